From an optimization exercise on the open Yosys and OpenROAD flow, aimed at small area, a short achievable clock period and few clock cycles; shortcuts taken in it are not production practice.
In this exercise RTL edits were held to simulation tests only and were not proved equivalent to the original.
Order is by start time. A run may have started before the one above it ended, and the first run may already hold edits.
The series may have gaps, and a smaller design here may also do less where the tests do not look.
Power and IR drop assume default switching activity.

`flow/design.v`:
```
module max17320_uce (
    input  wire        clk,
    input  wire        rst,         
    input  wire        cmd_valid,
    input  wire [31:0] cmd_word,
    output wire        cmd_ready,
    output reg         rsp_valid,
    output wire [31:0] res_o,
    output wire [31:0] aux_o,
    output wire [15:0] stat_o,
    output wire [31:0] errval_o
);
    localparam [7:0] OP_LDRS  = 8'h01, OP_LDP   = 8'h02, OP_CLRE  = 8'h03,
                     OP_CVOLT = 8'h10, OP_CPCT  = 8'h11, OP_CTEMP = 8'h12,
                     OP_CCAP  = 8'h13, OP_CCUR  = 8'h14, OP_CTIME = 8'h15,
                     OP_CVTHB = 8'h16, OP_ETEMP = 8'h17, OP_PCFG  = 8'h20,
                     OP_VVTH  = 8'h30, OP_EVTHB = 8'h31, OP_EVTH  = 8'h32,
                     OP_PACK  = 8'h33, OP_PACKS = 8'h34, OP_UNPK  = 8'h35,
                     OP_UNPKS = 8'h36, OP_DVTH  = 8'h37;
    localparam [2:0] ERR_OK = 3'd0, ERR_INVAL = 3'd1, ERR_ILLEGAL = 3'd2,
                     ERR_NOTCAL = 3'd3, ERR_CALLOCK = 3'd4;
    localparam [15:0] MASK_THTYPE  = 16'h0020;
    localparam [15:0] MASK_CPV     = 16'h00C0;
    localparam [15:0] MASK_REGMODE = 16'h0300;
    localparam [15:0] MASK_CADENCE = 16'h0C00;
    localparam integer DIV_BITS = 29;
    reg [15:0] p0, p1, p2, p3, p4, p5;
    reg [15:0] rsense;
    reg [31:0] res, aux, errval;
    reg [2:0]  st_err;
    reg        st_rv, st_calv, st_se;
    assign res_o    = res;
    assign aux_o    = aux;
    assign errval_o = errval;
    assign stat_o   = {10'd0, st_se, st_calv, st_rv, st_err};
    reg        busy;       
    reg        div_run;    
    reg [4:0]  div_cnt;    
    reg [31:0] cmd_q;      
    reg [28:0] div_num;    
    reg [15:0] div_rem;    
    reg        div_neg;    
    assign cmd_ready = ~busy;
    wire [7:0]  opc = cmd_q[31:24];
    wire [7:0]  sel = cmd_q[23:16];
    wire [15:0] imm = cmd_q[15:0];
    function valid_vth;
        input [15:0] v;
        begin
            valid_vth = (v[15] == 1'b0) && (v <= 16'd5100) && ((v % 16'd20) == 16'd0);
        end
    endfunction
    function [7:0] vth_byte;
        input [15:0] v;
        reg [15:0] q;
        begin
            q = v / 16'd20;
            vth_byte = q[7:0];
        end
    endfunction
    reg legal;
    always @(*) begin
        case (opc)
            OP_LDRS, OP_CVOLT, OP_CPCT, OP_CTEMP, OP_CCAP, OP_CCUR, OP_CTIME,
            OP_CVTHB, OP_ETEMP, OP_VVTH, OP_EVTHB, OP_UNPK, OP_UNPKS, OP_DVTH:
                legal = (sel == 8'h00);
            OP_LDP:
                legal = (cmd_q[23:19] == 5'd0) && (cmd_q[18:16] <= 3'd5);
            OP_CLRE, OP_PCFG, OP_EVTH, OP_PACK, OP_PACKS:
                legal = (cmd_q[23:0] == 24'd0);
            default:
                legal = 1'b0;
        endcase
    end
    wire is_div = legal && st_calv && ((opc == OP_CCAP) || (opc == OP_CCUR));
    wire [15:0] imm_abs  = imm[15] ? (~imm + 16'd1) : imm;
    wire [28:0] cap_num  = imm * 29'd5000;
    wire [28:0] cur_num  = imm_abs * 29'd15625;
    wire [16:0] div_shift = {div_rem, div_num[28]};
    wire [16:0] div_diff  = div_shift - {1'b0, rsense};
    wire        div_qbit  = ~div_diff[16];
    wire [15:0] div_rem_n = div_qbit ? div_diff[15:0] : div_shift[15:0];
    wire [31:0] div_q = div_neg ? (32'd0 - {3'd0, div_num}) : {3'd0, div_num};
    wire [31:0] div_r = div_neg ? (32'd0 - {16'd0, div_rem}) : {16'd0, div_rem};
    reg        fail;
    reg [2:0]  fcode;
    reg [31:0] finfo;
    reg        compute;    
    reg [31:0] r_val, a_val;
    always @(*) begin
        fail    = 1'b0;
        fcode   = ERR_OK;
        finfo   = 32'd0;
        compute = 1'b1;
        r_val   = 32'd0;
        a_val   = 32'd0;
        if (!legal) begin
            fail  = 1'b1;
            fcode = ERR_ILLEGAL;
            finfo = cmd_q;
        end else begin
            case (opc)
                OP_LDRS: begin
                    compute = 1'b0;
                    if (st_calv) begin
                        fail = 1'b1; fcode = ERR_CALLOCK; finfo = {16'd0, imm};
                    end else if (imm == 16'd0) begin
                        fail = 1'b1; fcode = ERR_INVAL; finfo = 32'd0;
                    end
                end
                OP_LDP, OP_CLRE: begin
                    compute = 1'b0;
                end
                OP_CVOLT: r_val = imm * 32'd625;
                OP_CPCT:  r_val = {16'd0, imm};
                OP_CTEMP: r_val = {{16{imm[15]}}, imm};
                OP_CCAP, OP_CCUR: begin
                    if (!st_calv) begin
                        fail = 1'b1; fcode = ERR_NOTCAL; finfo = {16'd0, imm};
                    end else begin
                        r_val = div_q;
                        a_val = div_r;
                    end
                end
                OP_CTIME: r_val = imm * 32'd45;
                OP_CVTHB: begin
                    if (imm[15:8] != 8'd0) begin
                        fail = 1'b1; fcode = ERR_INVAL; finfo = {16'd0, imm};
                    end else
                        r_val = imm[7:0] * 32'd20;
                end
                OP_ETEMP: r_val = {16'd0, imm};
                OP_PCFG: begin
                    if (p0 < 16'd2 || p0 > 16'd4) begin
                        fail = 1'b1; fcode = ERR_INVAL; finfo = {16'd0, p0};
                    end else if (p1 > 16'd4) begin
                        fail = 1'b1; fcode = ERR_INVAL; finfo = {16'd0, p1};
                    end else if ((p2 & ~MASK_THTYPE) != 16'd0) begin
                        fail = 1'b1; fcode = ERR_INVAL; finfo = {16'd0, p2};
                    end else if ((p3 & ~MASK_CPV) != 16'd0) begin
                        fail = 1'b1; fcode = ERR_INVAL; finfo = {16'd0, p3};
                    end else if ((p4 & ~MASK_REGMODE) != 16'd0) begin
                        fail = 1'b1; fcode = ERR_INVAL; finfo = {16'd0, p4};
                    end else if ((p5 & ~MASK_CADENCE) != 16'd0) begin
                        fail = 1'b1; fcode = ERR_INVAL; finfo = {16'd0, p5};
                    end else
                        r_val = {16'd0, ((p0 - 16'd2) | (p1 << 2) | p2 | p3 | p4 | p5)};
                end
                OP_VVTH: r_val = {31'd0, valid_vth(imm)};
                OP_EVTHB: begin
                    if (!valid_vth(imm)) begin
                        fail = 1'b1; fcode = ERR_INVAL; finfo = {{16{imm[15]}}, imm};
                    end else
                        r_val = {24'd0, vth_byte(imm)};
                end
                OP_EVTH: begin
                    if (!valid_vth(p0)) begin
                        fail = 1'b1; fcode = ERR_INVAL; finfo = {{16{p0[15]}}, p0};
                    end else if (!valid_vth(p1)) begin
                        fail = 1'b1; fcode = ERR_INVAL; finfo = {{16{p1[15]}}, p1};
                    end else
                        r_val = {16'd0, vth_byte(p1), vth_byte(p0)};
                end
                OP_PACK: begin
                    if (p0 > 16'd255) begin
                        fail = 1'b1; fcode = ERR_INVAL; finfo = {16'd0, p0};
                    end else if (p1 > 16'd255) begin
                        fail = 1'b1; fcode = ERR_INVAL; finfo = {16'd0, p1};
                    end else
                        r_val = {16'd0, p1[7:0], p0[7:0]};
                end
                OP_PACKS: begin
                    if ($signed(p0) < -16'sd128 || $signed(p0) > 16'sd127) begin
                        fail = 1'b1; fcode = ERR_INVAL; finfo = {{16{p0[15]}}, p0};
                    end else if ($signed(p1) < -16'sd128 || $signed(p1) > 16'sd127) begin
                        fail = 1'b1; fcode = ERR_INVAL; finfo = {{16{p1[15]}}, p1};
                    end else
                        r_val = {16'd0, p1[7:0], p0[7:0]};
                end
                OP_UNPK: begin
                    r_val = {24'd0, imm[15:8]};
                    a_val = {24'd0, imm[7:0]};
                end
                OP_UNPKS: begin
                    r_val = {{24{imm[15]}}, imm[15:8]};
                    a_val = {{24{imm[7]}}, imm[7:0]};
                end
                OP_DVTH: begin
                    r_val = imm[15:8] * 32'd20;
                    a_val = imm[7:0] * 32'd20;
                end
                default: ;
            endcase
        end
    end
    wire accept = cmd_valid && !busy;
    wire finish = busy && (div_run ? (div_cnt == 5'd0) : !is_div);
    always @(posedge clk) begin
        if (rst) begin
            busy      <= 1'b0;
            div_run   <= 1'b0;
            rsp_valid <= 1'b0;
            p0 <= 16'd0; p1 <= 16'd0; p2 <= 16'd0;
            p3 <= 16'd0; p4 <= 16'd0; p5 <= 16'd0;
            rsense  <= 16'd0;
            res     <= 32'd0;
            aux     <= 32'd0;
            errval  <= 32'd0;
            st_err  <= ERR_OK;
            st_rv   <= 1'b0;
            st_calv <= 1'b0;
            st_se   <= 1'b0;
        end else begin
            rsp_valid <= 1'b0;
            if (accept) begin
                cmd_q <= cmd_word;
                busy  <= 1'b1;
            end else if (busy && !div_run && is_div) begin
                div_run <= 1'b1;
                div_cnt <= DIV_BITS[4:0];
                div_rem <= 16'd0;
                div_num <= (opc == OP_CCUR) ? cur_num : cap_num;
                div_neg <= (opc == OP_CCUR) && imm[15];
            end else if (div_run && div_cnt != 5'd0) begin
                div_rem <= div_rem_n;
                div_num <= {div_num[27:0], div_qbit};
                div_cnt <= div_cnt - 5'd1;
            end else if (finish) begin
                busy      <= 1'b0;
                div_run   <= 1'b0;
                rsp_valid <= 1'b1;
                if (fail) begin
                    st_err <= fcode;
                    errval <= finfo;
                    st_se  <= 1'b1;
                    st_rv  <= 1'b0;
                    res    <= 32'd0;
                    aux    <= 32'd0;
                end else begin
                    st_err <= ERR_OK;
                    errval <= 32'd0;
                    if (compute) begin
                        res   <= r_val;
                        aux   <= a_val;
                        st_rv <= 1'b1;
                    end
                    case (opc)
                        OP_LDRS: begin
                            rsense  <= imm;
                            st_calv <= 1'b1;
                        end
                        OP_LDP: begin
                            case (cmd_q[18:16])
                                3'd0: p0 <= imm;
                                3'd1: p1 <= imm;
                                3'd2: p2 <= imm;
                                3'd3: p3 <= imm;
                                3'd4: p4 <= imm;
                                default: p5 <= imm;
                            endcase
                        end
                        OP_CLRE: st_se <= 1'b0;
                        default: ;
                    endcase
                end
            end
        end
    end
endmodule
```
`flow/run.sh`:
```
#!/bin/bash
# synth_recipe.tcl (not shown) runs the flow's synth.tcl, then flattens the netlist and writes it again
# the make line also repeats each setting of config.mk as NAME=value (left out here)
make -C /OpenROAD-flow-scripts/flow DESIGN_CONFIG=/design/flow/config.mk WORK_HOME=/design/flow/orfs CLKGATE_MAP_FILE= SYNTH_SCRIPT=/design/flow/synth_recipe.tcl finish
```
`flow/config.mk`:
```
export PLATFORM = sky130hd
export DESIGN_NAME = max17320_uce
export DESIGN_NICKNAME = max17320_uce
export VERILOG_FILES = /design/flow/design.v
export SDC_FILE = /design/flow/constraint.sdc
export NUM_CORES = 4
export LEC_CHECK = 0
export CAP_MARGIN = 20
export CORE_MARGIN = 2
export CORE_UTILIZATION = 40
export PLACE_DENSITY = 0.6
export SLEW_MARGIN = 20
```
`flow/constraint.sdc`:
```
create_clock -name core_clock -period 13.5 [get_ports {clk}]
set_input_delay 2.7000 -clock core_clock [delete_from_list [all_inputs] [get_ports {clk}]]
set_output_delay 2.7000 -clock core_clock [all_outputs]
set_load 0.01 [all_outputs]
```
==> impl_metrics.toml, run 1 <==
[outcome]
status = "finished clean"

[logic_synthesis]
seq_area_frac_synth = 0.185
synth-edff-count = 83
synth_cell_types = 144
synth_top_area_cell = "dfxtp_1"
ys_ff_latch = 283
ys_top_cells_by_count = "nor2_1, nand2_1, inv_1"
synth_cells = 4428
ys_warn_count = 1
synth_most_common_cell = "nor2_1"
async_reset_ff_frac = 0
synth-main-ff-cell = "dfxtp_1"
synth_area_leaders = "dfxtp_1, ha_1, edfxtp_1"
synth_top_area_share = 0.114
avgSynthCellArea_um2 = 7.93
synthesis.area_um2 = 35100

[critical_path]
path_class = "reg -> reg"
crit_top_cell = "or3_1"
worst-r2r-cell-count = 44
setup.worst_path.start_class = "register"
crit_arrival_ns = 13.29
crit_path_end_kind = "register"
critPathSlowestCell = "or3_1"
worstPathRequired_ns = 13.95
crit_fanout = 10
max_stage_delay_ns = 0.52

[place]
gp_congestion = 1.01
placed_cell_area_um2 = 38100
dpl.hpwl_mm = 95.7
io_buffers = 138

[global_routing]
overflow = 0
grt_pass1_wl_mm = 190
grt_usage = 0.266
grt_pass1_vias = 32100
antenna_found_initial = 3
grt_max_degree = 99

[layout]
diodes = 0
layout-drive-gt1-share = 0.0996
final_util = 0.457
fillers = 8612
syn_to_final_growth_pct = 13.1
final_nets = 4972
stdcell_area_um2 = 39700

[timing]
tightest_slew_ns = 1.15
skew_ns = 0.0250
finalCriticalPeriod_ns = 12.84
min_period_over_period = 0.951
slew-limit-headroom = 0.235
maxSlewViolCount = 0
fmax_mhz = 77.9
hold_slack_ns = 0.449
final.setup.tns_ns = 0
setup_viol = 0
hold_viol = 0

[job]
cap_violations = 0

[power_and_ir_drop]
clock_power_share = 0.180
power_density_nw_per_um2 = 142
ir_drop_v = 0.000215
p_seq_frac = 0.159
pwr-share-comb = 0.661
p_leak_uw = 0.0166
switching_share = 0.472
p_int_uw = 2970
p_switching_uw = 2650

[routing]
wl_per_cell_um = 21.9
wl_mm = 125
routed-via-count = 34600
drc = 0
drt_iter0_markers = 3185
first_pass_iters = 7
ant_nets = 0
via_per_inst = 6.04

[floorplan]
num_io_pins = 149
coreArea_um2 = 86900
die_h_um = 300
start_util = 0.404
num_rows = 108
die_w_um = 300
die_area_um2 = 90100

[clock_tree]
cts_root_buffer = "clkbuf_16"
insertion_delay_ns = 0.57
cts_tree = "done"
htreeDepth = 2
clock_sinks = 283
cts_buffers = 37
cts.clk_slew.worst_paths_ns = 0.06
cts_hold_buf = 0
cts_buffer_depth = 3

[min_path]
min_path_cells = 2
hp-class = "reg -> reg"
==> cells by family (layout without fill, tap and decap cells) <==
| family | count (synthesis) | count (layout) | synth area share |
|---|---|---|---|
| AOI/OAI and AO/OA | 1278 | 1278 | 0.255 |
| xor gates and xnor gates | 270 | 270 | 0.0681 |
| adders and majority gates | 402 | 402 | 0.169 |
| buffers and inverters | 592 | 722 | 0.0701 |
| DFF | 283 | 283 | 0.185 |
| muxes | 187 | 187 | 0.0543 |
| other | 1 | 10 | 0.000107 |
| and+or+nand+nor | 1415 | 1416 | 0.199 |
==> power by group through the flow <==
| stage | clock, uW | sequential (uW) | combinational, uW |
|---|---|---|---|
| 3_3_place_gp | 0 | 911 | 3610 |
| 6_report | 1010 | 893 | 3720 |
| 3_5_place_dp | 0 | 911 | 3610 |
| 5_1_grt | 1060 | 894 | 4100 |
| 2_1_floorplan | 0 | 914 | 2680 |
| 4_1_cts | 1030 | 893 | 3650 |
==> area by class of cell <==
class	instances	area (um2)	share of cell area
Multi-Input combinational cell	3563	26500	0.668
Sequential cell	283	6500	0.164
Timing Repair Buffer	319	2740	0.0690
Tap cell	1155	1450	0.0364
Inverter	336	1260	0.0319
Clock buffer	51	1050	0.0264
Clock inverter	16	166	0.00419
==> per-stage QoR <==
stage                     setup slack [ns]  cells  power [uW]
after detailed placement           -0.0636   5642        4520
after CTS                            0.239   5709        5560
after global routing               -0.0352   5723        6050
final                                0.663   5723        5620
after global placement              -0.181   5642        4530
after floorplan                       1.38   4437        3600
==> layout by cell type (no fill, tap or decap), types with 137 or more instances in the layout <==
master / Yosys / routed
a21oi_1: 282 / 281
buf_4: 41 / 182
clkdlybuf4s50_1: 0 / 137
dfxtp_1: 200 / 198
ha_1: 277 / 276
inv_1: 333 / 332
mux2i_1: 163 / 163
nand2_1: 375 / 373
nor2_1: 424 / 421
o21ai_0: 228 / 224
xnor2_1: 193 / 185
==> layer usage <==
layer / GRT usage / routed length, um
met3: 0.0335 / 8650
met4: 0.107 / 5410
met5: 0 / 39
met2: 0.426 / 56400
met1: 0.362 / 54900
==> path summary, 6_finish.rpt <==
kind	slack, ns	startpoint	end
hold reg to reg	0.45	st_err[1]	st_err[1]
setup reg to reg	0.66	cmd_q[4]	res[5]
setup / recovery	0.66	cmd_q[4]	res[5]
hold / removal	0.45	st_err[1]	st_err[1]
==> what timing repair did <==
item                       in CTS  in global routing
gates resized for setup         1                 57
setup buffers                   0                 13
cloned                          0                  1
setup endpoints to repair      78                196
pin swaps                       0                 10
==> registers in the layout, summed over array words and instances, names as in the netlist, 17 cells and up <==
signal and flops:
cmd_q 32, errval 32, res 30, div_num 29, aux 17
==> worst max-delay path, delay by kind of cell, from the launching register on <==
| family | cells | cell delay (ns) |
|---|---|---|
| compound gates | 19 | 5.52 |
| xor+xnor | 1 | 0.17 |
| flops | 1 | 0.42 |
| simple gates | 17 | 4.61 |
| buf+inv | 3 | 0.61 |
| fa+ha+maj | 1 | 0.28 |
| mux | 3 | 1.04 |
Testbench counts, summed over its fixed seeds: cycles 46,324.
==> inputs of run 2 (changes only) <==
--- a/flow/design.v
+++ b/flow/design.v
@@ -26,2 +26,7 @@
     localparam integer DIV_BITS = 29;
+    localparam integer DSTEP    = 2;
+    localparam integer DFULL    = DIV_BITS / DSTEP;            
+    localparam integer DLAST    = DIV_BITS - DFULL * DSTEP;    
+    localparam integer DEDGES   = DFULL + (DLAST != 0);
+    localparam integer DTAIL    = (DLAST != 0) ? DLAST : DSTEP;
     reg [15:0] p0, p1, p2, p3, p4, p5;
@@ -35,9 +40,8 @@
     assign stat_o   = {10'd0, st_se, st_calv, st_rv, st_err};
-    reg        busy;       
-    reg        div_run;    
+    reg        busy;
+    reg        div_run;
     reg [4:0]  div_cnt;    
+    reg        div_neg;
     reg [31:0] cmd_q;      
-    reg [28:0] div_num;    
-    reg [15:0] div_rem;    
-    reg        div_neg;    
+    reg [15:0] div_rem;
     assign cmd_ready = ~busy;
@@ -46,14 +50,8 @@
     wire [15:0] imm = cmd_q[15:0];
-    function valid_vth;
+    function [8:0] vth;    
         input [15:0] v;
+        reg [10:0] p;
         begin
-            valid_vth = (v[15] == 1'b0) && (v <= 16'd5100) && ((v % 16'd20) == 16'd0);
-        end
-    endfunction
-    function [7:0] vth_byte;
-        input [15:0] v;
-        reg [15:0] q;
-        begin
-            q = v / 16'd20;
-            vth_byte = q[7:0];
+            p = v[12:2] * 11'd1229;
+            vth = {(v[15:13] == 3'd0) && (v[1:0] == 2'd0) && (p[10:8] == 3'd0), p[7:0]};
         end
@@ -75,11 +73,31 @@
     wire is_div = legal && st_calv && ((opc == OP_CCAP) || (opc == OP_CCUR));
-    wire [15:0] imm_abs  = imm[15] ? (~imm + 16'd1) : imm;
-    wire [28:0] cap_num  = imm * 29'd5000;
-    wire [28:0] cur_num  = imm_abs * 29'd15625;
-    wire [16:0] div_shift = {div_rem, div_num[28]};
-    wire [16:0] div_diff  = div_shift - {1'b0, rsense};
-    wire        div_qbit  = ~div_diff[16];
-    wire [15:0] div_rem_n = div_qbit ? div_diff[15:0] : div_shift[15:0];
-    wire [31:0] div_q = div_neg ? (32'd0 - {3'd0, div_num}) : {3'd0, div_num};
-    wire [31:0] div_r = div_neg ? (32'd0 - {16'd0, div_rem}) : {16'd0, div_rem};
+    wire        ccur_neg = (opc == OP_CCUR) && imm[15];
+    wire [15:0] imm_abs  = ccur_neg ? (16'd0 - imm) : imm;
+    wire [28:0] cap_num  = {imm, 12'd0} + {imm, 10'd0} - {imm, 7'd0} + {imm, 3'd0};
+    wire [28:0] cur_num  = {imm_abs, 14'd0} - {imm_abs, 10'd0} + {imm_abs, 8'd0}
+                         + {imm_abs, 3'd0} + imm_abs;
+    wire [28:0] num_init = (opc == OP_CCUR) ? cur_num : cap_num;
+    reg [15:0] st_rem [0:DSTEP];
+    reg [DSTEP-1:0] st_q;
+    reg [16:0] st_sh, st_df;
+    integer i;
+    always @(*) begin
+        st_rem[0] = div_rem;
+        for (i = 0; i < DSTEP; i = i + 1) begin
+            st_sh = {st_rem[i], cmd_q[28 - i]};
+            st_df = st_sh - {1'b0, rsense};
+            st_q[DSTEP-1-i] = ~st_df[16];
+            st_rem[i+1] = st_df[16] ? st_sh[15:0] : st_df[15:0];
+        end
+    end
+    wire [28:0] q_fin = {cmd_q[28-DTAIL:0], st_q[DSTEP-1 -: DTAIL]};
+    wire [15:0] r_fin = st_rem[DTAIL];
+    wire [31:0] div_q = div_neg ? (32'd0 - {3'd0, q_fin}) : {3'd0, q_fin};
+    wire [31:0] div_r = div_neg ? (32'd0 - {16'd0, r_fin}) : {16'd0, r_fin};
+    wire [8:0] vth_a = vth(opc[1] ? p0 : imm);
+    wire [8:0] vth_b = vth(p1);
+    wire [25:0] volt = {imm, 9'd0} + {imm, 7'd0} - {imm, 4'd0} + imm;
+    wire [21:0] tim  = {imm, 6'd0} - {imm, 4'd0} - {imm, 2'd0} + imm;
+    wire [12:0] lo20 = {imm[7:0], 4'd0} + {imm[7:0], 2'd0};
+    wire [12:0] hi20 = {imm[15:8], 4'd0} + {imm[15:8], 2'd0};
     reg        fail;
@@ -87,3 +105,3 @@
     reg [31:0] finfo;
-    reg        compute;    
+    reg        compute;
     reg [31:0] r_val, a_val;
@@ -110,6 +128,4 @@
                 end
-                OP_LDP, OP_CLRE: begin
-                    compute = 1'b0;
-                end
-                OP_CVOLT: r_val = imm * 32'd625;
+                OP_LDP, OP_CLRE: compute = 1'b0;
+                OP_CVOLT: r_val = {6'd0, volt};
                 OP_CPCT:  r_val = {16'd0, imm};
@@ -117,10 +133,5 @@
                 OP_CCAP, OP_CCUR: begin
-                    if (!st_calv) begin
-                        fail = 1'b1; fcode = ERR_NOTCAL; finfo = {16'd0, imm};
-                    end else begin
-                        r_val = div_q;
-                        a_val = div_r;
-                    end
-                end
-                OP_CTIME: r_val = imm * 32'd45;
+                    fail = 1'b1; fcode = ERR_NOTCAL; finfo = {16'd0, imm};
+                end
+                OP_CTIME: r_val = {10'd0, tim};
                 OP_CVTHB: begin
@@ -129,3 +140,3 @@
                     end else
-                        r_val = imm[7:0] * 32'd20;
+                        r_val = {19'd0, lo20};
                 end
@@ -146,23 +157,24 @@
                     end else
-                        r_val = {16'd0, ((p0 - 16'd2) | (p1 << 2) | p2 | p3 | p4 | p5)};
-                end
-                OP_VVTH: r_val = {31'd0, valid_vth(imm)};
+                        r_val = {20'd0, p5[11:10], p4[9:8], p3[7:6], p2[5],
+                                 p1[2:0], p0[1:0] - 2'd2};
+                end
+                OP_VVTH: r_val = {31'd0, vth_a[8]};
                 OP_EVTHB: begin
-                    if (!valid_vth(imm)) begin
+                    if (!vth_a[8]) begin
                         fail = 1'b1; fcode = ERR_INVAL; finfo = {{16{imm[15]}}, imm};
                     end else
-                        r_val = {24'd0, vth_byte(imm)};
+                        r_val = {24'd0, vth_a[7:0]};
                 end
                 OP_EVTH: begin
-                    if (!valid_vth(p0)) begin
+                    if (!vth_a[8]) begin
                         fail = 1'b1; fcode = ERR_INVAL; finfo = {{16{p0[15]}}, p0};
-                    end else if (!valid_vth(p1)) begin
+                    end else if (!vth_b[8]) begin
                         fail = 1'b1; fcode = ERR_INVAL; finfo = {{16{p1[15]}}, p1};
                     end else
-                        r_val = {16'd0, vth_byte(p1), vth_byte(p0)};
+                        r_val = {16'd0, vth_b[7:0], vth_a[7:0]};
                 end
                 OP_PACK: begin
-                    if (p0 > 16'd255) begin
+                    if (p0[15:8] != 8'd0) begin
                         fail = 1'b1; fcode = ERR_INVAL; finfo = {16'd0, p0};
-                    end else if (p1 > 16'd255) begin
+                    end else if (p1[15:8] != 8'd0) begin
                         fail = 1'b1; fcode = ERR_INVAL; finfo = {16'd0, p1};
@@ -172,5 +184,5 @@
                 OP_PACKS: begin
-                    if ($signed(p0) < -16'sd128 || $signed(p0) > 16'sd127) begin
+                    if (p0[15:7] != {9{p0[15]}}) begin
                         fail = 1'b1; fcode = ERR_INVAL; finfo = {{16{p0[15]}}, p0};
-                    end else if ($signed(p1) < -16'sd128 || $signed(p1) > 16'sd127) begin
+                    end else if (p1[15:7] != {9{p1[15]}}) begin
                         fail = 1'b1; fcode = ERR_INVAL; finfo = {{16{p1[15]}}, p1};
@@ -188,4 +200,4 @@
                 OP_DVTH: begin
-                    r_val = imm[15:8] * 32'd20;
-                    a_val = imm[7:0] * 32'd20;
+                    r_val = {19'd0, hi20};
+                    a_val = {19'd0, lo20};
                 end
@@ -195,4 +207,4 @@
     end
-    wire accept = cmd_valid && !busy;
-    wire finish = busy && (div_run ? (div_cnt == 5'd0) : !is_div);
+    wire accept  = cmd_valid && !busy;
+    wire div_end = div_run && (div_cnt == 5'd1);
     always @(posedge clk) begin
@@ -217,15 +229,24 @@
                 busy  <= 1'b1;
-            end else if (busy && !div_run && is_div) begin
+            end else if (div_run) begin
+                div_rem <= st_rem[DSTEP];
+                cmd_q[28:0] <= {cmd_q[28-DSTEP:0], st_q};
+                div_cnt <= div_cnt - 5'd1;
+                if (div_end) begin
+                    busy      <= 1'b0;
+                    div_run   <= 1'b0;
+                    rsp_valid <= 1'b1;
+                    st_err    <= ERR_OK;
+                    errval    <= 32'd0;
+                    res       <= div_q;
+                    aux       <= div_r;
+                    st_rv     <= 1'b1;
+                end
+            end else if (busy && is_div) begin
                 div_run <= 1'b1;
-                div_cnt <= DIV_BITS[4:0];
+                div_cnt <= DEDGES[4:0];
                 div_rem <= 16'd0;
-                div_num <= (opc == OP_CCUR) ? cur_num : cap_num;
-                div_neg <= (opc == OP_CCUR) && imm[15];
-            end else if (div_run && div_cnt != 5'd0) begin
-                div_rem <= div_rem_n;
-                div_num <= {div_num[27:0], div_qbit};
-                div_cnt <= div_cnt - 5'd1;
-            end else if (finish) begin
+                div_neg <= ccur_neg;
+                cmd_q[28:0] <= num_init;
+            end else if (busy) begin
                 busy      <= 1'b0;
-                div_run   <= 1'b0;
                 rsp_valid <= 1'b1;
==> run 2 against run 1 <==
Net effect:
- setup slack gained 5.1 ns
- first-iteration DRC count shrank 20%
- final cell count fell by 28%
- die area down 25%
- clock skew increased by 0.0035 ns
- register-to-register slack better by 5.1 ns
- wire length fell by 18%
- clock power is 16% lower
- sequential power fell by 4.8%
- combinational power is 48% lower
==> impl_metrics.toml, run 2 <==
[clock_tree]
cts_hold_buf = 0
cts_root_buffer = "clkbuf_16"
htreeDepth = 1
cts_buffer_depth = 3
cts_buffers = 30
cts.clk_slew.worst_paths_ns = 0.07
cts_tree = "done"
ctsResizeCount = 0
insertion_delay_ns = 0.61
clock_sinks = 254
postCtsSetupBuffers = 0

[logic_synthesis]
synth_top_area_cell = "dfxtp_1"
seq_area_frac_synth = 0.215
synthesis.area_um2 = 26200
synth_most_common_cell = "nor2_1"
async_reset_ff_frac = 0
synth_area_leaders = "dfxtp_1, ha_1, fa_1"
ys_top_cells_by_count = "nor2_1, ha_1, a21oi_1"
synth_cell_types = 99
synth-edff-count = 54
synth_top_area_share = 0.153
synth-main-ff-cell = "dfxtp_1"
ys_warn_count = 2
ys_ff_latch = 254
avgSynthCellArea_um2 = 8.18
synth_cells = 3204

[critical_path]
worstPathRequired_ns = 13.98
critPathSlowestCell = "o21ai_0"
critPathBufInv = 5
path_class = "reg -> reg"
setup.worst_path.start_class = "register"
path_cells = "buf_4 -> inv_1 -> o21ai_0 -> ha_1 -> xor2_1 -> ha_1 -> ha_1 -> inv_1 -> fa_1 -> fa_1 -> inv_1 -> ha_1 -> a21o_1 -> a21o_1 -> xnor2_1 -> a22oi_1 -> or3_1 -> o21a_2 -> buf_4 -> o21ai_0 -> o221a_2"
reg2reg_from = "cmd_q[2]"
crit_arrival_ns = 8.19
crit_fanout = 60
reg2reg_slack_ns = 5.80
worst-r2r-cell-count = 21
crit_top_cell = "ha_1"
crit_path_end_kind = "register"
r2r-end = "aux[4]"
cpLargestDelayFamily = "compound AO/OA/AOI/OAI gates"
max_stage_delay_ns = 0.75

[floorplan]
start_util = 0.406
num_rows = 93
coreArea_um2 = 64600
die_h_um = 260
die_area_um2 = 67600
num_io_pins = 149
die_w_um = 260

[place]
io_buffers = 138
gp_congestion = 0.969
dp_slack_ns = 5.97
dpl.hpwl_mm = 77.6

[global_routing]
grt_max_degree = 88
grt_pass1_vias = 23300
grt_pass1_wl_mm = 152
grt_usage = 0.297
antenna_found_initial = 2
overflow = 0

[routing]
wl_per_cell_um = 25.2
wl_mm = 103
drt_iter0_markers = 2555
routed-via-count = 24900
drc = 0
via_per_inst = 6.07
ant_nets = 0
first_pass_iters = 6

[power_and_ir_drop]
p_leak_uw = 0.0125
ir_drop_v = 0.000101
power_density_nw_per_um2 = 125
power_uw = 3650

[layout]
fillers = 6487
final_nets = 3646
multi_input_area_um2 = 18900
final_util = 0.452
mostFrequentLayoutCell = "nor2_1"
final_cell_mix = "nor2_1, ha_1, a21oi_1"
reg.largest.list = "cmd_q (32), errval (32), res (30)"
layout-drive-gt1-share = 0.0536
syn_to_final_growth_pct = 11.3
seqCellArea_um2 = 5630
diodes = 0

[timing]
final.setup.tns_ns = 0
skew_ns = 0.0285
maxSlewViolCount = 0
hold_viol = 0
slew-limit-headroom = 0.289
fmax_mhz = 130
fin_ws_ns = 5.80
hold_slack_ns = 0.452
setup_viol = 0
rsz0062_at_grt = "false"
finalCriticalPeriod_ns = 7.70
min_period_over_period = 0.571
tightest_slew_ns = 1.07

[outcome]
status = "finished clean"

[min_path]
min_path_cells = 2
hp-start = "errval[24]"
hp-class = "reg -> reg"
worstHoldEndpoint = "errval[24]"

[job]
cap_violations = 0
-- run 2: changes by cell type after synthesis, moves of 31 or more --
cell,delta
a22o_1,-39
a31oi_1,-34
inv_1,-111
mux2i_1,-31
nand2_1,-149
nand3_1,-54
nor2_1,-124
nor3_1,-34
o21ai_1,-36
o21bai_1,-35
o31ai_1,-31
xnor2_1,-52
-- run 2: worst max path at each step --
| stage | start | end | cells after the start |
|---|---|---|---|
| detailed placement | cmd_q[2] | aux[4] | 21 |
| global route | cmd_q[2] | aux[4] | 21 |
| CTS | cmd_q[2] | aux[4] | 21 |
| floorplan | cmd_q[25] | errval[8] | 24 |
| finish | cmd_q[2] | aux[4] | 21 |
| global placement | cmd_q[2] | aux[4] | 21 |
-- run 2: cell type report --
cell class,instances,area share
clock buffer,32,0.0263
clock inverter,24,0.00793
inverter,225,0.0289
multi-input combinational,2522,0.646
sequential,254,0.193
tap,855,0.0367
timing repair buffer,192,0.0611
-- run 2: per-stage QoR --
step	instances	instance area (um2)
after detailed placement	4048	28200
after floorplan	3213	26200
after CTS	4104	29200
after global placement	4048	28200
final	4104	29200
after global routing	4104	29200
-- run 2: routing by layer --
layer | part of all wire | track usage | up-vias | routed length, um
met5 | 0.000087 | 0 | - | 9
met4 | 0.039 | 0.101 | 2 | 4020
met3 | 0.085 | 0.0431 | 199 | 8770
met2 | 0.45 | 0.471 | 1227 | 46100
met1 | 0.43 | 0.413 | 12000 | 44500
li1 | - | - | 11500 | -
-- run 2: cells by family after synthesis --
| logic type | Yosys count | synth area share |
|---|---|---|
| adder cells (fa/ha/maj) | 387 | 0.212 |
| buffers and inverters | 437 | 0.0693 |
| AND/OR/NAND/NOR | 891 | 0.162 |
| AO/OA/AOI/OAI | 891 | 0.218 |
| flip-flops | 254 | 0.215 |
| multiplexers | 146 | 0.0566 |
| other | 1 | 0.000143 |
| XOR/XNOR | 197 | 0.0674 |
-- run 2: worst register-to-register path, cell delays in order (launching register included) --
cell and delay (ns):
edfxtp_1 0.32, buf_4 0.35, inv_1 0.42, o21ai_0 0.75
ha_1 0.30, xor2_1 0.16, ha_1 0.25, ha_1 0.27
inv_1 0.05, fa_1 0.51, fa_1 0.54, inv_1 0.04
ha_1 0.32, a21o_1 0.17, a21o_1 0.20, xnor2_1 0.26
a22oi_1 0.34, or3_1 0.54, o21a_2 0.46, buf_4 0.59
o21ai_0 0.42, o221a_2 0.31
-- run 2: report_power, final --
part	leakage, uW	switching, uW	internal, uW	total (uW)
logic	0.00986	1220	727	1950
clock network	0.000485	373	473	845
registers	0.00212	37.9	812	850
Testbench counts for the RTL of run 2, summed over its fixed seeds: cycles 27,124.
==> inputs of run 3 (changes only) <==
--- a/flow/design.v
+++ b/flow/design.v
@@ -25,23 +25,25 @@
     localparam [15:0] MASK_CADENCE = 16'h0C00;
-    localparam integer DIV_BITS = 29;
-    localparam integer DSTEP    = 2;
-    localparam integer DFULL    = DIV_BITS / DSTEP;            
-    localparam integer DLAST    = DIV_BITS - DFULL * DSTEP;    
-    localparam integer DEDGES   = DFULL + (DLAST != 0);
-    localparam integer DTAIL    = (DLAST != 0) ? DLAST : DSTEP;
+    localparam [1:0] PH_EXEC = 2'd0,    
+                     PH_DIV  = 2'd1,    
+                     PH_NORM = 2'd2,    
+                     PH_VTH  = 2'd3;    
     reg [15:0] p0, p1, p2, p3, p4, p5;
-    reg [15:0] rsense;
-    reg [31:0] res, aux, errval;
+    reg [15:0] rsense;     
+    reg [3:0]  rs_sh;
+    reg [31:0] rr;         
+    reg [15:0] ax;         
+    reg        ax_hi;      
     reg [2:0]  st_err;
     reg        st_rv, st_calv, st_se;
-    assign res_o    = res;
-    assign aux_o    = aux;
-    assign errval_o = errval;
+    wire ef = |st_err;
+    assign res_o    = ef ? 32'd0 : rr;
+    assign errval_o = ef ? rr : 32'd0;
+    assign aux_o    = {{16{ax_hi}}, ax};
     assign stat_o   = {10'd0, st_se, st_calv, st_rv, st_err};
     reg        busy;
-    reg        div_run;
-    reg [4:0]  div_cnt;    
+    reg [1:0]  phase;
+    reg [3:0]  cnt;        
     reg        div_neg;
     reg [31:0] cmd_q;      
-    reg [15:0] div_rem;
+    reg [15:0] div_rem;    
     assign cmd_ready = ~busy;
@@ -52,6 +54,14 @@
         input [15:0] v;
-        reg [10:0] p;
+        reg [10:0] x, b;
+        reg br, y;
+        integer k;
         begin
-            p = v[12:2] * 11'd1229;
-            vth = {(v[15:13] == 3'd0) && (v[1:0] == 2'd0) && (p[10:8] == 3'd0), p[7:0]};
+            x = v[12:2];
+            br = 1'b0;
+            for (k = 0; k < 11; k = k + 1) begin
+                y = (k >= 2) ? b[k-2] : 1'b0;
+                b[k] = x[k] ^ y ^ br;
+                br = (~x[k] & (y | br)) | (y & br);
+            end
+            vth = {(v[15:13] == 3'd0) && (v[1:0] == 2'd0) && (b[10:8] == 3'd0), b[7:0]};
         end
@@ -72,11 +82,28 @@
     end
-    wire is_div = legal && st_calv && ((opc == OP_CCAP) || (opc == OP_CCUR));
-    wire        ccur_neg = (opc == OP_CCUR) && imm[15];
-    wire [15:0] imm_abs  = ccur_neg ? (16'd0 - imm) : imm;
-    wire [28:0] cap_num  = {imm, 12'd0} + {imm, 10'd0} - {imm, 7'd0} + {imm, 3'd0};
-    wire [28:0] cur_num  = {imm_abs, 14'd0} - {imm_abs, 10'd0} + {imm_abs, 8'd0}
-                         + {imm_abs, 3'd0} + imm_abs;
-    wire [28:0] num_init = (opc == OP_CCUR) ? cur_num : cap_num;
-    reg [15:0] st_rem [0:DSTEP];
-    reg [DSTEP-1:0] st_q;
+    wire is_div  = legal && st_calv && ((opc == OP_CCAP) || (opc == OP_CCUR));
+    wire is_vth  = legal && ((opc == OP_VVTH) || (opc == OP_EVTHB) || (opc == OP_EVTH));
+    wire is_norm = legal && (opc == OP_LDRS) && !st_calv && (imm != 16'd0);
+    wire        m_cur = opc[2] & ~opc[0];        
+    wire        m_tim = opc[2] &  opc[0];        
+    wire        m_neg = m_cur & imm[15];         
+    wire [28:0] ma    = {13'd0, imm ^ {16{m_neg}}};
+    reg  [28:0] t0, t1, t2, t3, t4, t5;
+    always @(*) begin
+        if (m_cur) begin             
+            t0 = ma << 14; t1 = ~(ma << 10); t2 = ma << 8; t3 = ma << 3; t4 = ma;
+            t5 = m_neg ? 29'd15626 : 29'd1;
+        end else if (m_tim) begin    
+            t0 = ma << 5;  t1 = ma << 3;     t2 = ma << 2; t3 = ma;      t4 = 29'd0;
+            t5 = 29'd0;
+        end else begin               
+            t0 = ma << 9;  t1 = ma << 7;     t2 = ~(ma << 4); t3 = ma;   t4 = 29'd0;
+            t5 = 29'd1;
+        end
+    end
+    wire [28:0] prod = t0 + t1 + t2 + t3 + t4 + t5;
+    wire [28:0] num  = m_cur ? prod : {prod[25:0], 3'd0};
+    wire [15:0] rem_init = rs_sh[0] ? {1'b0, num[28:14]} : {2'b0, num[28:15]};
+    wire [28:0] quo_init = rs_sh[0] ? {num[13:0], 15'd0} : {num[14:0], 14'd0};
+    reg [15:0] st_rem [0:2];
+    reg [1:0]  st_q;
     reg [16:0] st_sh, st_df;
@@ -85,6 +112,6 @@
         st_rem[0] = div_rem;
-        for (i = 0; i < DSTEP; i = i + 1) begin
+        for (i = 0; i < 2; i = i + 1) begin
             st_sh = {st_rem[i], cmd_q[28 - i]};
             st_df = st_sh - {1'b0, rsense};
-            st_q[DSTEP-1-i] = ~st_df[16];
+            st_q[1-i] = ~st_df[16];
             st_rem[i+1] = st_df[16] ? st_sh[15:0] : st_df[15:0];
@@ -92,10 +119,12 @@
     end
-    wire [28:0] q_fin = {cmd_q[28-DTAIL:0], st_q[DSTEP-1 -: DTAIL]};
-    wire [15:0] r_fin = st_rem[DTAIL];
-    wire [31:0] div_q = div_neg ? (32'd0 - {3'd0, q_fin}) : {3'd0, q_fin};
-    wire [31:0] div_r = div_neg ? (32'd0 - {16'd0, r_fin}) : {16'd0, r_fin};
-    wire [8:0] vth_a = vth(opc[1] ? p0 : imm);
-    wire [8:0] vth_b = vth(p1);
-    wire [25:0] volt = {imm, 9'd0} + {imm, 7'd0} - {imm, 4'd0} + imm;
-    wire [21:0] tim  = {imm, 6'd0} - {imm, 4'd0} - {imm, 2'd0} + imm;
+    wire [28:0] q_fin = {cmd_q[27:0], st_q[1]};
+    wire [15:0] r_fin = st_rem[1] >> rs_sh;
+    wire [28:0] q_out = div_neg ? 29'd0 - q_fin : q_fin;
+    wire [15:0] r_out = div_neg ? 16'd0 - r_fin : r_fin;
+    wire        q_sgn = div_neg & (|q_fin);
+    wire        r_sgn = div_neg & (|r_fin);
+    wire [8:0] vth_a = {cnt[0], div_rem[7:0]};     
+    wire [8:0] vth_b = {cnt[1], div_rem[15:8]};
+    wire [8:0] vth_na = vth(opc[1] ? p0 : imm);
+    wire [8:0] vth_nb = vth(p1);
     wire [12:0] lo20 = {imm[7:0], 4'd0} + {imm[7:0], 2'd0};
@@ -106,3 +135,4 @@
     reg        compute;
-    reg [31:0] r_val, a_val;
+    reg [31:0] r_val;
+    reg [16:0] a_val;      
     always @(*) begin
@@ -113,3 +143,3 @@
         r_val   = 32'd0;
-        a_val   = 32'd0;
+        a_val   = 17'd0;
         if (!legal) begin
@@ -129,3 +159,3 @@
                 OP_LDP, OP_CLRE: compute = 1'b0;
-                OP_CVOLT: r_val = {6'd0, volt};
+                OP_CVOLT: r_val = {6'd0, prod[25:0]};
                 OP_CPCT:  r_val = {16'd0, imm};
@@ -135,3 +165,3 @@
                 end
-                OP_CTIME: r_val = {10'd0, tim};
+                OP_CTIME: r_val = {10'd0, prod[21:0]};
                 OP_CVTHB: begin
@@ -193,3 +223,3 @@
                     r_val = {24'd0, imm[15:8]};
-                    a_val = {24'd0, imm[7:0]};
+                    a_val = {1'b0, 8'd0, imm[7:0]};
                 end
@@ -197,3 +227,3 @@
                     r_val = {{24{imm[15]}}, imm[15:8]};
-                    a_val = {{24{imm[7]}}, imm[7:0]};
+                    a_val = {imm[7], {8{imm[7]}}, imm[7:0]};
                 end
@@ -201,3 +231,3 @@
                     r_val = {19'd0, hi20};
-                    a_val = {19'd0, lo20};
+                    a_val = {4'd0, lo20};
                 end
@@ -208,3 +238,19 @@
     wire accept  = cmd_valid && !busy;
-    wire div_end = div_run && (div_cnt == 5'd1);
+    wire in_exec = busy && (phase == PH_EXEC);
+    wire in_div  = busy && (phase == PH_DIV);
+    wire in_norm = busy && (phase == PH_NORM);
+    wire in_vth  = busy && (phase == PH_VTH);
+    wire div_end = in_div && (cnt == 4'd1);
+    wire nrm_end = in_norm && cmd_q[15];
+    wire fin     = (in_exec && !is_div && !is_vth && !is_norm) || in_vth;
+    wire        ldp_we = fin && legal && (opc == OP_LDP);
+    wire [15:0] p_d    = rst ? 16'd0 : imm;
+    always @(posedge clk) begin
+        if (rst || (ldp_we && cmd_q[18:16] == 3'd0)) p0 <= p_d;
+        if (rst || (ldp_we && cmd_q[18:16] == 3'd1)) p1 <= p_d;
+        if (rst || (ldp_we && cmd_q[18:16] == 3'd2)) p2 <= p_d;
+        if (rst || (ldp_we && cmd_q[18:16] == 3'd3)) p3 <= p_d;
+        if (rst || (ldp_we && cmd_q[18:16] == 3'd4)) p4 <= p_d;
+        if (rst || (ldp_we && cmd_q[18:16] == 3'd5)) p5 <= p_d;
+    end
     always @(posedge clk) begin
@@ -212,10 +258,6 @@
             busy      <= 1'b0;
-            div_run   <= 1'b0;
             rsp_valid <= 1'b0;
-            p0 <= 16'd0; p1 <= 16'd0; p2 <= 16'd0;
-            p3 <= 16'd0; p4 <= 16'd0; p5 <= 16'd0;
-            rsense  <= 16'd0;
-            res     <= 32'd0;
-            aux     <= 32'd0;
-            errval  <= 32'd0;
+            rr      <= 32'd0;
+            ax      <= 16'd0;
+            ax_hi   <= 1'b0;
             st_err  <= ERR_OK;
@@ -229,23 +271,42 @@
                 busy  <= 1'b1;
-            end else if (div_run) begin
-                div_rem <= st_rem[DSTEP];
-                cmd_q[28:0] <= {cmd_q[28-DSTEP:0], st_q};
-                div_cnt <= div_cnt - 5'd1;
+                phase <= PH_EXEC;
+            end else if (in_div) begin
+                div_rem <= st_rem[2];
+                cmd_q[28:0] <= {cmd_q[26:0], st_q};
+                cnt <= cnt - 4'd1;
                 if (div_end) begin
                     busy      <= 1'b0;
-                    div_run   <= 1'b0;
                     rsp_valid <= 1'b1;
                     st_err    <= ERR_OK;
-                    errval    <= 32'd0;
-                    res       <= div_q;
-                    aux       <= div_r;
+                    rr        <= {{3{q_sgn}}, q_out};
+                    ax        <= r_out;
+                    ax_hi     <= r_sgn;
                     st_rv     <= 1'b1;
                 end
-            end else if (busy && is_div) begin
-                div_run <= 1'b1;
-                div_cnt <= DEDGES[4:0];
-                div_rem <= 16'd0;
-                div_neg <= ccur_neg;
-                cmd_q[28:0] <= num_init;
-            end else if (busy) begin
+            end else if (in_norm) begin
+                if (nrm_end) begin
+                    busy      <= 1'b0;
+                    rsp_valid <= 1'b1;
+                    st_err    <= ERR_OK;
+                    if (ef) rr <= 32'd0;
+                    rsense    <= cmd_q[15:0];
+                    st_calv   <= 1'b1;
+                end else begin
+                    cmd_q[15:0] <= {cmd_q[14:0], 1'b0};
+                    rs_sh <= rs_sh + 4'd1;
+                end
+            end else if (in_exec && is_div) begin
+                phase   <= PH_DIV;
+                cnt     <= 4'd8 + {1'b0, rs_sh[3:1]};
+                div_rem <= rem_init;
+                div_neg <= m_neg;
+                cmd_q[28:0] <= quo_init;
+            end else if (in_exec && is_norm) begin
+                phase <= PH_NORM;
+                rs_sh <= 4'd0;
+            end else if (in_exec && is_vth) begin
+                phase   <= PH_VTH;
+                div_rem <= {vth_nb[7:0], vth_na[7:0]};
+                cnt     <= {2'b0, vth_nb[8], vth_na[8]};
+            end else if (fin) begin
                 busy      <= 1'b0;
@@ -254,33 +315,18 @@
                     st_err <= fcode;
-                    errval <= finfo;
+                    rr     <= finfo;
                     st_se  <= 1'b1;
                     st_rv  <= 1'b0;
-                    res    <= 32'd0;
-                    aux    <= 32'd0;
+                    ax     <= 16'd0;
+                    ax_hi  <= 1'b0;
                 end else begin
                     st_err <= ERR_OK;
-                    errval <= 32'd0;
                     if (compute) begin
-                        res   <= r_val;
-                        aux   <= a_val;
+                        rr    <= r_val;
+                        ax    <= a_val[15:0];
+                        ax_hi <= a_val[16];
                         st_rv <= 1'b1;
+                    end else if (ef) begin
+                        rr    <= 32'd0;
                     end
-                    case (opc)
-                        OP_LDRS: begin
-                            rsense  <= imm;
-                            st_calv <= 1'b1;
-                        end
-                        OP_LDP: begin
-                            case (cmd_q[18:16])
-                                3'd0: p0 <= imm;
-                                3'd1: p1 <= imm;
-                                3'd2: p2 <= imm;
-                                3'd3: p3 <= imm;
-                                3'd4: p4 <= imm;
-                                default: p5 <= imm;
-                            endcase
-                        end
-                        OP_CLRE: st_se <= 1'b0;
-                        default: ;
-                    endcase
+                    if (opc == OP_CLRE) st_se <= 1'b0;
                 end
==> run 3 against run 2 <==
Net effect:
- non-clock buffer count rose by 11
- die area decreased by 12%
- fmax up 4.6%
- highest routed layer unchanged
==> impl_metrics.toml, run 3 <==
[outcome]
status = "finished clean"

[timing]
rsz0062_at_grt = "false"
final.setup.tns_ns = 0
setup_viol = 0
skew_ns = 0.0166
finalCriticalPeriod_ns = 7.37
hold_viol = 0
tightest_slew_ns = 1.28
min_period_over_period = 0.546
maxSlewViolCount = 0
slew-limit-headroom = 0.144
fmax_mhz = 136

[critical_path]
path_class = "reg -> reg"
crit_path_end_kind = "register"
reg2reg_from = "cmd_q[24]"
setup.worst_path.start_class = "register"
crit_arrival_ns = 7.68
reg2reg_slack_ns = 6.13
worstPathRequired_ns = 13.81
worst-r2r-cell-count = 22
startpoint = "cmd_q[24]"
r2r-end = "div_rem[4]"
crit_fanout = 63

[logic_synthesis]
synth-edff-count = 171
synth_area_leaders = "edfxtp_1, fa_1, ha_1"
avgSynthCellArea_um2 = 8.24
synth-main-ff-cell = "edfxtp_1"
ys_top_cells_by_count = "nand2_1, nor2_1, a21oi_1"
async_reset_ff_frac = 0
synthesis.area_um2 = 22900
synth_cell_types = 99
seq_area_frac_synth = 0.274
ys_ff_latch = 228
synth_top_area_cell = "edfxtp_1"
synth_cells = 2777
synth_top_area_share = 0.224
synth_most_common_cell = "nand2_1"
ys_warn_count = 2

[routing]
ant_nets = 0
wl_mm = 102
wl_per_cell_um = 28.5
routed-via-count = 23100
drt_iter0_markers = 3058
drc = 0
first_pass_iters = 10
via_per_inst = 6.46

[floorplan]
start_util = 0.405
coreArea_um2 = 56500
die_w_um = 243
num_rows = 87
die_area_um2 = 59200
die_h_um = 243
num_io_pins = 149

[global_routing]
antenna_found_initial = 2
grt_pass1_wl_mm = 148
grt_pass1_vias = 22200
overflow = 0
grt_usage = 0.334
grt_max_degree = 68

[clock_tree]
cts_root_buffer = "clkbuf_16"
insertion_delay_ns = 0.56
postCtsSetupBuffers = 0
htreeDepth = 1
ctsResizeCount = 0
cts.clk_slew.worst_paths_ns = 0.06
cts_tree = "done"
cts_buffer_depth = 3
cts_buffers = 26
clock_sinks = 228
cts_hold_buf = 0

[min_path]
hp-class = "reg -> reg"
min_path_cells = 2
worstHoldEndpoint = "rr[9]"
hp-start = "rr[9]"

[layout]
fillers = 5538
reg.largest.list = "cmd_q (32), rr (32)"
layout-drive-gt1-share = 0.0687
syn_to_final_growth_pct = 12.6
final_cell_mix = "nand2_1, nor2_1, a21oi_1"
final_nets = 3019
mostFrequentLayoutCell = "nand2_1"

[place]
dpl.hpwl_mm = 77.6
gp_congestion = 1.01
io_buffers = 138

[job]
cap_violations = 0
-- run 3: stage by stage --
step	area (um2)	cells	setup WS, ns	hold slack (ns)	utilization
2_1_floorplan	22900	2787	6.91	0.436	-
3_3_place_gp	24800	3519	6.40	0.452	0.440
3_5_place_dp	24800	3519	6.36	0.457	0.440
4_1_cts	25800	3567	6.34	0.466	0.456
5_1_grt	25800	3567	5.78	0.495	0.456
6_report	25800	3568	6.13	0.461	0.456
-- run 3: how the worst max path moves through the flow --
stage	endpoint	slack, ns	depth (start not counted)
2_1_floorplan	div_rem[12]	6.91	23
3_3_place_gp	div_rem[4]	6.40	22
3_5_place_dp	div_rem[4]	6.36	23
4_1_cts	div_rem[4]	6.34	22
5_1_grt	div_rem[4]	5.78	22
6_report	div_rem[4]	6.13	22
-- run 3: cell families (layout without fill, tap and decap cells) --
kind of cell / Yosys count / in the layout / share of synthesized area
and+or+nand+nor: 914 / 914 / 0.193
AOI/OAI and AO/OA: 853 / 853 / 0.249
buffers and inverters: 402 / 426 / 0.0720
DFF: 228 / 228 / 0.274
adders and majority gates: 193 / 193 / 0.131
xor gates and xnor gates: 120 / 120 / 0.0459
muxes: 65 / 65 / 0.0352
other: 2 / 13 / 0.000328
-- run 3: layout make-up --
class | instances | area [um2] | share of cell area
clock inverters | 9 | 135 | 0.00524
flip-flops and latches | 228 | 6280 | 0.243
multi-input cells | 2157 | 15100 | 0.586
repair buffers | 203 | 1860 | 0.0723
diodes | 1 | 2.50 | 0.0000970
clock buffers | 39 | 803 | 0.0311
well taps | 756 | 946 | 0.0367
inverters | 175 | 657 | 0.0255
-- run 3: metal layers --
metal,vias to the layer above,GRT usage,share of wire
li1,10200,-,-
met1,11100,0.425,0.39
met2,1412,0.527,0.44
met3,328,0.0720,0.097
met4,2,0.181,0.066
met5,-,0,0.00013
-- run 3: critical path, stage by stage (launching register included) --
cell	delay, ns
edfxtp_1	0.32
buf_4	0.42
clkinv_1	0.19
nand2_2	0.11
buf_4	0.55
nor2_1	0.16
a21oi_1	0.34
fa_1	0.48
fa_1	0.51
fa_1	0.42
ha_1	0.33
nor2b_1	0.14
o21a_1	0.17
o21ai_0	0.31
a211oi_1	0.17
nor3_1	0.46
nor3_1	0.18
or3_1	0.38
a21oi_1	0.19
xor2_1	0.50
mux2i_1	0.20
or2_2	0.32
a31o_2	0.24
Testbench counts for the RTL of run 3, summed over its fixed seeds: cycles 23,652.
Power of run 3 is not shown: the default activity estimate is doubtful for this run.
==> inputs of run 4 (changes only) <==
--- a/flow/design.v
+++ b/flow/design.v
@@ -31,2 +31,3 @@
     reg [15:0] rsense;     
+    reg [17:0] rs3;        
     reg [3:0]  rs_sh;
@@ -104,7 +105,19 @@
     wire [28:0] num  = m_cur ? prod : {prod[25:0], 3'd0};
-    wire [15:0] rem_init = rs_sh[0] ? {1'b0, num[28:14]} : {2'b0, num[28:15]};
-    wire [28:0] quo_init = rs_sh[0] ? {num[13:0], 15'd0} : {num[14:0], 14'd0};
-    reg [15:0] st_rem [0:2];
-    reg [1:0]  st_q;
-    reg [16:0] st_sh, st_df;
+    localparam integer R4N   = 2;
+    localparam integer DSTEP = 2 * R4N;
+    reg [1:0] dj;          
+    reg [3:0] dcyc;        
+    integer jj;
+    always @(*) begin
+        jj   = (48 + 2 - 14 - rs_sh) % DSTEP;    
+        dj   = jj;
+        dcyc = (14 + rs_sh + jj + DSTEP - 2) / DSTEP;
+    end
+    wire [15:0] rem_init = {1'b0, num[28:14]} >> dj;
+    wire [28:0] quo_init = num << (5'd15 - dj);
+    reg [15:0] st_rem [0:R4N];
+    reg [DSTEP-1:0] st_q;
+    reg [17:0] st_r4;
+    reg [18:0] st_d1, st_d2, st_d3;
+    reg [18:0] st_d1_first;    
     integer i;
@@ -112,10 +125,16 @@
         st_rem[0] = div_rem;
-        for (i = 0; i < 2; i = i + 1) begin
-            st_sh = {st_rem[i], cmd_q[28 - i]};
-            st_df = st_sh - {1'b0, rsense};
-            st_q[1-i] = ~st_df[16];
-            st_rem[i+1] = st_df[16] ? st_sh[15:0] : st_df[15:0];
+        for (i = 0; i < R4N; i = i + 1) begin
+            st_r4 = {st_rem[i], cmd_q[28 - 2*i], cmd_q[27 - 2*i]};
+            st_d1 = {1'b0, st_r4} - {3'b0, rsense};
+            st_d2 = {1'b0, st_r4} - {2'b0, rsense, 1'b0};
+            st_d3 = {1'b0, st_r4} - {1'b0, rs3};
+            if (i == 0) st_d1_first = st_d1;
+            st_q[DSTEP-1-2*i] = ~st_d2[18];
+            st_q[DSTEP-2-2*i] = ~st_d3[18] | (~st_d1[18] & st_d2[18]);
+            st_rem[i+1] = ~st_d3[18] ? st_d3[15:0] :
+                          ~st_d2[18] ? st_d2[15:0] :
+                          ~st_d1[18] ? st_d1[15:0] : st_r4[15:0];
         end
     end
-    wire [28:0] q_fin = {cmd_q[27:0], st_q[1]};
+    wire [28:0] q_fin = {cmd_q[26:0], st_q[DSTEP-1 -: 2]};
     wire [15:0] r_fin = st_rem[1] >> rs_sh;
@@ -243,3 +262,3 @@
     wire div_end = in_div && (cnt == 4'd1);
-    wire nrm_end = in_norm && cmd_q[15];
+    reg  rs3_end;          
     wire fin     = (in_exec && !is_div && !is_vth && !is_norm) || in_vth;
@@ -273,4 +292,4 @@
             end else if (in_div) begin
-                div_rem <= st_rem[2];
-                cmd_q[28:0] <= {cmd_q[26:0], st_q};
+                div_rem <= st_rem[R4N];
+                cmd_q[28:0] <= {cmd_q[28-DSTEP:0], st_q};
                 cnt <= cnt - 4'd1;
@@ -286,3 +305,3 @@
             end else if (in_norm) begin
-                if (nrm_end) begin
+                if (rs3_end) begin
                     busy      <= 1'b0;
@@ -291,4 +310,8 @@
                     if (ef) rr <= 32'd0;
-                    rsense    <= cmd_q[15:0];
+                    rs3       <= st_d1_first[17:0];
                     st_calv   <= 1'b1;
+                end else if (cmd_q[15]) begin
+                    rsense  <= cmd_q[15:0];
+                    div_rem <= cmd_q[15:0];
+                    rs3_end <= 1'b1;
                 end else begin
@@ -299,3 +322,3 @@
                 phase   <= PH_DIV;
-                cnt     <= 4'd8 + {1'b0, rs_sh[3:1]};
+                cnt     <= dcyc;
                 div_rem <= rem_init;
@@ -304,4 +327,5 @@
             end else if (in_exec && is_norm) begin
-                phase <= PH_NORM;
-                rs_sh <= 4'd0;
+                phase   <= PH_NORM;
+                rs_sh   <= 4'd0;
+                rs3_end <= 1'b0;
             end else if (in_exec && is_vth) begin
==> run 4 against run 3 <==
Net effect:
- still clean
- global-route usage shrank 1.1 points
- via count rose by 22%
- setup slack got worse by 0.83 ns
- wire length increased by 16%
- highest routed layer unchanged
==> impl_metrics.toml, run 4 <==
[clock_tree]
cts.clk_slew.worst_paths_ns = 0.07
cts_root_buffer = "clkbuf_16"
cts_tree = "done"
cts_hold_buf = 0
insertion_delay_ns = 0.57
postCtsSetupBuffers = 0
cts_buffers = 34
cts_buffer_depth = 3
htreeDepth = 2
ctsResizeCount = 0
clock_sinks = 246

[global_routing]
antenna_found_initial = 3
overflow = 0
grt_max_degree = 67
grt_pass1_wl_mm = 173
grt_pass1_vias = 26500
grt_usage = 0.322

[logic_synthesis]
synth_top_area_cell = "edfxtp_1"
synthesis.area_um2 = 27700
ys_warn_count = 2
ys_top_cells_by_count = "nor2_1, a21oi_1, nand2_1"
ys_ff_latch = 246
synth_area_leaders = "edfxtp_1, ha_1, fa_1"
synth-main-ff-cell = "edfxtp_1"
synth_cell_types = 101
synth-edff-count = 189
avgSynthCellArea_um2 = 8.17
synth_top_area_share = 0.205
synth_cells = 3390
async_reset_ff_frac = 0
seq_area_frac_synth = 0.246
synth_most_common_cell = "nor2_1"

[min_path]
min_path_cells = 2
hp-class = "reg -> reg"
worstHoldEndpoint = "rr[16]"
hp-start = "rr[16]"

[routing]
routed-via-count = 28200
wl_mm = 118
first_pass_iters = 13
drt_iter0_markers = 3784
via_per_inst = 6.48
drc = 0
wl_per_cell_um = 27.2
ant_nets = 0

[job]
cap_violations = 0

[critical_path]
path_class = "reg -> reg"
setup.worst_path.start_class = "register"
r2r-end = "div_rem[7]"
crit_fanout = 56
worstPathRequired_ns = 13.76
startpoint = "cmd_q[26]"
reg2reg_slack_ns = 5.31
worst-r2r-cell-count = 26
crit_path_end_kind = "register"
crit_arrival_ns = 8.45
reg2reg_from = "cmd_q[26]"

[layout]
stdcell_area_um2 = 30900
reg.largest.list = "cmd_q (32), rr (32), rs3 (18)"
layout-drive-gt1-share = 0.0641
final_cell_mix = "nor2_1, a21oi_1, nand2_1"
mostFrequentLayoutCell = "nor2_1"
multi_input_area_um2 = 19200
seqCellArea_um2 = 6820
fillers = 6791
syn_to_final_growth_pct = 11.6
final_nets = 3694

[timing]
tightest_slew_ns = 1.29
maxSlewViolCount = 0
hold_viol = 0
setup_viol = 0
fmax_mhz = 122
skew_ns = 0.0350
finalCriticalPeriod_ns = 8.19
rsz0062_at_grt = "false"
final.setup.tns_ns = 0
slew-limit-headroom = 0.117
min_period_over_period = 0.607

[floorplan]
start_util = 0.404
die_area_um2 = 71400
num_io_pins = 149
coreArea_um2 = 68600
die_h_um = 267
num_rows = 96
die_w_um = 267

[place]
io_buffers = 138
dpl.hpwl_mm = 89.7
placed_cell_area_um2 = 29800
gp_congestion = 1.04

[outcome]
status = "finished clean"
==> run 4: cell types whose count changed in the layout (fill, tap and decap cells not counted), moves of 27 or more <==
cell,before,now
nand2_1,271,235
nor2_1,228,340
inv_1,168,195
ha_1,116,182
a211oi_1,27,66
a21oi_1,198,251
==> run 4: worst max path at each step <==
stage	depth (start not counted)	slack [ns]	end
after global placement	23	5.80	div_rem[9]
after global routing	24	4.88	div_rem[9]
final	26	5.31	div_rem[7]
after CTS	24	5.66	div_rem[9]
after detailed placement	24	5.73	div_rem[9]
after floorplan	26	6.44	div_rem[9]
==> run 4: kinds of logic (layout without fill, tap and decap cells) <==
group           count (synthesis)  in the layout  share of synthesized area
simple gates                 1079           1079                      0.190
xor+xnor                      154            154                     0.0487
flops                         246            246                      0.246
mux                            81             81                     0.0336
compound gates               1108           1108                      0.273
buf+inv                       456            474                     0.0669
other cells                     2             14                   0.000271
fa+ha+maj                     264            264                      0.141
==> run 4: critical path, stage by stage (launching register included) <==
cell and delay (ns):
edfxtp_1 0.60, buf_4 0.57, nand2b_2 0.42, inv_1 0.17, buf_4 0.36, nor2_1 0.08
ha_1 0.31, fa_1 0.49, inv_1 0.05, fa_1 0.43, inv_1 0.07, ha_1 0.16
inv_1 0.06, fa_1 0.46, nor2b_1 0.13, o21a_1 0.13, o21ai_0 0.11, a21oi_1 0.36
a21oi_1 0.15, o211ai_1 0.36, a2111oi_0 0.18, nor3_1 0.72, nor2_1 0.16, a21o_1 0.22
mux4_2 0.46, a221oi_1 0.46, a21oi_1 0.14
==> run 4: layer usage <==
metal | global-route usage | wire length (um) | vias up | part of all wire
li1 | - | - | 12600 | -
met1 | 0.409 | 46000 | 13400 | 0.39
met2 | 0.500 | 51400 | 1717 | 0.43
met3 | 0.0700 | 12300 | 473 | 0.10
met4 | 0.196 | 8550 | 2 | 0.072
met5 | 0 | 12 | - | 0.00010
==> run 4: per-stage QoR <==
| step | worst slack, ns | hold WS, ns | utilization | instances |
|---|---|---|---|---|
| 6_report | 5.31 | 0.461 | 0.451 | 4351 |
| 4_1_cts | 5.66 | 0.465 | 0.450 | 4348 |
| 5_1_grt | 4.88 | 0.498 | 0.451 | 4349 |
| 3_3_place_gp | 5.80 | 0.455 | 0.435 | 4289 |
| 3_5_place_dp | 5.73 | 0.457 | 0.435 | 4289 |
| 2_1_floorplan | 6.44 | 0.440 | - | 3400 |
==> run 4: area by class of cell <==
cell class,instances,area share
Clock buffer,45,0.0309
Timing Repair Buffer,211,0.0623
Antenna cell,2,0.000162
Multi-Input combinational cell,2698,0.619
Clock inverter,14,0.00425
Sequential cell,246,0.220
Inverter,204,0.0248
Tap cell,931,0.0377
Testbench counts for the RTL of run 4, summed over its fixed seeds: cycles 16,300.
Power of run 4 is not shown: default switching activity piles up to over one toggle a cycle in this logic, so the estimate is an artifact.
==> inputs of run 5 (changes only) <==
--- a/flow/design.v
+++ b/flow/design.v
@@ -86,6 +86,6 @@
     wire is_norm = legal && (opc == OP_LDRS) && !st_calv && (imm != 16'd0);
-    wire        m_cur = opc[2] & ~opc[0];        
-    wire        m_tim = opc[2] &  opc[0];        
-    wire        m_neg = m_cur & imm[15];         
-    wire [28:0] ma    = {13'd0, imm ^ {16{m_neg}}};
+    reg         m_cur, m_tim, m_neg;
+    wire        w_cur = cmd_word[26] & ~cmd_word[24];
+    wire        w_neg = w_cur & cmd_word[15];
+    wire [28:0] ma    = {13'd0, div_rem};
     reg  [28:0] t0, t1, t2, t3, t4, t5;
@@ -150,108 +150,75 @@
     wire [12:0] hi20 = {imm[15:8], 4'd0} + {imm[15:8], 2'd0};
-    reg        fail;
-    reg [2:0]  fcode;
-    reg [31:0] finfo;
-    reg        compute;
-    reg [31:0] r_val;
-    reg [16:0] a_val;      
+    wire o_ldrs  = (opc == OP_LDRS);
+    wire o_ldp   = (opc == OP_LDP);
+    wire o_clre  = (opc == OP_CLRE);
+    wire o_cvolt = (opc == OP_CVOLT);
+    wire o_zimm  = (opc == OP_CPCT) || (opc == OP_ETEMP);
+    wire o_ctemp = (opc == OP_CTEMP);
+    wire o_cdiv  = (opc == OP_CCAP) || (opc == OP_CCUR);    
+    wire o_ctime = (opc == OP_CTIME);
+    wire o_cvthb = (opc == OP_CVTHB);
+    wire o_pcfg  = (opc == OP_PCFG);
+    wire o_vvth  = (opc == OP_VVTH);
+    wire o_evthb = (opc == OP_EVTHB);
+    wire o_evth  = (opc == OP_EVTH);
+    wire o_pack  = (opc == OP_PACK);
+    wire o_packs = (opc == OP_PACKS);
+    wire o_unpk  = (opc == OP_UNPK);
+    wire o_unpks = (opc == OP_UNPKS);
+    wire o_dvth  = (opc == OP_DVTH);
+    wire f_cvthb = imm[15:8] != 8'd0;
+    wire c0 = !(p0[15:3] == 13'd0 && p0[2:0] >= 3'd2 && p0[2:0] <= 3'd4);
+    wire c1 = !(p1[15:3] == 13'd0 && p1[2:0] <= 3'd4);
+    wire c2 = (p2 & ~MASK_THTYPE) != 16'd0;
+    wire c3 = (p3 & ~MASK_CPV) != 16'd0;
+    wire c4 = (p4 & ~MASK_REGMODE) != 16'd0;
+    wire c5 = (p5 & ~MASK_CADENCE) != 16'd0;
+    wire f_pcfg = c0 | c1 | c2 | c3 | c4 | c5;
+    wire k0 = p0[15:8] != 8'd0, k1 = p1[15:8] != 8'd0;               
+    wire s0 = p0[15:7] != {9{p0[15]}}, s1 = p1[15:7] != {9{p1[15]}};  
+    wire fail = !legal
+              | (o_ldrs & (st_calv | (imm == 16'd0)))
+              | o_cdiv
+              | (o_cvthb & f_cvthb)
+              | (o_pcfg & f_pcfg)
+              | (o_evthb & ~vth_a[8])
+              | (o_evth & ~(vth_a[8] & vth_b[8]))
+              | (o_pack & (k0 | k1))
+              | (o_packs & (s0 | s1));
+    wire [2:0] fcode = !legal ? ERR_ILLEGAL :
+                       o_ldrs ? (st_calv ? ERR_CALLOCK : ERR_INVAL) :
+                       o_cdiv ? ERR_NOTCAL : ERR_INVAL;
+    wire compute = !(o_ldrs | o_ldp | o_clre);
+    wire u_p0 = (o_evth & ~vth_a[8]) | (o_pack & k0) | (o_packs & s0) | (o_pcfg & c0);
+    wire u_p1 = (o_evth & vth_a[8]) | (o_pack & ~k0) | (o_packs & ~s0) | (o_pcfg & ~c0 & c1);
+    wire u_p2 = o_pcfg & ~c0 & ~c1 & c2;
+    wire u_p3 = o_pcfg & ~c0 & ~c1 & ~c2 & c3;
+    wire u_p4 = o_pcfg & ~c0 & ~c1 & ~c2 & ~c3 & c4;
+    wire u_p5 = o_pcfg & ~c0 & ~c1 & ~c2 & ~c3 & ~c4;
+    wire u_im = ~(o_evth | o_pack | o_packs | o_pcfg);
+    wire [15:0] v16 = ({16{u_im}} & imm) | ({16{u_p0}} & p0) | ({16{u_p1}} & p1)
+                    | ({16{u_p2}} & p2) | ({16{u_p3}} & p3) | ({16{u_p4}} & p4)
+                    | ({16{u_p5}} & p5);
+    wire v_sx  = o_ctemp | o_evthb | o_evth | o_packs;
+    wire g_v16 = fail | o_zimm | o_ctemp;
+    reg [31:0] r_sm;
     always @(*) begin
-        fail    = 1'b0;
-        fcode   = ERR_OK;
-        finfo   = 32'd0;
-        compute = 1'b1;
-        r_val   = 32'd0;
-        a_val   = 17'd0;
-        if (!legal) begin
-            fail  = 1'b1;
-            fcode = ERR_ILLEGAL;
-            finfo = cmd_q;
-        end else begin
-            case (opc)
-                OP_LDRS: begin
-                    compute = 1'b0;
-                    if (st_calv) begin
-                        fail = 1'b1; fcode = ERR_CALLOCK; finfo = {16'd0, imm};
-                    end else if (imm == 16'd0) begin
-                        fail = 1'b1; fcode = ERR_INVAL; finfo = 32'd0;
-                    end
-                end
-                OP_LDP, OP_CLRE: compute = 1'b0;
-                OP_CVOLT: r_val = {6'd0, prod[25:0]};
-                OP_CPCT:  r_val = {16'd0, imm};
-                OP_CTEMP: r_val = {{16{imm[15]}}, imm};
-                OP_CCAP, OP_CCUR: begin
-                    fail = 1'b1; fcode = ERR_NOTCAL; finfo = {16'd0, imm};
-                end
-                OP_CTIME: r_val = {10'd0, prod[21:0]};
-                OP_CVTHB: begin
-                    if (imm[15:8] != 8'd0) begin
-                        fail = 1'b1; fcode = ERR_INVAL; finfo = {16'd0, imm};
-                    end else
-                        r_val = {19'd0, lo20};
-                end
-                OP_ETEMP: r_val = {16'd0, imm};
-                OP_PCFG: begin
-                    if (p0 < 16'd2 || p0 > 16'd4) begin
-                        fail = 1'b1; fcode = ERR_INVAL; finfo = {16'd0, p0};
-                    end else if (p1 > 16'd4) begin
-                        fail = 1'b1; fcode = ERR_INVAL; finfo = {16'd0, p1};
-                    end else if ((p2 & ~MASK_THTYPE) != 16'd0) begin
-                        fail = 1'b1; fcode = ERR_INVAL; finfo = {16'd0, p2};
-                    end else if ((p3 & ~MASK_CPV) != 16'd0) begin
-                        fail = 1'b1; fcode = ERR_INVAL; finfo = {16'd0, p3};
-                    end else if ((p4 & ~MASK_REGMODE) != 16'd0) begin
-                        fail = 1'b1; fcode = ERR_INVAL; finfo = {16'd0, p4};
-                    end else if ((p5 & ~MASK_CADENCE) != 16'd0) begin
-                        fail = 1'b1; fcode = ERR_INVAL; finfo = {16'd0, p5};
-                    end else
-                        r_val = {20'd0, p5[11:10], p4[9:8], p3[7:6], p2[5],
-                                 p1[2:0], p0[1:0] - 2'd2};
-                end
-                OP_VVTH: r_val = {31'd0, vth_a[8]};
-                OP_EVTHB: begin
-                    if (!vth_a[8]) begin
-                        fail = 1'b1; fcode = ERR_INVAL; finfo = {{16{imm[15]}}, imm};
-                    end else
-                        r_val = {24'd0, vth_a[7:0]};
-                end
-                OP_EVTH: begin
-                    if (!vth_a[8]) begin
-                        fail = 1'b1; fcode = ERR_INVAL; finfo = {{16{p0[15]}}, p0};
-                    end else if (!vth_b[8]) begin
-                        fail = 1'b1; fcode = ERR_INVAL; finfo = {{16{p1[15]}}, p1};
-                    end else
-                        r_val = {16'd0, vth_b[7:0], vth_a[7:0]};
-                end
-                OP_PACK: begin
-                    if (p0[15:8] != 8'd0) begin
-                        fail = 1'b1; fcode = ERR_INVAL; finfo = {16'd0, p0};
-                    end else if (p1[15:8] != 8'd0) begin
-                        fail = 1'b1; fcode = ERR_INVAL; finfo = {16'd0, p1};
-                    end else
-                        r_val = {16'd0, p1[7:0], p0[7:0]};
-                end
-                OP_PACKS: begin
-                    if (p0[15:7] != {9{p0[15]}}) begin
-                        fail = 1'b1; fcode = ERR_INVAL; finfo = {{16{p0[15]}}, p0};
-                    end else if (p1[15:7] != {9{p1[15]}}) begin
-                        fail = 1'b1; fcode = ERR_INVAL; finfo = {{16{p1[15]}}, p1};
-                    end else
-                        r_val = {16'd0, p1[7:0], p0[7:0]};
-                end
-                OP_UNPK: begin
-                    r_val = {24'd0, imm[15:8]};
-                    a_val = {1'b0, 8'd0, imm[7:0]};
-                end
-                OP_UNPKS: begin
-                    r_val = {{24{imm[15]}}, imm[15:8]};
-                    a_val = {imm[7], {8{imm[7]}}, imm[7:0]};
-                end
-                OP_DVTH: begin
-                    r_val = {19'd0, hi20};
-                    a_val = {4'd0, lo20};
-                end
-                default: ;
-            endcase
-        end
+        r_sm = 32'd0;
+        if (o_cvolt | o_ctime) r_sm = {3'd0, prod};
+        if (o_cvthb)           r_sm = {19'd0, lo20};
+        if (o_pcfg)            r_sm = {20'd0, p5[11:10], p4[9:8], p3[7:6], p2[5],
+                                       p1[2:0], p0[1:0] - 2'd2};
+        if (o_vvth)            r_sm = {31'd0, vth_a[8]};
+        if (o_evthb)           r_sm = {24'd0, vth_a[7:0]};
+        if (o_evth)            r_sm = {16'd0, vth_b[7:0], vth_a[7:0]};
+        if (o_pack | o_packs)  r_sm = {16'd0, p1[7:0], p0[7:0]};
+        if (o_unpk)            r_sm = {24'd0, imm[15:8]};
+        if (o_unpks)           r_sm = {{24{imm[15]}}, imm[15:8]};
+        if (o_dvth)            r_sm = {19'd0, hi20};
     end
+    wire [31:0] rr_n = !legal ? cmd_q :
+                       g_v16  ? {{16{v_sx & v16[15]}}, v16} : r_sm;
+    wire [16:0] ax_n = (fail | ~(o_unpk | o_unpks | o_dvth)) ? 17'd0 :
+                       o_dvth ? {4'd0, lo20} :
+                       {o_unpks & imm[7], {8{o_unpks & imm[7]}}, imm[7:0]};
     wire accept  = cmd_valid && !busy;
@@ -291,2 +258,6 @@
                 phase <= PH_EXEC;
+                m_cur <= w_cur;
+                m_tim <= cmd_word[26] & cmd_word[24];
+                m_neg <= w_neg;
+                div_rem <= cmd_word[15:0] ^ {16{w_neg}};
             end else if (in_div) begin
@@ -339,3 +310,3 @@
                     st_err <= fcode;
-                    rr     <= finfo;
+                    rr     <= rr_n;
                     st_se  <= 1'b1;
@@ -347,5 +318,5 @@
                     if (compute) begin
-                        rr    <= r_val;
-                        ax    <= a_val[15:0];
-                        ax_hi <= a_val[16];
+                        rr    <= rr_n;
+                        ax    <= ax_n[15:0];
+                        ax_hi <= ax_n[16];
                         st_rv <= 1'b1;
==> run 5 against run 4 <==
Net effect:
- wire length shrank 4.2%
- critical path depth decreased by 2
- via count down 4.8%
- largest cell class unchanged
==> impl_metrics.toml, run 5 <==
[outcome]
status = "finished clean"

[timing]
maxSlewViolCount = 0
skew_ns = 0.0221
final.setup.tns_ns = 0
min_period_over_period = 0.614
setup_viol = 0
slew-limit-headroom = 0.203
finalCriticalPeriod_ns = 8.29
rsz0062_at_grt = "false"
hold_viol = 0
tightest_slew_ns = 1.19
fmax_mhz = 121

[layout]
stdcell_count = 4185
final_util = 0.449
syn_to_final_growth_pct = 11.3
reg.largest.list = "cmd_q (32), rr (32), rs3 (18)"
layout-drive-gt1-share = 0.0661
mostFrequentLayoutCell = "nor2_1"
diodes = 0
final_nets = 3590
fillers = 6723
final_cell_mix = "nor2_1, a21oi_1, nand2_1"

[global_routing]
grt_pass1_vias = 25100
grt_pass1_wl_mm = 167
antenna_found_initial = 0
overflow = 0
grt_usage = 0.315
grt_max_degree = 68

[floorplan]
die_w_um = 264
die_area_um2 = 69700
num_rows = 95
start_util = 0.403
num_io_pins = 149
die_h_um = 264
coreArea_um2 = 67000

[place]
placedCellCount = 4133
dpl.hpwl_mm = 87.0
gp_congestion = 1.03
io_buffers = 138

[logic_synthesis]
ys_top_cells_by_count = "nor2_1, a21oi_1, nand2_1"
ys_ff_latch = 249
avgSynthCellArea_um2 = 8.28
synth_most_common_cell = "nor2_1"
synth_area_leaders = "edfxtp_1, ha_1, fa_1"
synth-main-ff-cell = "edfxtp_1"
synth_top_area_cell = "edfxtp_1"
synth-edff-count = 192
synthesis.area_um2 = 27000
synth_cell_types = 108
synth_top_area_share = 0.213
seq_area_frac_synth = 0.255
ys_warn_count = 2
async_reset_ff_frac = 0
synth_cells = 3266

[clock_tree]
cts.clk_slew.worst_paths_ns = 0.07
ctsResizeCount = 0
postCtsSetupBuffers = 0
htreeDepth = 1
insertion_delay_ns = 0.58
cts_tree = "done"
clock_sinks = 249
cts_buffer_depth = 3
cts_root_buffer = "clkbuf_16"
cts_hold_buf = 0
cts_buffers = 28

[power_and_ir_drop]
ir_drop_v = 0.000145
power_density_nw_per_um2 = 181
p_leak_uw = 0.0119

[critical_path]
worstPathRequired_ns = 13.83
reg2reg_slack_ns = 5.21
crit_fanout = 26
setup.worst_path.start_class = "register"
crit_arrival_ns = 8.61
crit_path_end_kind = "register"
path_class = "reg -> reg"

[routing]
wl_mm = 113
ant_nets = 0
via_per_inst = 6.41
routed-via-count = 26800
first_pass_iters = 9
wl_per_cell_um = 27.1
drc = 0
drt_iter0_markers = 3585

[min_path]
hp-class = "reg -> reg"

[job]
cap_violations = 0
==> run 5: cell count changes after synthesis, sizes merged, moves of 12 or more <==
cell / delta
mux2i: +16
nand2: +12
a21oi: +17
nand3: +16
clkbuf: -17
o21ai: +28
nor3: -27
nor2: -61
inv: +30
nand4: -12
buf: -13
a211oi: -25
==> run 5: logic make-up after synthesis <==
| family | Yosys count | synth area share |
|---|---|---|
| compound gates | 1052 | 0.260 |
| xor+xnor | 153 | 0.0496 |
| fa+ha+maj | 265 | 0.146 |
| buf+inv | 458 | 0.0688 |
| flops | 249 | 0.255 |
| mux | 102 | 0.0429 |
| other cells | 1 | 0.000139 |
| simple gates | 986 | 0.177 |
==> run 5: worst paths after layout <==
| check | from | endpoint | depth (start not counted) |
|---|---|---|---|
| setup / recovery | m_tim | div_rem[9] | 24 |
| hold / removal | rr[6] | rr[6] | 2 |
| setup reg to reg | m_tim | div_rem[9] | 24 |
| hold reg to reg | rr[6] | rr[6] | 2 |
==> run 5: through the flow <==
step	total power, uW	instance area [um2]	hold WS, ns	setup WS (ns)
3_3_place_gp	4580	29200	0.437	5.61
5_1_grt	5770	30100	0.494	4.60
2_1_floorplan	3470	27100	0.418	6.60
3_5_place_dp	4560	29200	0.443	5.42
6_report	5440	30100	0.466	5.21
4_1_cts	5350	30100	0.467	5.37
==> run 5: layout make-up <==
cell class,count,area (um2),share of cell area
Clock buffer,41,801,0.0266
Sequential cell,249,6910,0.230
Multi-Input combinational cell,2568,18400,0.612
Inverter,236,886,0.0294
Tap cell,873,1090,0.0363
Clock inverter,11,85.1,0.00283
Timing Repair Buffer,207,1890,0.0630
==> run 5: worst max-delay path, cell delays in order, from the launching register on <==
cell,delay [ns]
edfxtp_1,0.93
clkinv_1,0.66
nor2_1,0.47
clkinv_1,0.37
o22ai_1,0.28
fa_1,0.48
fa_1,0.49
inv_1,0.05
fa_1,0.48
inv_1,0.04
ha_1,0.30
a21o_1,0.16
a21oi_1,0.25
o21ai_0,0.18
a2111o_1,0.48
a21oi_1,0.28
nor4_1,0.13
o311ai_0,0.57
nand2b_1,0.11
a21oi_1,0.20
xnor2_1,0.14
a21oi_1,0.26
mux2i_1,0.11
a32o_1,0.27
or3_1,0.30
==> run 5: power by group <==
group,internal [uW],switching [uW],leakage [uW]
Sequential,917,119,0.00233
Combinational,1350,2280,0.00915
Clock,429,341,0.000433
==> run 5: routing by layer <==
layer	GRT usage	wire, um	up-vias
met1	0.433	46700	12900
met3	0.0560	11100	352
li1	-	-	12100
met4	0.172	7630	0
met5	0	0	-
met2	0.470	47700	1513
Testbench counts for the RTL of run 5, summed over its fixed seeds: cycles 16,300.
==> inputs of run 6 (changes only) <==
--- a/flow/config.mk
+++ b/flow/config.mk
@@ -11,2 +11,3 @@
 export PLACE_DENSITY = 0.6
+export SETUP_SLACK_MARGIN = 5
 export SLEW_MARGIN = 20
==> run 6 against run 5 <==
Net effect:
- via count about the same
- clock power about the same
- first-iteration DRC count down 3.2%
- wire length down 0.12%
- highest routed layer unchanged
- combinational power about the same
- final area about the same
- fmax up 5.9%
- final cell count about the same
- setup slack better by 0.46 ns
- largest power group unchanged
==> impl_metrics.toml, run 6 <==
[power_and_ir_drop]
ir_drop_v = 0.000146
power_density_nw_per_um2 = 181
pwr-share-comb = 0.668
power_uw = 5440
clock_power_share = 0.142
p_leak_uw = 0.0119
p_switching_uw = 2740
p_seq_frac = 0.190
switching_share = 0.504
p_int_uw = 2700

[logic_synthesis]
synthesis.area_um2 = 27000
synth-main-ff-cell = "edfxtp_1"
synth_most_common_cell = "nor2_1"
ys_ff_latch = 249
ys_top_cells_by_count = "nor2_1, a21oi_1, nand2_1"
seq_area_frac_synth = 0.255
async_reset_ff_frac = 0
synth_top_area_share = 0.213
synth_top_area_cell = "edfxtp_1"
synth_area_leaders = "edfxtp_1, ha_1, fa_1"
synth_cell_types = 108
ys_warn_count = 2
synth_cells = 3266
synth-edff-count = 192
avgSynthCellArea_um2 = 8.28

[timing]
setup_viol = 0
final.setup.tns_ns = 0
maxSlewViolCount = 0
min_period_over_period = 0.580
tightest_slew_ns = 1.16
skew_ns = 0.0217
finalCriticalPeriod_ns = 7.83
fmax_mhz = 128
hold_viol = 0
rsz0062_at_grt = "false"
slew-limit-headroom = 0.223

[clock_tree]
cts_tree = "done"
cts_buffer_depth = 3
cts_buffers = 28
cts_root_buffer = "clkbuf_16"
clock_sinks = 249
insertion_delay_ns = 0.58
ctsResizeCount = 0
cts.clk_slew.worst_paths_ns = 0.07
htreeDepth = 1

[min_path]
hp-class = "reg -> reg"

[place]
gp_congestion = 1.03
dpl.hpwl_mm = 87.0
io_buffers = 138

[layout]
final_cell_mix = "nor2_1, a21oi_1, nand2_1"
reg.largest.list = "cmd_q (32), rr (32), rs3 (18)"
diodes = 0
mostFrequentLayoutCell = "nor2_1"
layout-drive-gt1-share = 0.0664
final_nets = 3591
syn_to_final_growth_pct = 11.3

[floorplan]
die_w_um = 264
num_rows = 95
coreArea_um2 = 67000
start_util = 0.403
die_area_um2 = 69700
die_h_um = 264
num_io_pins = 149

[global_routing]
grt_max_degree = 68
antenna_found_initial = 0
overflow = 0
grt_pass1_vias = 25100
grt_pass1_wl_mm = 167
grt_usage = 0.315

[critical_path]
cpLargestDelayFamily = "compound AO/OA/AOI/OAI gates"
critPathBufInv = 4
crit_arrival_ns = 8.14
path_class = "reg -> reg"
worstPathRequired_ns = 13.81
crit_top_cell = "a21oi_1"
crit_path_end_kind = "register"
crit_fanout = 17
max_stage_delay_ns = 0.66
path_cells = "clkinv_1 -> nor2_1 -> clkinv_1 -> o22ai_1 -> fa_1 -> fa_1 -> inv_1 -> fa_1 -> inv_1 -> ha_1 -> a21o_1 -> a21oi_1 -> o21ai_0 -> a2111o_1 -> a21oi_1 -> nor4_1 -> o311ai_0 -> nand2b_1 -> a21oi_1 -> xnor2_1 -> a221oi_1 -> mux2i_1 -> a21oi_1 -> o21ai_0"
critPathSlowestCell = "edfxtp_1"
setup.worst_path.start_class = "register"

[routing]
ant_nets = 0
via_per_inst = 6.41
first_pass_iters = 9
drc = 0
drt_iter0_markers = 3469
wl_per_cell_um = 27.0
wl_mm = 113
routed-via-count = 26800

[outcome]
status = "finished clean"

[job]
cap_violations = 0
run 6: worst register-to-register path, cell delays in order (launching register included):
cell	delay (ns)
edfxtp_1	0.66
clkinv_1	0.52
nor2_1	0.43
clkinv_1	0.36
o22ai_1	0.29
fa_1	0.48
fa_1	0.49
inv_1	0.05
fa_1	0.48
inv_1	0.04
ha_1	0.30
a21o_1	0.16
a21oi_1	0.25
o21ai_0	0.18
a2111o_1	0.48
a21oi_1	0.29
nor4_1	0.13
o311ai_0	0.57
nand2b_1	0.11
a21oi_1	0.20
xnor2_1	0.14
a221oi_1	0.48
mux2i_1	0.18
a21oi_1	0.19
o21ai_0	0.09
run 6: routing by layer:
metal,track usage,share of wire
met1,0.433,0.41
met2,0.470,0.42
met3,0.0560,0.098
met4,0.172,0.066
met5,0,0
run 6: cell families (layout without fill, tap and decap cells):
logic type | after synthesis | in the layout | share of synthesized area
flip-flops | 249 | 249 | 0.255
AO/OA/AOI/OAI | 1052 | 1052 | 0.260
multiplexers | 102 | 102 | 0.0429
XOR/XNOR | 153 | 153 | 0.0496
AND/OR/NAND/NOR | 986 | 986 | 0.177
adder cells (fa/ha/maj) | 265 | 265 | 0.146
buffers and inverters | 458 | 496 | 0.0688
other | 1 | 10 | 0.000139
run 6: per-stage QoR:
step | setup WS, ns | util | cells | cell area [um2] | hold WS [ns]
floorplan | 6.60 | - | 3275 | 27100 | 0.418
global placement | 5.61 | 0.435 | 4133 | 29200 | 0.437
detailed placement | 5.42 | 0.435 | 4133 | 29200 | 0.443
CTS | 5.37 | 0.449 | 4185 | 30100 | 0.467
global route | 5.07 | 0.449 | 4186 | 30100 | 0.494
finish | 5.67 | 0.449 | 4186 | 30100 | 0.467
run 6: final timing paths:
path	from	cells after the start	slack (ns)	end
setup / recovery	m_tim	24	5.67	div_rem[12]
setup reg to reg	m_tim	24	5.67	div_rem[12]
hold reg to reg	rr[6]	2	0.47	rr[6]
hold / removal	rr[6]	2	0.47	rr[6]
run 6: what timing repair did:
item                                    4_1_cts  5_1_grt
hold buffers                                  0        0
endpoints found under the setup margin        0       12
setup buffers                                 0        1
run 6: power by group through the flow:
| stage | Combinational [uW] | Clock [uW] | Sequential [uW] |
|---|---|---|---|
| after detailed placement | 3520 | 0 | 1040 |
| after CTS | 3550 | 775 | 1030 |
| final | 3630 | 772 | 1040 |
| after global placement | 3540 | 0 | 1040 |
| after global routing | 3930 | 803 | 1030 |
| after floorplan | 2490 | 0 | 977 |
run 6: layout make-up:
class                           count  area [um2]
Sequential cell                   249        6910
Fill cell                        6723       36900
Clock buffer                       41         801
Clock inverter                     11        85.1
Timing Repair Buffer              208        1900
Inverter                          236         886
Tap cell                          873        1090
Multi-Input combinational cell   2568       18400
==> inputs of run 7 (changes only) <==
--- a/flow/config.mk
+++ b/flow/config.mk
@@ -7,3 +7,3 @@
 export LEC_CHECK = 0
-export CAP_MARGIN = 20
+export CAP_MARGIN = 60
 export CORE_MARGIN = 2
@@ -11,3 +11,2 @@
 export PLACE_DENSITY = 0.6
-export SETUP_SLACK_MARGIN = 5
-export SLEW_MARGIN = 20
+export SLEW_MARGIN = 60
==> run 7 against run 6 <==
Net effect:
- sequential power is 4% lower
- synthesized cell count unchanged
- synthesized area unchanged
- largest cell class unchanged
- critical path type unchanged
- count of clock-buffer cells in the layout increased by 2
- sequential share of layout area is 0.51 points lower
- critical path depth unchanged
- die area did not move
- via count up 0.31%
- still clean on timing, DRC and antenna
- clock power is 4.7% higher
- global-route usage grew 0.056 points
- utilization increased by 1.0 points
==> impl_metrics.toml, run 7 <==
[critical_path]
path_cells = "clkinv_1 -> nor2_1 -> clkinv_1 -> o22ai_1 -> fa_1 -> fa_1 -> inv_1 -> fa_1 -> inv_1 -> ha_1 -> a21o_1 -> a21oi_1 -> o21ai_0 -> a2111o_1 -> a21oi_1 -> nor4_1 -> o311ai_1 -> nand2b_1 -> a21oi_1 -> xnor2_1 -> a21oi_1 -> mux2i_1 -> a32o_1 -> or3_1"
path_class = "reg -> reg"
worstPathRequired_ns = 13.83
max_stage_delay_ns = 0.54
crit_top_cell = "a21oi_1"
reg2reg_slack_ns = 5.87
crit_arrival_ns = 7.96
crit_path_end_kind = "register"
worst-r2r-cell-count = 24
reg2reg_from = "m_tim"
setup.worst_path.start_class = "register"
critPathSlowestCell = "edfxtp_1"
critPathBufInv = 4
cpLargestDelayFamily = "compound AO/OA/AOI/OAI gates"
r2r-end = "div_rem[9]"
crit_fanout = 17

[timing]
rsz0062_at_grt = "false"
tightest_slew_ns = 0.624
slew-limit-headroom = 0.580
maxSlewViolCount = 0
finalCriticalPeriod_ns = 7.63
setup_viol = 0
fmax_mhz = 131
min_period_over_period = 0.565
final.setup.tns_ns = 0
hold_viol = 0
skew_ns = 0.0246

[logic_synthesis]
synth_cells = 3266
async_reset_ff_frac = 0
synth_area_leaders = "edfxtp_1, ha_1, fa_1"
ys_ff_latch = 249
synth-edff-count = 192
synthesis.area_um2 = 27000
synth_top_area_share = 0.213
synth-main-ff-cell = "edfxtp_1"
synth_cell_types = 108
avgSynthCellArea_um2 = 8.28
ys_top_cells_by_count = "nor2_1, a21oi_1, nand2_1"
synth_top_area_cell = "edfxtp_1"
seq_area_frac_synth = 0.255
ys_warn_count = 2
synth_most_common_cell = "nor2_1"

[routing]
wl_per_cell_um = 26.8
routed-via-count = 26900
ant_nets = 0
first_pass_iters = 8
via_per_inst = 6.39
drc = 0
wl_mm = 113
drt_iter0_markers = 3990

[layout]
syn_to_final_growth_pct = 13.8
final_nets = 3624
reg.largest.list = "cmd_q (32), rr (32), rs3 (18)"
mostFrequentLayoutCell = "nor2_1"
layout-drive-gt1-share = 0.0903
stdcell_count = 4217
final_cell_mix = "nor2_1, a21oi_1, nand2_1"

[power_and_ir_drop]
power_density_nw_per_um2 = 180
ir_drop_v = 0.000135
p_leak_uw = 0.0122

[global_routing]
grt_usage = 0.316
antenna_found_initial = 4
grt_pass1_wl_mm = 167
overflow = 0
grt_pass1_vias = 25300
grt_max_degree = 68

[clock_tree]
cts_hold_buf = 0
cts_buffers = 30
ctsResizeCount = 0
cts.clk_slew.worst_paths_ns = 0.06
htreeDepth = 1
cts_buffer_depth = 3
cts_root_buffer = "clkbuf_16"
insertion_delay_ns = 0.60
cts_tree = "done"
postCtsSetupBuffers = 0
clock_sinks = 249

[min_path]
min_path_cells = 2
hp-start = "rr[1]"
hp-class = "reg -> reg"
worstHoldEndpoint = "rr[1]"

[floorplan]
die_area_um2 = 69700
die_h_um = 264
num_rows = 95
die_w_um = 264
coreArea_um2 = 67000
num_io_pins = 149
start_util = 0.403

[place]
io_buffers = 138
dpl.hpwl_mm = 88.2
placedCellCount = 4163
gp_congestion = 1.03

[outcome]
status = "finished clean"

[job]
cap_violations = 0
==> run 7: cell counts after synthesis <==
No cell type changed its count.
==> run 7: cells by family (layout without fill, tap and decap cells) <==
logic type | count (synthesis) | in the layout | share of synthesized area
other | 1 | 11 | 0.000139
buffers and inverters | 458 | 526 | 0.0688
muxes | 102 | 102 | 0.0429
AOI/OAI and AO/OA | 1052 | 1052 | 0.260
adders and majority gates | 265 | 265 | 0.146
and+or+nand+nor | 986 | 986 | 0.177
xor gates and xnor gates | 153 | 153 | 0.0496
DFF | 249 | 249 | 0.255
==> run 7: layout make-up <==
cell class | instances | area (um2)
timing repair buffer | 239 | 2200
clock buffer | 43 | 893
clock inverter | 8 | 58.8
sequential | 249 | 6910
inverter | 236 | 886
antenna | 1 | 2.50
fill | 6643 | 36300
tap | 873 | 1090
multi-input combinational | 2568 | 18700
==> run 7: worst min-delay path, stage by stage (launching register included) <==
cell and delay, ns:
dfxtp_1 0.32, nand2_1 0.05, a21oi_1 0.05
==> run 7: layer usage <==
layer | GRT usage | part of all wire | vias up | wire (um)
li1 | - | - | 12100 | -
met1 | 0.431 | 0.41 | 12900 | 46400
met2 | 0.470 | 0.42 | 1576 | 47800
met3 | 0.0634 | 0.10 | 343 | 11500
met4 | 0.171 | 0.065 | 4 | 7400
met5 | 0 | 0.00020 | - | 23
==> run 7: where the power goes <==
| group | switching (uW) | leakage, uW | internal, uW |
|---|---|---|---|
| clock network | 350 | 0.000468 | 458 |
| logic | 2350 | 0.00940 | 1390 |
| registers | 81.0 | 0.00233 | 917 |
==> run 7: worst max-delay path by stage <==
| stage | cells past startpoint | start | slack (ns) | end |
|---|---|---|---|---|
| global placement | 24 | m_tim | 5.61 | div_rem[9] |
| finish | 24 | m_tim | 5.87 | div_rem[9] |
| CTS | 24 | m_tim | 6.01 | div_rem[9] |
| floorplan | 26 | m_cur | 6.60 | div_rem[9] |
| detailed placement | 24 | m_tim | 6.06 | div_rem[9] |
| global route | 24 | m_tim | 5.40 | div_rem[9] |
==> run 7: metrics by stage <==
step / setup WS (ns) / power [uW] / utilization / instance area, um2 / hold WS (ns)
after floorplan: 6.60 / 3470 / - / 27100 / 0.418
after global placement: 5.61 / 4580 / 0.435 / 29200 / 0.437
after detailed placement: 6.06 / 4630 / 0.444 / 29700 / 0.442
after CTS: 6.01 / 5450 / 0.458 / 30700 / 0.465
after global routing: 5.40 / 5890 / 0.459 / 30800 / 0.495
final: 5.87 / 5550 / 0.459 / 30800 / 0.472
==> inputs of run 8 (changes only) <==
--- a/flow/design.v
+++ b/flow/design.v
@@ -86,21 +86,18 @@
     wire is_norm = legal && (opc == OP_LDRS) && !st_calv && (imm != 16'd0);
-    reg         m_cur, m_tim, m_neg;
+    reg         m_cur, m_tim, m_vlt, m_neg;
+    reg         n_cur, n_tim, n_vlt;
     wire        w_cur = cmd_word[26] & ~cmd_word[24];
+    wire        w_tim = cmd_word[26] &  cmd_word[24];
     wire        w_neg = w_cur & cmd_word[15];
     wire [28:0] ma    = {13'd0, div_rem};
-    reg  [28:0] t0, t1, t2, t3, t4, t5;
-    always @(*) begin
-        if (m_cur) begin             
-            t0 = ma << 14; t1 = ~(ma << 10); t2 = ma << 8; t3 = ma << 3; t4 = ma;
-            t5 = m_neg ? 29'd15626 : 29'd1;
-        end else if (m_tim) begin    
-            t0 = ma << 5;  t1 = ma << 3;     t2 = ma << 2; t3 = ma;      t4 = 29'd0;
-            t5 = 29'd0;
-        end else begin               
-            t0 = ma << 9;  t1 = ma << 7;     t2 = ~(ma << 4); t3 = ma;   t4 = 29'd0;
-            t5 = 29'd1;
-        end
-    end
+    wire [28:0] ca = {29{m_cur}}, ta = {29{m_tim}}, va = {29{m_vlt}};
+    wire [28:0] cb = {29{~n_cur}}, tb = {29{~n_tim}}, vb = {29{~n_vlt}};
+    wire [28:0] t0 = (ca & (ma << 14))    | (ta & (ma << 5)) | (va & (ma << 9));
+    wire [28:0] t1 = (ca & ~(ma << 10))   | (ta & (ma << 3)) | (va & (ma << 7));
+    wire [28:0] t2 = (cb & (ma << 8))     | (tb & (ma << 2)) | (vb & ~(ma << 4));
+    wire [28:0] t3 = (cb & (ma << 3))     | ((tb | vb) & ma);
+    wire [28:0] t4 = cb & ma;
+    wire [28:0] t5 = m_neg ? 29'd15626 : {28'd0, n_tim};
     wire [28:0] prod = t0 + t1 + t2 + t3 + t4 + t5;
-    wire [28:0] num  = m_cur ? prod : {prod[25:0], 3'd0};
+    wire [28:0] num  = ~n_cur ? prod : {prod[25:0], 3'd0};
     localparam integer R4N   = 2;
@@ -259,3 +256,7 @@
                 m_cur <= w_cur;
-                m_tim <= cmd_word[26] & cmd_word[24];
+                m_tim <= w_tim;
+                m_vlt <= ~cmd_word[26];
+                n_cur <= ~w_cur;
+                n_tim <= ~w_tim;
+                n_vlt <= cmd_word[26];
                 m_neg <= w_neg;
--- a/flow/config.mk
+++ b/flow/config.mk
@@ -7,3 +7,3 @@
 export LEC_CHECK = 0
-export CAP_MARGIN = 60
+export CAP_MARGIN = 20
 export CORE_MARGIN = 2
@@ -11,2 +11,3 @@
 export PLACE_DENSITY = 0.6
-export SLEW_MARGIN = 60
+export SETUP_SLACK_MARGIN = 5
+export SLEW_MARGIN = 20
==> run 8 against run 7 <==
Net effect:
- utilization fell by 0.49 points
- final cell count down 0.92%
- sequential power fell by 1%
- fmax rose by 1.1%
- critical path depth rose by 2
- clock power increased by about 20%
- combinational power fell by 5%
- flip-flop and latch count increased by 4
- final area decreased by 0.90%
- count of clock-buffer cells in the layout down 3
- critical endpoint is now div_rem[13]
- register-to-register slack better by 0.08 ns
==> impl_metrics.toml, run 8 <==
[floorplan]
coreArea_um2 = 67200
die_area_um2 = 70000
start_util = 0.404
die_w_um = 265
num_io_pins = 149
die_h_um = 265
num_rows = 95

[layout]
stdcell_count = 4178
final_cell_mix = "nor2_1, nand2_1, a21oi_1"
final_nets = 3581
mostFrequentLayoutCell = "nor2_1"
final_util = 0.454
multi_input_area_um2 = 18400
fillers = 6632
syn_to_final_growth_pct = 12.3
seqCellArea_um2 = 7030
reg.largest.list = "cmd_q (32), rr (32), rs3 (18)"
layout-drive-gt1-share = 0.0672

[critical_path]
reg2reg_from = "cmd_q[27]"
reg2reg_slack_ns = 5.95
crit_path_end_kind = "register"
startpoint = "cmd_q[27]"
critPathSlowestCell = "a311oi_4"
crit_arrival_ns = 7.96
r2r-end = "div_rem[13]"
worst-r2r-cell-count = 26
max_stage_delay_ns = 0.66
path_class = "reg -> reg"
worstPathRequired_ns = 13.90
crit_fanout = 13
critPathCapture = "div_rem[13]"
setup.worst_path.start_class = "register"

[timing]
slew-limit-headroom = 0.223
skew_ns = 0.0470
rsz0062_at_grt = "false"
setup_viol = 0
final.setup.tns_ns = 0
tightest_slew_ns = 1.16
fin_ws_ns = 5.95
maxSlewViolCount = 0
fmax_mhz = 132
hold_slack_ns = 0.459
hold_viol = 0
finalCriticalPeriod_ns = 7.55
min_period_over_period = 0.560

[routing]
routed-via-count = 27200
via_per_inst = 6.52
ant_nets = 0
wl_mm = 113
drt_iter0_markers = 3986
wl_per_cell_um = 27.1
drc = 0
first_pass_iters = 9

[power_and_ir_drop]
p_switching_uw = 2690
p_leak_uw = 0.0121
power_density_nw_per_um2 = 180
switching_share = 0.490
pwr-share-comb = 0.645
ir_drop_v = 0.000164
p_seq_frac = 0.179
clock_power_share = 0.176
p_int_uw = 2810

[job]
cap_violations = 0

[clock_tree]
cts_root_buffer = "clkbuf_16"
ctsResizeCount = 0
insertion_delay_ns = 0.59
postCtsSetupBuffers = 0
cts_buffer_depth = 3
cts_buffers = 34
clock_sinks = 253
cts_tree = "done"
htreeDepth = 2
cts.clk_slew.worst_paths_ns = 0.06
cts_hold_buf = 0

[logic_synthesis]
ys_top_cells_by_count = "nor2_1, nand2_1, a21oi_1"
ys_ff_latch = 253
synth_top_area_share = 0.217
yosys.area_share.simple = 0.182
synth_top_area_cell = "edfxtp_1"
avgSynthCellArea_um2 = 8.36
synth_area_leaders = "edfxtp_1, ha_1, fa_1"
async_reset_ff_frac = 0
synth-main-ff-cell = "edfxtp_1"
synth_comb_area_leader = "compound AO/OA/AOI/OAI gates"
synth_compound_area_frac = 0.262
synth_xor_area_frac = 0.0497
synth_fa_ha_area_frac = 0.147
synth_cells = 3247
synth-edff-count = 196
ys_warn_count = 2
synth_cell_types = 107
synth_most_common_cell = "nor2_1"
seq_area_frac_synth = 0.259
synthesis.area_um2 = 27200
yosys-mux-area-fraction = 0.0329

[place]
dp_slack_ns = 6.14
placedCellCount = 4116
gp_congestion = 1.06
io_buffers = 138
dpl.hpwl_mm = 86.6

[min_path]
hp-class = "reg -> reg"

[global_routing]
antenna_found_initial = 1
grt_pass1_wl_mm = 168
grt_max_degree = 64
overflow = 0
grt_usage = 0.316
grt_pass1_vias = 25600

[outcome]
status = "finished clean"
## run 8: cell count changes after synthesis, sizes merged, moves of 15 or more
cell    delta
o211ai    +16
nor3      +27
and2      +39
nand3     -15
nor2b     -26
a21oi     -45
nand4     +15
mux2i     -16
o22ai     -15
o21ai     -29
## run 8: final cells by class
cell class,instances,area share
Sequential cell,253,0.230
Clock buffer,40,0.0296
Tap cell,873,0.0358
Antenna cell,1,0.0000821
Timing Repair Buffer,212,0.0634
Clock inverter,21,0.00854
Inverter,225,0.0277
Multi-Input combinational cell,2553,0.604
## run 8: per-layer routing
| layer | routed length (um) | global-route usage | vias to the layer above |
|---|---|---|---|
| li1 | - | - | 12100 |
| met1 | 45500 | 0.428 | 13100 |
| met2 | 48400 | 0.477 | 1676 |
| met3 | 12100 | 0.0576 | 339 |
| met4 | 7180 | 0.174 | 0 |
| met5 | 0 | 0.00347 | - |
## run 8: cells by family after synthesis
logic type | Yosys count
other cells | 1
compound gates | 1038
flops | 253
xor+xnor | 154
buf+inv | 450
fa+ha+maj | 267
simple gates | 1005
mux | 79
## run 8: how the worst min path moves through the flow
stage	startpoint	endpoint	slack [ns]	cells past startpoint
4_1_cts	cmd_q[4]	rsense[4]	0.46	0
2_1_floorplan	rr[8]	rr[8]	0.44	2
3_3_place_gp	cmd_q[4]	rsense[4]	0.43	0
6_report	cmd_q[4]	rsense[4]	0.46	0
3_5_place_dp	cmd_q[4]	rsense[4]	0.44	0
5_1_grt	cmd_q[4]	rsense[4]	0.46	0
## run 8: power groups by stage
| stage | Clock, uW | Combinational, uW | Sequential (uW) |
|---|---|---|---|
| CTS | 971 | 3470 | 980 |
| global route | 1000 | 3860 | 987 |
| global placement | 0 | 3440 | 996 |
| detailed placement | 0 | 3440 | 996 |
| floorplan | 0 | 2450 | 967 |
| finish | 968 | 3550 | 985 |
## run 8: worst max-delay path, delay by kind of cell (launching register included)
family / cells / cell delay (ns)
AO/OA/AOI/OAI: 15 / 3.69
AND/OR/NAND/NOR: 6 / 2.01
adder cells (fa/ha/maj): 3 / 0.99
flip-flops: 1 / 0.49
buffers and inverters: 2 / 0.17
## run 8: metrics by stage
| step | area (um2) | total power (uW) |
|---|---|---|
| after global routing | 30500 | 5840 |
| after global placement | 29300 | 4440 |
| after detailed placement | 29300 | 4430 |
| after floorplan | 27200 | 3420 |
| final | 30500 | 5500 |
| after CTS | 30500 | 5420 |
Testbench counts for the RTL of run 8, summed over its fixed seeds: cycles 16,300.
==> inputs of run 9 (changes only) <==
--- a/flow/config.mk
+++ b/flow/config.mk
@@ -7,3 +7,3 @@
 export LEC_CHECK = 0
-export CAP_MARGIN = 20
+export CAP_MARGIN = 60
 export CORE_MARGIN = 2
@@ -12,2 +12,2 @@
 export SETUP_SLACK_MARGIN = 5
-export SLEW_MARGIN = 20
+export SLEW_MARGIN = 60
==> run 9 against run 8 <==
Net effect:
- clock skew shrank 0.012 ns
- sequential share of layout area fell by 0.45 points
- first-iteration DRC count down 8.1%
- count of clock-buffer cells in the layout is 4 higher
- final area rose by 2.0%
- hold slack is essentially flat
- synthesized area unchanged
- die area stayed put
- highest routed layer is now met5
- critical path depth unchanged
- combinational power rose by 3%
==> impl_metrics.toml, run 9 <==
[floorplan]
die_h_um = 265
die_w_um = 265
coreArea_um2 = 67200
num_rows = 95
start_util = 0.404
num_io_pins = 149
die_area_um2 = 70000

[logic_synthesis]
async_reset_ff_frac = 0
synth-main-ff-cell = "edfxtp_1"
synth-edff-count = 196
ys_warn_count = 2
seq_area_frac_synth = 0.259
synth_most_common_cell = "nor2_1"
synth_cell_types = 107
synthesis.area_um2 = 27200
ys_ff_latch = 253
avgSynthCellArea_um2 = 8.36
synth_area_leaders = "edfxtp_1, ha_1, fa_1"
ys_top_cells_by_count = "nor2_1, nand2_1, a21oi_1"
synth_cells = 3247
synth_top_area_share = 0.217
synth_top_area_cell = "edfxtp_1"

[clock_tree]
htreeDepth = 2
cts_buffer_depth = 3
cts_root_buffer = "clkbuf_16"
cts_tree = "done"
insertion_delay_ns = 0.56
cts_hold_buf = 0
clock_sinks = 253
cts.clk_slew.worst_paths_ns = 0.06
postCtsSetupBuffers = 0
ctsResizeCount = 0
cts_buffers = 34

[timing]
maxSlewViolCount = 0
final.setup.tns_ns = 0
min_period_over_period = 0.534
hold_slack_ns = 0.458
fmax_mhz = 139
setup_viol = 0
slew-limit-headroom = 0.544
skew_ns = 0.0351
rsz0062_at_grt = "false"
tightest_slew_ns = 0.682
hold_viol = 0
finalCriticalPeriod_ns = 7.20

[routing]
drc = 0
via_per_inst = 6.49
routed-via-count = 27300
first_pass_iters = 9
drt_iter0_markers = 3664
wl_per_cell_um = 27.0
wl_mm = 114
ant_nets = 0

[global_routing]
antenna_found_initial = 1
grt_usage = 0.319
grt_pass1_wl_mm = 169
grt_pass1_vias = 25900
overflow = 0
grt_max_degree = 64

[layout]
multi_input_area_um2 = 18800
syn_to_final_growth_pct = 14.5
layout-drive-gt1-share = 0.0955
final_cell_mix = "nor2_1, nand2_1, a21oi_1"
diodes = 0
final_nets = 3617
stdcell_count = 4213
fillers = 6549
seqCellArea_um2 = 7030
reg.largest.list = "cmd_q (32), rr (32), rs3 (18)"
mostFrequentLayoutCell = "nor2_1"

[place]
gp_congestion = 1.06
placedCellCount = 4147
dpl.hpwl_mm = 87.9
io_buffers = 138

[min_path]
hp-start = "cmd_q[4]"
hp-class = "reg -> reg"

[power_and_ir_drop]
power_density_nw_per_um2 = 179
ir_drop_v = 0.000181
p_leak_uw = 0.0123
power_uw = 5550

[critical_path]
setup.worst_path.start_class = "register"
startpoint = "div_rem[2]"
crit_arrival_ns = 7.59
reg2reg_slack_ns = 6.30
worstPathRequired_ns = 13.89
path_class = "reg -> reg"
crit_path_end_kind = "register"
crit_fanout = 23
reg2reg_from = "div_rem[2]"

[outcome]
status = "finished clean"

[job]
cap_violations = 0
## run 9: path summary, 6_finish.rpt
path | endpoint | cells after the start
max | div_rem[13] | 26
min | rsense[4] | 0
max reg2reg | div_rem[13] | 26
min reg2reg | rsense[4] | 0
## run 9: cells by family (layout without fill, tap and decap cells)
logic type | Yosys count | after routing | synth area share
XOR/XNOR | 154 | 154 | 0.0497
multiplexers | 79 | 79 | 0.0329
AO/OA/AOI/OAI | 1038 | 1038 | 0.262
buffers and inverters | 450 | 534 | 0.0674
flip-flops | 253 | 253 | 0.259
AND/OR/NAND/NOR | 1005 | 1005 | 0.182
other | 1 | 10 | 0.000138
adder cells (fa/ha/maj) | 267 | 267 | 0.147
## run 9: layout make-up
cell class	count	share of cell area
Multi-Input combinational cell	2553	0.605
Sequential cell	253	0.226
Timing Repair Buffer	248	0.0709
Tap cell	873	0.0351
Clock buffer	44	0.0299
Inverter	225	0.0272
Clock inverter	17	0.00620
## run 9: critical path, stage by stage, from the launching register on
cell	delay (ns)
edfxtp_1	0.49
buf_4	0.29
ha_1	0.23
a21o_1	0.23
or3_1	0.39
o21ai_2	0.28
a21oi_2	0.08
buf_4	0.22
inv_2	0.45
a21oi_1	0.13
a211oi_1	0.28
o21bai_1	0.29
ha_1	0.35
nor2b_1	0.14
o21ai_0	0.22
a21boi_0	0.22
o21a_1	0.24
o211ai_1	0.24
o22ai_1	0.15
or4_1	0.45
nand3_1	0.11
a21oi_2	0.14
nor2_1	0.42
nand3_1	0.45
o221ai_1	0.33
a21oi_1	0.07
o31ai_1	0.08
## run 9: through the flow
step           area, um2   util  setup slack [ns]
2_1_floorplan      27200      -              6.86
3_3_place_gp       29300  0.436              6.27
3_5_place_dp       29900  0.445              6.48
4_1_cts            31000  0.461              6.44
5_1_grt            31100  0.463              5.99
6_report           31100  0.463              6.30
## run 9: report_power, final
part,total (uW),switching (uW),internal (uW)
clock network,932,384,548
logic,3640,2270,1370
registers,974,56.9,917
## run 9: routing by layer
layer	vias to the layer above	global-route usage	wire length (um)
li1	12200	-	-
met4	2	0.167	7340
met5	-	0	13
met3	358	0.0622	11900
met2	1651	0.484	48500
met1	13100	0.429	45900
==> inputs of run 10 (changes only) <==
--- a/flow/config.mk
+++ b/flow/config.mk
@@ -9,4 +9,4 @@
 export CORE_MARGIN = 2
-export CORE_UTILIZATION = 40
-export PLACE_DENSITY = 0.6
+export CORE_UTILIZATION = 50
+export PLACE_DENSITY = 0.7
 export SETUP_SLACK_MARGIN = 5
==> run 10 against run 9 <==
Net effect:
- count of clock-buffer cells in the layout is 10 lower
- via count is 2.3% higher
- die area is 20% lower
- final cell count is 4.2% lower
- critical path depth is 1 higher
- flip-flop and latch count stayed put
- combinational power is 5.8% higher
- largest power group unchanged
- highest routed layer unchanged
==> impl_metrics.toml, run 10 <==
[outcome]
status = "finished clean"

[critical_path]
reg2reg_slack_ns = 5.77
r2r-end = "div_rem[12]"
worst-r2r-cell-count = 27
crit_arrival_ns = 8.20
setup.worst_path.start_class = "register"
worstPathRequired_ns = 13.97
startpoint = "cmd_q[27]"
crit_path_end_kind = "register"
reg2reg_from = "cmd_q[27]"
crit_fanout = 22
path_class = "reg -> reg"

[timing]
finalCriticalPeriod_ns = 7.73
hold_viol = 0
maxSlewViolCount = 0
min_period_over_period = 0.573
rsz0062_at_grt = "false"
final.setup.tns_ns = 0
tightest_slew_ns = 0.655
skew_ns = 0.0479
slew-limit-headroom = 0.560
fmax_mhz = 129
setup_viol = 0

[power_and_ir_drop]
ir_drop_v = 0.000303
power_density_nw_per_um2 = 185
power_uw = 5690
p_leak_uw = 0.0123

[logic_synthesis]
synth-edff-count = 196
seq_area_frac_synth = 0.259
synthesis.area_um2 = 27200
synth_cell_types = 107
synth_top_area_share = 0.217
ys_top_cells_by_count = "nor2_1, nand2_1, a21oi_1"
synth_area_leaders = "edfxtp_1, ha_1, fa_1"
async_reset_ff_frac = 0
ys_warn_count = 2
synth_comb_area_leader = "compound AO/OA/AOI/OAI gates"
yosys.area_share.simple = 0.182
synth_xor_area_frac = 0.0497
synth_cells = 3247
avgSynthCellArea_um2 = 8.36
synth_fa_ha_area_frac = 0.147
synth_compound_area_frac = 0.262
yosys-mux-area-fraction = 0.0329
synth-main-ff-cell = "edfxtp_1"
ys_ff_latch = 253
synth_most_common_cell = "nor2_1"
synth_top_area_cell = "edfxtp_1"

[floorplan]
num_rows = 85
die_w_um = 237
num_io_pins = 149
start_util = 0.506
coreArea_um2 = 53700
die_h_um = 237
die_area_um2 = 56200

[layout]
mostFrequentLayoutCell = "nor2_1"
final_nets = 3618
layout-drive-gt1-share = 0.0991
diodes = 0
fillers = 4744
syn_to_final_growth_pct = 13.7
final_cell_mix = "nor2_1, nand2_1, a21oi_1"
reg.largest.list = "cmd_q (32), rr (32), rs3 (18)"

[clock_tree]
insertion_delay_ns = 0.64
cts_root_buffer = "clkbuf_16"
cts_tree = "done"
cts_buffers = 31
cts_buffer_depth = 3
htreeDepth = 1
postCtsSetupBuffers = 0
cts.clk_slew.worst_paths_ns = 0.07
clock_sinks = 253
ctsResizeCount = 0
cts_hold_buf = 0

[global_routing]
antenna_found_initial = 3
grt_max_degree = 63
grt_usage = 0.424
overflow = 0
grt_pass1_vias = 26500
grt_pass1_wl_mm = 177

[min_path]
min_path_cells = 2
hp-class = "reg -> reg"
hp-start = "rr[19]"
worstHoldEndpoint = "rr[19]"

[routing]
first_pass_iters = 7
wl_mm = 123
wl_per_cell_um = 30.4
via_per_inst = 6.93
drt_iter0_markers = 3931
routed-via-count = 28000
drc = 0
ant_nets = 0

[place]
io_buffers = 138
gp_congestion = 1.07
dpl.hpwl_mm = 96.1

[job]
cap_violations = 0
run 10: cell type report:
| type | instances | area [um2] | area share |
|---|---|---|---|
| clock inverter | 23 | 231 | 0.00750 |
| inverter | 225 | 845 | 0.0274 |
| clock buffer | 34 | 787 | 0.0255 |
| timing repair buffer | 252 | 2250 | 0.0731 |
| tap | 696 | 871 | 0.0282 |
| sequential | 253 | 7030 | 0.228 |
| multi-input combinational | 2553 | 18800 | 0.611 |
run 10: worst max-delay path by stage:
stage / to / slack [ns] / depth (start not counted)
2_1_floorplan: div_rem[12] / 6.86 / 25
3_3_place_gp: div_rem[9] / 6.01 / 23
3_5_place_dp: div_rem[12] / 6.05 / 26
4_1_cts: div_rem[12] / 6.00 / 26
5_1_grt: div_rem[12] / 5.47 / 27
6_report: div_rem[12] / 5.77 / 27
run 10: power breakdown:
group,internal (uW),switching (uW),total [uW]
sequential,917,62.2,980
clock,483,383,866
combinational,1380,2470,3850
total,2780,2910,5690
run 10: per-stage QoR:
| step | setup WS [ns] | area, um2 | hold slack (ns) | utilization | std cells |
|---|---|---|---|---|---|
| finish | 5.77 | 30900 | 0.472 | 0.575 | 4036 |
| global route | 5.47 | 30900 | 0.499 | 0.575 | 4036 |
| CTS | 6.00 | 30700 | 0.473 | 0.571 | 4028 |
| floorplan | 6.86 | 27200 | 0.436 | - | 3256 |
| global placement | 6.01 | 29000 | 0.456 | 0.540 | 3930 |
| detailed placement | 6.05 | 29700 | 0.463 | 0.552 | 3971 |
run 10: metal layers:
metal | part of all wire | vias up | global-route usage | wire length [um]
met1 | 0.38 | 13500 | 0.547 | 46600
met3 | 0.11 | 397 | 0.0896 | 13700
met4 | 0.069 | 4 | 0.257 | 8460
li1 | - | 12200 | - | -
met5 | 0.00015 | - | 0 | 19
met2 | 0.44 | 1921 | 0.655 | 54000
run 10: worst max-delay path, cell delays in order (launching register included):
cell,delay [ns]
edfxtp_1,0.56
inv_1,0.15
ha_1,0.18
inv_1,0.06
fa_1,0.46
a211oi_2,0.24
o211ai_1,0.16
a31o_2,0.33
a311oi_4,0.41
buf_2,0.27
nor2_1,0.06
buf_4,0.23
a211oi_1,0.44
o21bai_1,0.33
ha_1,0.35
nor2b_1,0.13
o21ai_0,0.20
a21boi_0,0.19
o21a_1,0.24
o211ai_1,0.27
o22ai_1,0.18
or4_1,0.44
nand3_1,0.11
a21oi_2,0.12
nor2_1,0.40
nand3_1,0.47
o21ai_0,0.41
a221o_1,0.17
run 10: kinds of logic after synthesis:
group | after synthesis
AOI/OAI and AO/OA | 1038
xor gates and xnor gates | 154
adders and majority gates | 267
buffers and inverters | 450
DFF | 253
muxes | 79
other | 1
and+or+nand+nor | 1005
==> inputs of run 11 (changes only) <==
--- a/flow/config.mk
+++ b/flow/config.mk
@@ -7,7 +7,7 @@
 export LEC_CHECK = 0
-export CAP_MARGIN = 60
+export CAP_MARGIN = 80
 export CORE_MARGIN = 2
-export CORE_UTILIZATION = 50
-export PLACE_DENSITY = 0.7
+export CORE_UTILIZATION = 40
+export PLACE_DENSITY = 0.6
 export SETUP_SLACK_MARGIN = 5
-export SLEW_MARGIN = 60
+export SLEW_MARGIN = 80
==> run 11 against run 10 <==
Net effect:
- still clean on timing, DRC and antenna
- non-clock buffer count up 225
- wire length is 5.0% lower
- synthesized cell count unchanged
- die area increased by 25%
- clock skew shrank 0.013 ns
- sequential power fell by 1%
- combinational power grew 13%
- fmax rose by 7.7%
- final cell count increased by 10%
- flip-flop and latch count did not move
- critical endpoint is now div_rem[11]
==> impl_metrics.toml, run 11 <==
[outcome]
status = "finished clean"

[global_routing]
grt_pass1_vias = 27300
overflow = 0
grt_max_degree = 41
grt_usage = 0.326
antenna_found_initial = 0
grt_pass1_wl_mm = 174

[clock_tree]
ctsResizeCount = 0
postCtsSetupBuffers = 0
cts_root_buffer = "clkbuf_16"
cts_buffer_depth = 3
cts_hold_buf = 0
cts_buffers = 35
cts_tree = "done"
htreeDepth = 2
insertion_delay_ns = 0.57
cts.clk_slew.worst_paths_ns = 0.05
clock_sinks = 253

[timing]
rsz0062_at_grt = "false"
finalCriticalPeriod_ns = 7.18
final.setup.tns_ns = 0
fmax_mhz = 139
hold_viol = 0
min_period_over_period = 0.532
skew_ns = 0.0344
setup_viol = 0
maxSlewViolCount = 0

[layout]
layout-drive-gt1-share = 0.229
diodes = 0
syn_to_final_growth_pct = 30.0
reg.largest.list = "cmd_q (32), rr (32), rs3 (18)"
mostFrequentLayoutCell = "nor2_1"
final_nets = 3847
final_cell_mix = "nor2_1, nand2_1, inv_1"

[logic_synthesis]
avgSynthCellArea_um2 = 8.36
ys_top_cells_by_count = "nor2_1, nand2_1, a21oi_1"
ys_ff_latch = 253
synthesis.area_um2 = 27200
synth-main-ff-cell = "edfxtp_1"
seq_area_frac_synth = 0.259
synth_cells = 3247
synth_top_area_share = 0.217
synth_cell_types = 107
synth-edff-count = 196
synth_most_common_cell = "nor2_1"
synth_area_leaders = "edfxtp_1, ha_1, fa_1"
ys_warn_count = 2
async_reset_ff_frac = 0
synth_top_area_cell = "edfxtp_1"

[critical_path]
crit_arrival_ns = 7.47
reg2reg_slack_ns = 6.32
max_stage_delay_ns = 0.57
r2r-end = "div_rem[11]"
setup.worst_path.start_class = "register"
path_class = "reg -> reg"
critPathSlowestCell = "clkdlybuf4s50_1"
worstPathRequired_ns = 13.79
critPathBufInv = 8
crit_top_cell = "o21ai_0"
cpLargestDelayFamily = "compound AO/OA/AOI/OAI gates"
reg2reg_from = "cmd_q[27]"
worst-r2r-cell-count = 30
crit_fanout = 6
crit_path_end_kind = "register"

[min_path]
hp-class = "reg -> reg"
min_path_cells = 2
hp-start = "rr[8]"
worstHoldEndpoint = "rr[8]"

[routing]
drt_iter0_markers = 3844
drc = 0
routed-via-count = 28500
first_pass_iters = 11
wl_mm = 117
ant_nets = 0
wl_per_cell_um = 26.3
via_per_inst = 6.42

[place]
gp_congestion = 1.06
dpl.hpwl_mm = 91.1
io_buffers = 138

[floorplan]
start_util = 0.404
num_rows = 95
die_w_um = 265
coreArea_um2 = 67200
die_h_um = 265
die_area_um2 = 70000
num_io_pins = 149

[power_and_ir_drop]
power_uw = 6220
ir_drop_v = 0.000196
power_density_nw_per_um2 = 176
p_leak_uw = 0.0138

[job]
cap_violations = 0
==> run 11: power by group <==
part	internal, uW	total (uW)	switching [uW]
sequential	917	966	48.2
combinational	1750	4340	2590
clock	531	919	389
total	3200	6220	3020
==> run 11: cells by family (layout without fill, tap and decap cells) <==
group                      Yosys count  count (layout)  synth area share
DFF                                253             253             0.259
other                                1              10          0.000138
AOI/OAI and AO/OA                 1038            1038             0.262
muxes                               79              79            0.0329
adders and majority gates          267             267             0.147
buffers and inverters              450             764            0.0674
and+or+nand+nor                   1005            1005             0.182
xor gates and xnor gates           154             154            0.0497
==> run 11: routing by layer <==
layer  vias to the layer above  share of wire  global-route usage
li1                      12600              -                   -
met1                     13800           0.40               0.437
met2                      1670           0.43               0.498
met3                       361           0.11              0.0655
met4                         0          0.061               0.166
met5                         -              0                   0
==> run 11: worst register-to-register path, delay by kind of cell (launching register included) <==
kind / cells / cell delay, ns
AO/OA/AOI/OAI: 16 / 3.16
XOR/XNOR: 1 / 0.06
adder cells (fa/ha/maj): 3 / 0.95
buffers and inverters: 8 / 1.98
flip-flops: 1 / 0.50
multiplexers: 1 / 0.22
AND/OR/NAND/NOR: 1 / 0.05
==> run 11: worst max path at each step <==
stage               from          end  cells past startpoint
2_1_floorplan      n_cur  div_rem[12]                     25
3_3_place_gp   cmd_q[27]  div_rem[13]                     26
3_5_place_dp   cmd_q[27]  div_rem[11]                     29
4_1_cts        cmd_q[27]  div_rem[11]                     29
5_1_grt        cmd_q[27]   div_rem[9]                     30
6_report       cmd_q[27]  div_rem[11]                     30
==> run 11: layout make-up <==
cell class | count | area [um2]
well taps | 873 | 1090
flip-flops and latches | 253 | 7030
multi-input cells | 2553 | 21200
clock inverters | 11 | 87.6
clock buffers | 51 | 1020
inverters | 225 | 880
repair buffers | 477 | 4000
fillers | 6187 | 31800
==> run 11: through the flow <==
stage	hold WS [ns]	util	worst slack, ns	cell area (um2)	instances
floorplan	0.436	-	6.86	27200	3256
global placement	0.434	0.436	6.27	29300	4116
detailed placement	0.453	0.496	6.44	33300	4356
CTS	0.463	0.512	6.41	34400	4418
global route	0.488	0.526	6.04	35300	4443
finish	0.462	0.526	6.32	35300	4443
==> inputs of run 12 (changes only) <==
--- a/flow/config.mk
+++ b/flow/config.mk
@@ -7,3 +7,3 @@
 export LEC_CHECK = 0
-export CAP_MARGIN = 80
+export CAP_MARGIN = 40
 export CORE_MARGIN = 2
@@ -12,2 +12,2 @@
 export SETUP_SLACK_MARGIN = 5
-export SLEW_MARGIN = 80
+export SLEW_MARGIN = 40
==> run 12 against run 11 <==
Net effect:
- combinational power shrank 18%
- clock skew is 0.0050 ns lower
- still clean on timing, DRC and antenna
- global-route usage decreased by 0.85 points
- largest power group unchanged
- synthesized area unchanged
- largest cell class unchanged
- sequential share of layout area up 3.1 points
- first-iteration DRC count is 4.4% lower
- final area fell by 13%
- synthesized cell count did not move
==> impl_metrics.toml, run 12 <==
[outcome]
status = "finished clean"

[logic_synthesis]
synthesis.area_um2 = 27200
synth_area_leaders = "edfxtp_1, ha_1, fa_1"
synth_most_common_cell = "nor2_1"
synth_top_area_share = 0.217
synth-edff-count = 196
synth-main-ff-cell = "edfxtp_1"
synth_cell_types = 107
yosys-mux-area-fraction = 0.0329
synth_fa_ha_area_frac = 0.147
async_reset_ff_frac = 0
synth_compound_area_frac = 0.262
ys_ff_latch = 253
synth_xor_area_frac = 0.0497
yosys.area_share.simple = 0.182
synth_top_area_cell = "edfxtp_1"
ys_top_cells_by_count = "nor2_1, nand2_1, a21oi_1"
avgSynthCellArea_um2 = 8.36
seq_area_frac_synth = 0.259
synth_comb_area_leader = "compound AO/OA/AOI/OAI gates"
synth_cells = 3247
ys_warn_count = 2

[power_and_ir_drop]
ir_drop_v = 0.000192
p_leak_uw = 0.0121
power_density_nw_per_um2 = 180

[layout]
final_util = 0.455
diodes = 0
mostFrequentLayoutCell = "nor2_1"
layout-drive-gt1-share = 0.0726
stdcell_count = 4181
reg.largest.list = "cmd_q (32), rr (32), rs3 (18)"
final_nets = 3584
final_cell_mix = "nor2_1, nand2_1, a21oi_1"
syn_to_final_growth_pct = 12.7

[critical_path]
critPathCapture = "div_rem[8]"
worstPathRequired_ns = 13.80
r2r-end = "div_rem[8]"
setup.worst_path.start_class = "register"
worst-r2r-cell-count = 23
path_class = "reg -> reg"
crit_arrival_ns = 7.85
crit_fanout = 11
crit_path_end_kind = "register"
reg2reg_slack_ns = 5.96
startpoint = "div_rem[10]"
reg2reg_from = "div_rem[10]"

[timing]
fmax_mhz = 133
slew-limit-headroom = 0.317
final.setup.tns_ns = 0
hold_slack_ns = 0.453
hold_viol = 0
rsz0062_at_grt = "false"
maxSlewViolCount = 0
tightest_slew_ns = 1.02
skew_ns = 0.0294
fin_ws_ns = 5.96
min_period_over_period = 0.559
setup_viol = 0
finalCriticalPeriod_ns = 7.54

[routing]
ant_nets = 0
drt_iter0_markers = 3676
via_per_inst = 6.51
routed-via-count = 27200
drc = 0
wl_per_cell_um = 27.1
wl_mm = 113
first_pass_iters = 9

[floorplan]
die_area_um2 = 70000
start_util = 0.404
die_h_um = 265
num_rows = 95
num_io_pins = 149
die_w_um = 265
coreArea_um2 = 67200

[clock_tree]
ctsResizeCount = 0
clock_sinks = 253
cts_tree = "done"
cts_buffer_depth = 3
cts.clk_slew.worst_paths_ns = 0.07
cts_buffers = 34
cts_root_buffer = "clkbuf_16"
htreeDepth = 2
postCtsSetupBuffers = 0
insertion_delay_ns = 0.58
cts_hold_buf = 0

[global_routing]
antenna_found_initial = 1
grt_usage = 0.317
grt_pass1_wl_mm = 168
overflow = 0
grt_max_degree = 64
grt_pass1_vias = 25800

[place]
io_buffers = 138
dpl.hpwl_mm = 86.6
dp_slack_ns = 6.18
gp_congestion = 1.06
placedCellCount = 4117

[min_path]
hp-class = "reg -> reg"

[job]
cap_violations = 0
run 12: cell counts after synthesis:
Identical to the previous run, type by type.
run 12: cell families (layout without fill, tap and decap cells):
kind of cell             count (synthesis)  in the layout
other                                    1             10
buffers and inverters                  450            502
flip-flops                             253            253
adder cells (fa/ha/maj)                267            267
AND/OR/NAND/NOR                       1005           1005
multiplexers                            79             79
AO/OA/AOI/OAI                         1038           1038
XOR/XNOR                               154            154
run 12: cell type report:
class                   instances  area [um2]
clock buffers                  45         955
clock inverters                17         218
fillers                      6642       36600
inverters                     225         845
multi-input cells            2553       18500
flip-flops and latches        253        7030
well taps                     873        1090
repair buffers                215        1970
run 12: metrics by stage:
step | total power [uW] | cell area [um2]
6_report | 5510 | 30600
5_1_grt | 5860 | 30600
4_1_cts | 5420 | 30600
3_5_place_dp | 4440 | 29400
3_3_place_gp | 4440 | 29300
2_1_floorplan | 3420 | 27200
run 12: worst min-delay path by stage:
| stage | start | to | cells after the start |
|---|---|---|---|
| floorplan | rr[8] | rr[8] | 2 |
| finish | cmd_q[4] | rsense[4] | 0 |
| global route | cmd_q[4] | rsense[4] | 0 |
| CTS | cmd_q[4] | rsense[4] | 0 |
| detailed placement | cmd_q[4] | rsense[4] | 0 |
| global placement | cmd_q[4] | rsense[4] | 0 |
run 12: report_power, final:
group / internal (uW) / total (uW) / switching [uW] / leakage (uW)
logic: 1330 / 3560 / 2230 / 0.00918
registers: 918 / 985 / 67.5 / 0.00237
clock network: 564 / 965 / 400 / 0.000576
run 12: metal layers:
| metal | GRT usage | up-vias | part of all wire |
|---|---|---|---|
| li1 | - | 12100 | - |
| met1 | 0.422 | 13000 | 0.40 |
| met2 | 0.488 | 1708 | 0.43 |
| met3 | 0.0673 | 369 | 0.11 |
| met4 | 0.157 | 2 | 0.059 |
| met5 | 0 | - | 0.00011 |
run 12: critical path: stages (launching register included):
cell,delay [ns]
edfxtp_1,0.78
ha_1,0.67
and3_2,0.29
nand4_1,0.12
or4_1,0.57
and3_1,0.47
nor2_1,0.23
a211oi_1,0.11
o21bai_1,0.29
ha_1,0.38
nor2b_1,0.13
o21ai_0,0.11
a21boi_0,0.39
o21a_1,0.20
o211ai_1,0.13
o22ai_1,0.26
or4_1,0.17
nand3_1,0.09
a21oi_1,0.60
nor2_1,0.27
nand3_1,0.44
nor2_1,0.11
a221oi_1,0.30
o211ai_1,0.14
==> inputs of run 13 (changes only) <==
--- a/flow/config.mk
+++ b/flow/config.mk
@@ -7,3 +7,3 @@
 export LEC_CHECK = 0
-export CAP_MARGIN = 40
+export CAP_MARGIN = 50
 export CORE_MARGIN = 2
@@ -12,2 +12,2 @@
 export SETUP_SLACK_MARGIN = 5
-export SLEW_MARGIN = 40
+export SLEW_MARGIN = 50
==> run 13 against run 12 <==
Net effect:
- largest cell class unchanged
- via count rose by 0.40%
- first-iteration DRC count rose by 7.1%
- power fell by 0.51%
- highest routed layer unchanged
- clock power fell by 3.9%
- final area rose by 0.43%
- final cell count rose by 0.17%
- utilization rose by 0.19 points
- critical endpoint is now div_rem[13]
- fmax rose by 2.2%
- flip-flop and latch count did not move
- count of clock-buffer cells in the layout fell by 2
- critical path depth rose by 3
- global-route usage fell by 0.056 points
==> impl_metrics.toml, run 13 <==
[outcome]
status = "finished clean"

[global_routing]
grt_usage = 0.317
overflow = 0
grt_max_degree = 64
grt_pass1_wl_mm = 168
grt_pass1_vias = 25900
antenna_found_initial = 2

[logic_synthesis]
synth-main-ff-cell = "edfxtp_1"
synth_area_leaders = "edfxtp_1, ha_1, fa_1"
async_reset_ff_frac = 0
synth_top_area_share = 0.217
avgSynthCellArea_um2 = 8.36
ys_top_cells_by_count = "nor2_1, nand2_1, a21oi_1"
synth-edff-count = 196
synth_most_common_cell = "nor2_1"
ys_ff_latch = 253
ys_warn_count = 2
synthesis.area_um2 = 27200
seq_area_frac_synth = 0.259
synth_cells = 3247
synth_cell_types = 107
synth_top_area_cell = "edfxtp_1"

[timing]
skew_ns = 0.0426
tightest_slew_ns = 0.794
final.setup.tns_ns = 0
min_period_over_period = 0.547
hold_slack_ns = 0.452
setup_viol = 0
finalCriticalPeriod_ns = 7.38
fmax_mhz = 135
hold_viol = 0
slew-limit-headroom = 0.467
maxSlewViolCount = 0
rsz0062_at_grt = "false"

[clock_tree]
ctsResizeCount = 0
cts.clk_slew.worst_paths_ns = 0.06
htreeDepth = 2
postCtsSetupBuffers = 0
cts_tree = "done"
cts_buffer_depth = 3
cts_buffers = 34
cts_hold_buf = 0
cts_root_buffer = "clkbuf_16"
clock_sinks = 253
insertion_delay_ns = 0.57

[layout]
final_nets = 3591
stdcell_count = 4188
layout-drive-gt1-share = 0.0812
reg.largest.list = "cmd_q (32), rr (32), rs3 (18)"
syn_to_final_growth_pct = 13.1
final_cell_mix = "nor2_1, nand2_1, a21oi_1"
mostFrequentLayoutCell = "nor2_1"

[floorplan]
die_h_um = 265
start_util = 0.404
num_rows = 95
die_area_um2 = 70000
die_w_um = 265
num_io_pins = 149
coreArea_um2 = 67200

[power_and_ir_drop]
ir_drop_v = 0.000169
p_leak_uw = 0.0121
power_density_nw_per_um2 = 178

[place]
dpl.hpwl_mm = 87.3
placedCellCount = 4125
gp_congestion = 1.06
io_buffers = 138

[job]
cap_violations = 0

[routing]
ant_nets = 0
first_pass_iters = 7
drc = 0
routed-via-count = 27300
via_per_inst = 6.53
wl_mm = 113
drt_iter0_markers = 3938
wl_per_cell_um = 27.0

[critical_path]
worstPathRequired_ns = 13.87
crit_arrival_ns = 7.75
path_class = "reg -> reg"
cpLargestDelayFamily = "compound AO/OA/AOI/OAI gates"
crit_fanout = 13
crit_path_end_kind = "register"
critPathSlowestCell = "a311oi_4"
critPathBufInv = 2
max_stage_delay_ns = 0.65
setup.worst_path.start_class = "register"

[min_path]
hp-class = "reg -> reg"
## run 13: metrics by stage
stage | utilization | total power (uW) | setup slack [ns] | area, um2
4_1_cts | 0.456 | 5400 | 6.21 | 30600
3_3_place_gp | 0.436 | 4440 | 6.27 | 29300
2_1_floorplan | - | 3420 | 6.86 | 27200
3_5_place_dp | 0.440 | 4460 | 6.25 | 29500
5_1_grt | 0.457 | 5840 | 5.78 | 30700
6_report | 0.457 | 5480 | 6.12 | 30700
## run 13: cells by family after synthesis
family | count (synthesis) | synth area share
flip-flops | 253 | 0.259
other | 1 | 0.000138
multiplexers | 79 | 0.0329
AO/OA/AOI/OAI | 1038 | 0.262
XOR/XNOR | 154 | 0.0497
buffers and inverters | 450 | 0.0674
adder cells (fa/ha/maj) | 267 | 0.147
AND/OR/NAND/NOR | 1005 | 0.182
## run 13: area by class of cell
class	count	area, um2
tap	873	1090
fill	6536	36400
clock inverter	18	169
timing repair buffer	222	2040
inverter	225	845
sequential	253	7030
antenna	1	2.50
clock buffer	43	937
multi-input combinational	2553	18600
## run 13: path summary, 6_finish.rpt
check / slack [ns] / cells past startpoint / end / from
hold reg to reg: 0.45 / 0 / rsense[4] / cmd_q[4]
hold / removal: 0.45 / 0 / rsense[4] / cmd_q[4]
setup / recovery: 6.12 / 26 / div_rem[13] / cmd_q[27]
setup reg to reg: 6.12 / 26 / div_rem[13] / cmd_q[27]
## run 13: power by group
part	switching, uW	total [uW]	internal [uW]
registers	60.9	978	917
logic	2230	3580	1340
clock network	392	927	535
total	2690	5480	2790
## run 13: metal layers
metal | up-vias | track usage | wire, um
met3 | 383 | 0.0572 | 12400
met5 | - | 0 | 13
met1 | 13100 | 0.429 | 45300
met2 | 1683 | 0.483 | 48600
li1 | 12100 | - | -
met4 | 2 | 0.163 | 6820

-- port drivers added, routing unchanged --
Ports are ideal in the flow. The routed layouts listed here were re-timed in OpenROAD.
Step 1, drivers: a clkbuf_16 drives clk and a buf_2 each remaining input, both assumed.
Step 2 times the ports against the registers' clock, not the clock port: input delays grow and output delays shrink by t, the midpoint of the rising clock arrivals with the driver on.
Slacks: no drivers / after step 1 / after step 2; pairs: no drivers / after step 1.
run | t, ns | setup slack, ns | worst setup path at the end | worst register clock-pin slew, ns | worst slew at a driven data input, ns
run 1 | 0.623 | 0.664 / 0.664 / 0.664 | register to register | 0.07 / 0.07 | 0.07
run 2 | 0.657 | 5.796 / 5.796 / 5.796 | register to register | 0.07 / 0.07 | 0.06
run 3 | 0.615 | 6.132 / 6.132 / 6.132 | register to register | 0.07 / 0.07 | 0.07
run 4 | 0.613 | 5.307 / 5.307 / 5.307 | register to register | 0.07 / 0.07 | 0.06
run 5 | 0.632 | 5.213 / 5.213 / 5.213 | register to register | 0.07 / 0.07 | 0.04
run 6 | 0.632 | 5.675 / 5.675 / 5.675 | register to register | 0.07 / 0.07 | 0.04
run 7 | 0.649 | 5.867 / 5.867 / 5.867 | register to register | 0.07 / 0.07 | 0.04
run 8 | 0.635 | 5.946 / 5.946 / 5.946 | register to register | 0.08 / 0.08 | 0.07
run 9 | 0.611 | 6.298 / 6.298 / 6.298 | register to register | 0.07 / 0.07 | 0.07
run 10 | 0.681 | 5.771 / 5.771 / 5.771 | register to register | 0.08 / 0.08 | 0.07
run 11 | 0.619 | 6.320 / 6.320 / 6.320 | register to register | 0.07 / 0.07 | 0.06
run 12 | 0.634 | 5.960 / 5.960 / 5.960 | register to register | 0.07 / 0.07 | 0.06
run 13 | 0.615 | 6.120 / 6.120 / 6.120 | register to register | 0.08 / 0.08 | 0.08
After both steps setup and hold are still met in every run listed.
